Context: an optimization exercise on an open-source flow, tuned for small area, a short achievable clock period and few clock cycles per item. The choices shown serve that exercise and are no tape-out recipe. In this exercise RTL edits were held to simulation tests only and were not proved equivalent to the original. Runs are listed by start time; runs that overlapped did not see each other's results, and the first one shown may already differ from the original design. Some runs may be left out. An edit can pass the tests and still lose a function that they never use. Power is estimated from default activity; no workload was simulated.

`design/flow/run.sh`:
```
#!/bin/bash
# synth_recipe.tcl (not shown) runs the flow's synth.tcl, then flattens the netlist and writes it again
# the make line also repeats each setting of config.mk as NAME=value (left out here)
make -C /OpenROAD-flow-scripts/flow DESIGN_CONFIG=/design/flow/config.mk WORK_HOME=/design/flow/orfs CLKGATE_MAP_FILE= SYNTH_SCRIPT=/design/flow/synth_recipe.tcl finish
```
`design/flow/config.mk`:
```
export PLATFORM = sky130hd
export DESIGN_NAME = lz77_match_finder
export DESIGN_NICKNAME = lz77_match_finder
export VERILOG_FILES = /design/flow/design.v
export SDC_FILE = /design/flow/constraint.sdc
export NUM_CORES = 4
export LEC_CHECK = 0
export CAP_MARGIN = 20
export CORE_MARGIN = 2
export CORE_UTILIZATION = 40
export SLEW_MARGIN = 20
```
`design/flow/constraint.sdc`:
```
create_clock -name core_clock -period 8.0 [get_ports {clk}]
set_input_delay 1.6000 -clock core_clock [delete_from_list [all_inputs] [get_ports {clk}]]
set_output_delay 1.6000 -clock core_clock [all_outputs]
set_load 0.01 [all_outputs]
```
`design/flow/design.v`:
```
module lz77_match_finder #(
    parameter W      = 256,    
    parameter MAXLEN = 255     
) (
    input  wire       clk,
    input  wire       rst,       
    input  wire       s_valid,
    output reg        s_ready,
    input  wire [7:0] s_data,
    input  wire       s_last,
    output reg        t_valid,
    input  wire       t_ready,
    output reg  [8:0] t_offset,
    output reg  [7:0] t_length,
    output reg  [7:0] t_char
);
    reg [8*W-1:0] hist;
    reg [8:0]     count;    
    reg [W-1:0]   live;
    reg           rs;       
    reg [7:0]     len;      
    reg           c_v;      
    reg           c_last;
    reg [7:0]     c_char;
    reg [7:0]     near;     
    wire acc = s_valid && s_ready;
    wire any_live = |live;
    wire grow     = c_v && any_live && (len != MAXLEN) && !c_last;
    wire emit     = c_v && !grow;
    wire rs_eff   = c_v ? !grow : rs;
    wire [7:0] len_eff = c_v ? (grow ? len + 8'd1 : 8'd0) : len;
    wire [8:0] tok_off = rs ? 9'd0 : {1'b0, near} + 9'd1;
    wire [24:0] tok = {tok_off, len, c_char};
    wire [3:0] ch = count[7:4];
    wire [3:0] cl = count[3:0];
    reg [15:0] lt_h, eq_h, lt_l;
    integer k;
    always @* begin
        for (k = 0; k < 16; k = k + 1) begin
            lt_h[k] = count[8] || (k < ch);
            eq_h[k] = !count[8] && (k == ch);
            lt_l[k] = (k < cl);
        end
    end
    wire rs_acc = acc && rs_eff;
    reg [W-1:0] live_nx;
    integer p;
    always @* begin
        for (p = 0; p < W; p = p + 1)
            live_nx[p] = (!acc || ((hist[8*p+7 -: 8] == s_data) &&
                                   (lt_h[p/16] || (eq_h[p/16] && lt_l[p%16]))))
                         && (rs_acc || live[p]);
    end
    function [7:0] first_set;
        input [W-1:0] v;
        reg [W-1:0] a;        
        reg [8*W-1:0] ix;     
        integer lv, n;
        begin
            a  = v;
            ix = {8*W{1'b0}};
            for (lv = 0; lv < 8; lv = lv + 1) begin
                for (n = 0; n < (W >> (lv + 1)); n = n + 1) begin
                    ix[8*n +: 8] = a[2*n] ? ix[8*(2*n) +: 8]
                                          : (ix[8*(2*n+1) +: 8] | (8'd1 << lv));
                    a[n] = a[2*n] || a[2*n+1];
                end
            end
            first_set = ix[7:0];
        end
    endfunction
    reg         q1_v, q2_v;
    reg [24:0]  q1, q2;
    wire pop = t_valid && t_ready;
    wire tv_nx = (t_valid && !t_ready) || q1_v || emit;
    wire q1v_nx = pop ? (q2_v || (q1_v && emit)) : (q1_v || (t_valid && emit));
    wire q2v_nx = pop ? (q2_v && emit) : (q2_v || (q1_v && emit));
    always @(posedge clk) begin
        near <= first_set(live);
        c_char <= s_data;
        c_last <= s_last;
        live <= live_nx;
        if (acc)
            hist <= {hist[8*W-9:0], s_data};
        if (!t_valid || t_ready)
            {t_offset, t_length, t_char} <= q1_v ? q1 : tok;
        q1 <= pop ? (q2_v ? q2 : tok) : (q1_v ? q1 : tok);
        if (!q2_v || pop)
            q2 <= tok;
        if (rst) begin
            count   <= 9'd0;
            rs      <= 1'b1;
            len     <= 8'd0;
            c_v     <= 1'b0;
            t_valid <= 1'b0;
            q1_v    <= 1'b0;
            q2_v    <= 1'b0;
            s_ready <= 1'b1;
        end else begin
            rs      <= rs_eff;
            len     <= len_eff;
            c_v     <= acc;
            t_valid <= tv_nx;
            q1_v    <= q1v_nx;
            q2_v    <= q2v_nx;
            s_ready <= acc ? !q1v_nx : !q2v_nx;
            if (acc) begin
                if (s_last)
                    count <= 9'd0;
                else if (count < W)
                    count <= count + 9'd1;
            end
        end
    end
endmodule
```
==> run notes, run 1 <==
After detailed routing, the average wire length per cell comes to 23.6 um. The via count of the first global-routing pass came to ~57000. The largest net degree at the start of global routing came out at approximately 190. Measured on the finished design, the core utilization comes to 45.2%.

The first detailed-routing pass ran for 5 iterations. The worst hold path belongs to the class register to register. Among all stages on the critical path, the largest delay is contributed by sky130_fd_sc_hd__nor4bb_1. The startpoint identified for the worst register-to-register timing path is live[53]. Detailed placement ended at an HPWL of 147000 um. The net total in the final layout is about 7000. Walking the worst path, the cells encountered are or4_1, nor4bb_1, nand4_1, nand2b_1, inv_2, a21oi_2, nor3_4, buf_12, o22a_1. The number of distinct library cells after synthesis is approximately 80. The mean area per synthesized cell came out at 14.8 um^2. In this run the power density over the cells is 243 mW/mm^2. Counting every sink on the clock net gives ~2400. The reg-to-reg critical path endpoint is live[25].

For the pin with the worst max-slew slack, the measured transition is 1.07 ns. The total die area is 0.258 mm^2. The latest clock arrival within the worst-skew pair came out at 0.94 ns. In the synthesized netlist the dominant register cell turns out to be sky130_fd_sc_hd__edfxtp_1. The maximum VDD drop came out at 201 uV.

Synthesis produced a netlist with a net count of around 6900. The synthesis-to-layout area growth is 12.7%. The maximum root-to-sink buffer count is 4. The proportion of layout cells with a drive suffix above 1 came out at 8.07%.

For this design the static power due to leakage is 32.3 nW. The achievable frequency is about 210 MHz. Dividing the final minimum period by the clock period gives 58.9%. The DRC violation count after routing came out at 0. The final count of pins violating max slew was 0. The initialized floorplan defines 185 standard-cell rows. The number of buffers inserted by hold repair at cts is 0. The first global-routing pass estimated 371000 um of wire.

The floorplan step set the die height to 508 um. The count of synthesis-stage warnings from yosys is 1. The die span in x came out at 508 um. Setup repair after global routing left no endpoint under its margin. STA classifies the critical path endpoint as a register. The clock slew seen by the registers of the worst setup and hold paths came out at 0.06 ns.

The core region is around 0.25 mm^2. In this run, CTS created clock tree buffers numbering 279. Across every metal layer, demand over resource in global routing totals between 10% and 20%. Using the TritonRoute via totals, the vias-per-cell ratio works out to 5.40. The relative slew slack is approximately 28%. The number of instances on the worst hold path is 0.

The path with the worst hold slack has its endpoint at hist[945]. The count of endpoints failing hold in the final timing report is 0. The startpoint identified for the worst hold timing path is hist[937]. The total of buffers placed on input and output ports is 39.

The worst setup path is of the register to register kind. The count of buffering cells on the critical path with inverters included came out at 2. The post-detailed-routing wire length is 248000 um. The weighted congestion at the end of routability-driven global placement is about 0.81. For this run, the slowest stage of the critical path takes ~0.91 ns. After synthesis, the share of flip-flops with an asynchronous set or reset is 0%. CTS placed an instance of sky130_fd_sc_hd__clkbuf_16 at the clock tree root. The sequential fraction of the synthesis area came out at 68.2%.

The initial utilization of the core area, before any placement, comes to 40.2%. Grouping stages by cell kind, the critical path spends the most delay in simple AND/OR/NAND/NOR gates. Setup violations remaining at the end of the flow were counted as 0. For flop-to-flop paths, the worst setup slack is ~3.3 ns. TritonCTS built the clock tree. Between clock sinks in the finished design, the worst skew comes to 0.0570 ns. In the final timing run, aggregate negative setup slack is 0 ns. The netlist area before placement is 0.102 mm^2.

In this run, post-CTS repair resized a total of 0 instances. The number of antenna violations at the first check in global routing was 14. The number of I/O pins came out at 40. The post-route worst hold slack came out at roughly 0.44 ns. The residual antenna-violating net count after detailed routing came out at 0.

The final global-route overflow total came out at 0. The H-tree depth reported by CTS came out at 5. The data required time of the worst path came out at 8.83 ns. The run finished with no timing, DRC or antenna violations. The number of setup buffers added after CTS is 0. Subtracting the final worst setup slack from the clock period gives 4.71 ns. The instance count of the mapped netlist came out at 6888.

The data arrival time of the worst path came out at 5.54 ns. The worst-case reg-to-reg path depth came out at 9. Across the run, the number of max-cap violations was 0.

The detailed router finished its first iteration with between 5000 and 6000 violations. The kind of start point of the critical path is a register. Counting flops and latches in the post-synthesis netlist gives 2419. Across all layers, the routed design uses 56800 vias. The number of enable-type register cells in the synthesized netlist is 2098.

Of all nets on the critical path, the largest fanout is 129.
==> cell families (layout without fill, tap and decap cells) <==
family / count (synthesis) / count (layout) / synth area share, %
adders and majority gates: 4 / 4 / 0.0492
and+or+nand+nor: 1168 / 1168 / 6.43
AOI/OAI and AO/OA: 757 / 757 / 5.48
buffers and inverters: 441 / 692 / 1.68
DFF: 2419 / 2419 / 68.2
xor gates and xnor gates: 2063 / 2063 / 17.8
other: 0 / 4 / 0
muxes: 36 / 36 / 0.375
==> cells in the final DEF (no fill, tap or decap), drive strengths merged, types with 63 or more instances in the layout <==
cell / Yosys / routed
buf: 159 / 121
xnor2: 1550 / 1550
nand4: 407 / 407
edfxtp: 2098 / 2098
clkinv: 0 / 79
o22a: 199 / 199
dfxtp: 321 / 321
nor4: 197 / 197
xor2: 513 / 513
nor3: 214 / 214
inv: 60 / 63
nor2: 162 / 162
clkbuf: 222 / 392
a21oi: 273 / 273
==> how the worst max path moves through the flow <==
| stage | depth (start not counted) | slack [ns] | from | end |
|---|---|---|---|---|
| 6_report | 9 | 3.29 | live[53] | live[25] |
| 5_1_grt | 9 | 3.11 | live[57] | live[25] |
| 4_1_cts | 9 | 3.31 | live[53] | live[25] |
| 3_5_place_dp | 9 | 3.37 | live[53] | live[25] |
| 3_3_place_gp | 9 | 2.98 | s_valid | count[0] |
| 2_1_floorplan | 3 | 0.03 | s_valid | hist[0] |
==> stage by stage <==
step / setup WS (ns) / std cells / power [mW] / area, um^2
detailed placement: 3.37 / 10000 / 16.3 / 106000
CTS: 3.31 / 10500 / 28.1 / 115000
global placement: 2.98 / 10000 / 16.3 / 106000
finish: 3.29 / 10500 / 27.9 / 115000
floorplan: 0.0265 / 6888 / 15.9 / 102000
global route: 3.11 / 10500 / 28.8 / 115000
==> where the power goes <==
| group | internal [mW] | switching [mW] | total (mW) |
|---|---|---|---|
| combinational | 0.683 | 1.11 | 1.79 |
| sequential | 14.0 | 0.251 | 14.3 |
| clock | 6.94 | 4.91 | 11.8 |
==> layout make-up <==
class                      instances  area, um^2
antenna                            4        10.0
clock buffer                     391        7810
sequential                      2419       69400
fill                           22200      139000
inverter                          60         233
tap                             3366        4210
multi-input combinational       4028       30800
clock inverter                    88         544
timing repair buffer             153        1690
==> Yosys cell counts, types with 21 or more instances <==
cell type	number	area [um^2]
sky130_fd_sc_hd__o211ai_1	27	203
sky130_fd_sc_hd__clkbuf_1	222	833
sky130_fd_sc_hd__inv_1	58	218
sky130_fd_sc_hd__o31ai_1	22	165
sky130_fd_sc_hd__nor2_1	162	608
sky130_fd_sc_hd__xnor2_1	1550	13600
sky130_fd_sc_hd__nand3_1	23	115
sky130_fd_sc_hd__nand4_1	407	2550
sky130_fd_sc_hd__dfxtp_1	321	6430
sky130_fd_sc_hd__buf_2	25	125
sky130_fd_sc_hd__buf_1	128	480
sky130_fd_sc_hd__nor3_1	213	1070
sky130_fd_sc_hd__a21oi_1	272	1360
sky130_fd_sc_hd__a2bb2oi_2	39	586
sky130_fd_sc_hd__nand2_1	60	225
sky130_fd_sc_hd__nor4_1	196	1230
sky130_fd_sc_hd__edfxtp_1	2098	63000
sky130_fd_sc_hd__or4_1	21	158
sky130_fd_sc_hd__o22a_1	199	1740
sky130_fd_sc_hd__xor2_1	513	4490
sky130_fd_sc_hd__o2111ai_1	30	263
sky130_fd_sc_hd__o21ai_0	34	170
sky130_fd_sc_hd__nand2b_1	24	150
==> metal layers <==
layer / global-route usage [%] / wire length [um]
met2: 29.7 / 114000
met1: 27.0 / 114000
met4: 5.28 / 5760
met5: 0 / 13
met3: 3.10 / 13100
==> state kept, by name, indices dropped and copies added, names as in the netlist, 8 cells and up <==
| name | count |
|---|---|
| live | 256 |
| c_char | 8 |
| hist | 2048 |
| t_char | 8 |
| t_length | 8 |
| t_offset | 9 |
| q2 | 25 |
| near | 8 |
| count | 9 |
| q1 | 25 |
| len | 8 |
==> worst reg2reg max path, cell delays in order (launching register included) <==
cell and delay, ns:
sky130_fd_sc_hd__dfxtp_1 0.33, sky130_fd_sc_hd__or4_1 0.58, sky130_fd_sc_hd__nor4bb_1 0.91, sky130_fd_sc_hd__nand4_1 0.56
sky130_fd_sc_hd__nand2b_1 0.46, sky130_fd_sc_hd__inv_2 0.27, sky130_fd_sc_hd__a21oi_2 0.17, sky130_fd_sc_hd__nor3_4 0.30
sky130_fd_sc_hd__buf_12 0.44, sky130_fd_sc_hd__o22a_1 0.60
Testbench counts, summed over its fixed seeds: cycles 49,880, items 49,864.
==> run 2, diff against run 1 <==
--- a/design/flow/config.mk
+++ b/design/flow/config.mk
@@ -9,3 +9,4 @@
 export CORE_MARGIN = 2
-export CORE_UTILIZATION = 40
+export CORE_UTILIZATION = 60
+export SETUP_SLACK_MARGIN = 5.0
 export SLEW_MARGIN = 20
==> run 2 against run 1 <==
- still clean on timing, DRC and antenna
- fmax is 43% higher
- register-to-register slack better by 1.4 ns
- die area is 33% lower
- critical endpoint is now live[2]
- highest routed layer unchanged
==> run notes, run 2 <==
The run finished with no timing, DRC or antenna violations. The detail-routed net length per standard cell is 26.6 um. The core area is 0.169 mm^2. The H-tree depth reported by CTS is 4. The synthesis-to-layout area growth came out at 12.9%. The most used standard cell by instance count after synthesis is sky130_fd_sc_hd__edfxtp_1.

The placed wire-length estimate after detailed placement is 145000 um. In the final layout, the registers with the most flip-flops are hist: 2048 flops, live: 256 flops. The count of synthesis-stage warnings from yosys came out at 1.

The number of enable-type register cells in the synthesized netlist came out at 2098. The number of endpoints failing setup at the final stage is 0. The total of buffers placed on input and output ports is 39. The detailed router's first-iteration violation count is 6313. The kind of start point of the critical path is a register. The residual antenna-violating net count after detailed routing came out at 0. hist holds more flip-flops than any other register.

By area the synthesized netlist is led by sky130_fd_sc_hd__edfxtp_1 (62%), sky130_fd_sc_hd__xnor2_1 (13%), sky130_fd_sc_hd__dfxtp_1 (6.3%). The library cell used most frequently in the layout, excluding fill and tap cells, is sky130_fd_sc_hd__edfxtp_1. The portion of synthesized area spent on multiplexers is 0.375%. The data arrival time of the worst path came out at around 4 ns.

Of the total power, the share spent switching nets is 22.3%. Setup repair after global routing could not meet its margin everywhere. The latest clock arrival within the worst-skew pair is 0.87 ns. The number of distinct library cells after synthesis is 78. The number of clock buffers added by TritonCTS is 238. Prior to clock tree synthesis, the placed netlist has a worst setup slack of 2.20 ns.

The number of I/O pins came out at 40. The proportion of layout cells with a drive suffix above 1 is 10.8%. The worst setup path is of the register to register kind. The worst-case IR drop observed on VDD is 226 uV. The number of buffers inserted by hold repair at cts came out at 0. The count of endpoints failing hold in the final timing report came to 0. The final count of pins violating max slew is 0. The combinational share of power is around 7.2%. The post-detailed-routing wire length is 250000 um.

The weighted congestion at the end of routability-driven global placement is 0.847. The endpoint class of the critical path is a register. Once the floorplan was initialized, standard cells occupied roughly 60% of the core. Per report_power, the clock group accounts for 41.2% of the total. Counting along the longest clock path gives a buffer depth of 3. The register with the most flip-flops in the layout has around 2000 of them.

The synthesized design devotes to its leading area cell type 61.9% of total area. In the synthesized netlist, the cells that appear most often are sky130_fd_sc_hd__edfxtp_1 (2098), sky130_fd_sc_hd__xnor2_1 (1550), sky130_fd_sc_hd__xor2_1 (513). The data required time of the worst path came out at just under 9 ns.

In this run the tightest slew margin relative to its limit is approximately 25%. The post-synthesis net count came out at 6905. Summing every instance area after synthesis gives 0.102 mm^2. The main flop type after synthesis is sky130_fd_sc_hd__edfxtp_1. The final worst-path setup slack is 4.70 ns.

The power per unit of standard cell area is 240 mW/mm^2. In the layout the commonest cells are sky130_fd_sc_hd__edfxtp_1 (2098), sky130_fd_sc_hd__xnor2_1 (1550), sky130_fd_sc_hd__xor2_1 (513), sky130_fd_sc_hd__nand4_1 (407), sky130_fd_sc_hd__dfxtp_1 (310). The maximum net fanout on the critical path came out at 6.

The biggest area consumer among synthesized cells is sky130_fd_sc_hd__edfxtp_1. The die span in x came out at 416 um. The DRC violation count after routing came out at 0. The measured slew at the worst slew-check pin came out at 1.11 ns. The total negative setup slack is 0 ns.

After clock tree synthesis, the clock-pin slew on the worst setup and hold paths is 0.07 ns. Counting every sink on the clock net gives 2419. The sequential fraction of the synthesis area came out at 68.2%. The total die area came out at 0.173 mm^2. The class of the tightest hold or removal check is register to register. The root buffer cell chosen for the clock tree is sky130_fd_sc_hd__clkbuf_16. The achievable frequency is slightly above 300 MHz. The register share of total power came out at between 50% and 60%. The number of antenna violations at the first check in global routing was 10. By area, the combinational part of the netlist is dominated by XOR/XNOR gates. After Yosys synthesis, and, or, nand and nor cells account for 6.43% of the synthesized area. The internal power summed over all cells is 21.5 mW. Synthesis produced 6888 cells.

The vertical die dimension came out at 416 um. The fraction of registers with async set or reset after synthesis came out at 0%. The flip-flop and latch count after synthesis is around 2400.

The mean area per synthesized cell came out at 14.8 um^2. The wire length of the first global-routing pass came out at 370000 um. The leakage dissipation came out at 33.1 nW. The net total in the final layout is around 7000. Entering global routing, the biggest net connects 187 pins. The switching component of the power is 6.16 mW. The final period demand of the worst path is ~3.3 ns. The floorplan row count is between 150 and 200. The share of synthesized cell area in full adder, half adder and majority cells is 0.0492%. In the routed layout, each cell is associated on average with a via count of ~6.2. The count of vias placed by the detailed router came out at around 58000. The final global-route overflow total is 0.

The first detailed-routing pass took 6 iterations. The clock skew is between 0.02 and 0.03 ns. The fraction of synthesized cell area in xor and xnor cells came out at about 18%. In the global route stage, overall resource usage came out at ~29%. Across the run, the number of max-cap violations was 0.

After filler insertion, the fill cell instance count of the layout stands at about 12000. Summing the areas of all compound-gate instances in the mapped netlist gives under 10% of the synthesized area. The via count of the first global-routing pass came out at approximately 57000. The post-route clock period utilization came out at 41.2%. TritonCTS built the clock tree.
## run 2: cell types whose count changed in the layout (fill, tap and decap cells not counted), sizes merged, moves of 2 or more
cell / before / now
inv: 63 / 60
nand2: 60 / 63
clkinv: 79 / 88
clkbuf: 392 / 340
bufbuf: 0 / 2
diode: 4 / 7
clkdlybuf4s50: 31 / 3
bufinv: 5 / 24
buf: 121 / 225
## run 2: repair_timing
item / CTS / global route
cloned: 30 / 8
setup buffers: 45 / 12
resized for setup: 254 / 65
pin swaps: 18 / 24
setup endpoints to repair: 2359 / 1267
endpoints found under the hold margin: 0 / 0
## run 2: metal layers
metal  GRT usage (%)  vias to the layer above  wire, um
li1                -                    25800         -
met5               0                        -        13
met4            9.03                        2      7740
met1            41.7                    29700    108000
met3            4.85                      410     18300
met2            44.2                     2098    116000
## run 2: cell families after synthesis
family	Yosys count
flip-flops	2419
XOR/XNOR	2063
AO/OA/AOI/OAI	757
AND/OR/NAND/NOR	1168
buffers and inverters	441
adder cells (fa/ha/maj)	4
multiplexers	36
## run 2: final timing paths
path | slack, ns | to | from | cells after the start
setup / recovery | 4.70 | live[2] | live[164] | 12
hold reg to reg | 0.45 | q2[3] | c_char[3] | 0
hold / removal | 0.45 | q2[3] | c_char[3] | 0
setup reg to reg | 4.70 | live[2] | live[164] | 12
## run 2: area by class of cell
class | count | area, um^2 | area share (%)
flip-flops and latches | 2419 | 69500 | 60.4
multi-input cells | 4031 | 31300 | 27.2
clock buffers | 332 | 6810 | 5.92
repair buffers | 238 | 3170 | 2.76
well taps | 2218 | 2780 | 2.42
clock inverters | 112 | 1120 | 0.978
inverters | 60 | 254 | 0.221
repair inverters | 2 | 32.5 | 0.0283
diodes | 7 | 17.5 | 0.0152
## run 2: per-stage QoR
stage	instance area (um^2)	utilization, %	std cells	hold WS, ns	power [mW]
after floorplan	102000	-	6888	0.406	15.9
after global placement	105000	62.0	8873	0.434	16.2
after detailed placement	105000	62.0	8873	0.440	16.3
after CTS	114000	67.7	9392	0.455	27.7
after global routing	115000	68.0	9412	0.467	28.4
final	115000	68.0	9419	0.452	27.6
## run 2: power by group through the flow
stage	combinational (mW)	clock, mW	sequential (mW)
2_1_floorplan	1.30	0	14.6
3_3_place_gp	1.74	0	14.5
3_5_place_dp	1.77	0	14.5
4_1_cts	1.95	11.5	14.2
5_1_grt	2.15	12.0	14.3
6_report	2.00	11.4	14.3
## run 2: critical path, cell delays in order, from the launching register on
cell and delay [ns]:
sky130_fd_sc_hd__dfxtp_4 0.35, sky130_fd_sc_hd__or4_4 0.54, sky130_fd_sc_hd__or4b_4 0.56, sky130_fd_sc_hd__nor4_4 0.26, sky130_fd_sc_hd__buf_4 0.19, sky130_fd_sc_hd__and3_4 0.20, sky130_fd_sc_hd__a21oi_4 0.07, sky130_fd_sc_hd__nor3_4 0.22
sky130_fd_sc_hd__buf_12 0.20, sky130_fd_sc_hd__buf_6 0.13, sky130_fd_sc_hd__buf_12 0.16, sky130_fd_sc_hd__clkbuf_16 0.19, sky130_fd_sc_hd__a2bb2oi_2 0.12
==> run 3, diff against run 2 <==
--- a/design/flow/design.v
+++ b/design/flow/design.v
@@ -25,3 +25,6 @@
     reg [7:0]     near;     
-    wire acc = s_valid && s_ready;
+    reg         in_v, in_last, cred;
+    reg  [7:0]  in_d;
+    wire acc  = s_valid && s_ready;
+    wire move = in_v && cred;    
     wire any_live = |live;
@@ -33,2 +36,3 @@
     wire [24:0] tok = {tok_off, len, c_char};
+    reg  [24:0] head;     
     wire [3:0] ch = count[7:4];
@@ -44,3 +48,3 @@
     end
-    wire rs_acc = acc && rs_eff;
+    wire rs_acc = move && rs_eff;
     reg [W-1:0] live_nx;
@@ -49,3 +53,3 @@
         for (p = 0; p < W; p = p + 1)
-            live_nx[p] = (!acc || ((hist[8*p+7 -: 8] == s_data) &&
+            live_nx[p] = (!move || ((hist[8*p+7 -: 8] == in_d) &&
                                    (lt_h[p/16] || (eq_h[p/16] && lt_l[p%16]))))
@@ -79,9 +83,14 @@
         near <= first_set(live);
-        c_char <= s_data;
-        c_last <= s_last;
+        c_char <= in_d;
+        c_last <= in_last;
         live <= live_nx;
-        if (acc)
-            hist <= {hist[8*W-9:0], s_data};
+        if (move)
+            hist <= {hist[8*W-9:0], in_d};
+        if (s_ready) begin
+            in_d    <= s_data;
+            in_last <= s_last;
+        end
+        {t_offset, t_length, t_char} <= (t_valid && !t_ready) ? head : (q1_v ? q1 : tok);
         if (!t_valid || t_ready)
-            {t_offset, t_length, t_char} <= q1_v ? q1 : tok;
+            head <= q1_v ? q1 : tok;
         q1 <= pop ? (q2_v ? q2 : tok) : (q1_v ? q1 : tok);
@@ -94,2 +103,4 @@
             c_v     <= 1'b0;
+            in_v    <= 1'b0;
+            cred    <= 1'b1;
             t_valid <= 1'b0;
@@ -101,3 +112,3 @@
             len     <= len_eff;
-            c_v     <= acc;
+            c_v     <= move;
             t_valid <= tv_nx;
@@ -105,5 +116,7 @@
             q2_v    <= q2v_nx;
-            s_ready <= acc ? !q1v_nx : !q2v_nx;
-            if (acc) begin
-                if (s_last)
+            in_v    <= acc || (in_v && !move);
+            cred    <= move ? !q1v_nx : !q2v_nx;
+            s_ready <= !(acc || (in_v && !move)) || (move ? !q1v_nx : !q2v_nx);
+            if (move) begin
+                if (in_last)
                     count <= 9'd0;
--- a/design/flow/config.mk
+++ b/design/flow/config.mk
@@ -10,2 +10,4 @@
 export CORE_UTILIZATION = 60
+export CTS_CLUSTER_DIAMETER = 120
+export CTS_CLUSTER_SIZE = 25
 export SETUP_SLACK_MARGIN = 5.0
==> run 3 against run 2 <==
- still clean on timing, DRC and antenna
- routed wire length about the same
- utilization decreased by 2.6 points
- clock power decreased by 42%
- cell area decreased by 3.3%
- via count decreased by 0.61%
- combinational power increased by 14%
- sequential cell count increased by 36
- global-route usage decreased by 0.32 points
- critical endpoint is now live[245]
- largest power group unchanged
- highest routed layer unchanged
==> run notes, run 3 <==
Between clock sinks in the finished design, the worst skew comes to around 0.030 ns. The detail-routed net length per standard cell came out at 27.0 um. Entering global routing, the biggest net connects just over 200 pins. Walking the worst path, the cells encountered are nor4_2, nand4_1, or4_4, o41ai_4, buf_6, o211a_4, buf_12, buf_16, clkbuf_16, o22a_1.

The die is about 420 um tall. Power spread over the standard cell area amounts to 217 mW/mm^2. The via count of the first global-routing pass came out at about 56000.

The worst-case reg-to-reg path depth is 10. In this run the worst hold path is classified as register to register. The number of enable-type register cells in the synthesized netlist is 2107.

The number of clock buffers added by TritonCTS is 108. VDD sags by at most 182 uV. For this run, the leading register cell type out of synthesis is sky130_fd_sc_hd__edfxtp_1. The number of antenna violations at the first check in global routing was 9.

Based on the critical path, the design can be clocked at up to roughly 300 MHz. The weighted congestion at the end of routability-driven global placement is 0.854. TritonCTS built the clock tree. The ratio of routed vias to standard cells came out at around 6.2. The starting density of the core is 60.5%.

Setup slack on the critical path of the routed design comes to roughly 4.7 ns. The reg-to-reg critical path endpoint is live[245]. The floorplan has approximately 150 rows. The post-synthesis net count came out at 7023. The count of synthesis-stage warnings from yosys came out at 1. Global routing finished with a remaining overflow of 0.

The critical path class is register to register. The fraction of synthesized cell area taken by the top area cell type is 61.6%. The sequential fraction of the synthesis area came out at 68.3%. At the worst endpoint, the required time is 8.72 ns. The residual antenna-violating net count after detailed routing is 0. The cell count after synthesis came out at 7006.

The largest registers in the layout are hist: 2048 flops, live: 256 flops. Summed over all nets, the half-perimeter wirelength after detailed placement is 152000 um. STA classifies the critical path endpoint as a register. In this run the tool buffered the top-level ports with 39 buffer cells. Ranked by instance count, the synthesized netlist is headed by sky130_fd_sc_hd__edfxtp_1 (2107), sky130_fd_sc_hd__xnor2_1 (1356), sky130_fd_sc_hd__xor2_1 (709). OpenSTA, run right after detailed placement, puts the worst setup slack at between 3 and 4 ns.

The fraction of registers with async set or reset after synthesis is 0%. The core area is 0.170 mm^2. The post-detailed-routing wire length came out at ~250000 um. The die span in x is around 420 um. The delay of the slowest cell on the worst path is 0.69 ns. The latest clock arrival within the worst-skew pair came out at 0.79 ns. The mean area per synthesized cell came out at 14.7 um^2.

Setup repair after global routing could not meet its margin everywhere. Setup total negative slack on the finished layout was measured at 0 ns. The number of flip-flops under the largest register name came out at 2048. The slowest cell on the critical path is sky130_fd_sc_hd__or4_4. The total die area came out at about 0.17 mm^2. The run finished with no timing, DRC or antenna violations. The maximum root-to-sink buffer count came out at 3. Cells with a size suffix above 1 make up 7.93% of the layout. The leakage dissipation is approximately 35 nW. Ranked by flip-flop count, first place goes to hist. The detailed router's first-iteration violation count came out at 5845.

Across all register-to-register paths, the minimum setup slack is about 4.7 ns. Data on the critical path arrives at its endpoint at 4.06 ns. The wire length of the first global-routing pass came out at between 300000 and 400000 um.

The maximum net fanout on the critical path came out at 7. Ranked by total cell area, the synthesized netlist is headed by sky130_fd_sc_hd__edfxtp_1 (62%), sky130_fd_sc_hd__xnor2_1 (12%), sky130_fd_sc_hd__dfxtp_1 (6.8%). The measured slew at the worst slew-check pin came out at 1.13 ns. The total of max-cap violations is 0.

The DRC violation count after routing is 0. Before antenna repair, the detailed router went through 5 iterations. The library cell used most frequently in the layout, excluding fill and tap cells, is sky130_fd_sc_hd__edfxtp_1. Tracing the worst setup path back leads to its startpoint at live[65]. Summed over all instances, the cell type with the most area after synthesis is sky130_fd_sc_hd__edfxtp_1. Across every metal layer, demand over resource in global routing totals 28.3%. The kind of start point of the critical path is a register. The final count of pins violating max slew is 0.

The critical path capture point is live[245]. The root cell of the clock tree is sky130_fd_sc_hd__clkbuf_16. The netlist area before placement is 0.103 mm^2.

The number of hold buffers added after CTS was 0. For this design, the sink count on the clock tree is 2455. The H-tree depth reported by CTS is 3. The count of vias placed by the detailed router came out at 57600. The number of endpoints failing setup at the final stage came out at 0. sky130_fd_sc_hd__edfxtp_1 is the most common cell in the netlist.

The synthesis-to-layout area growth is 8.12%. Yosys mapped the design onto 72 distinct sky130hd cell types. The number of I/O pins is 40. In the finished design, the share of the clock period the worst path needs comes to a little over two fifths. Leaving out fill and tap cells, the most frequent cells in the layout are sky130_fd_sc_hd__edfxtp_1 (2107), sky130_fd_sc_hd__xnor2_1 (1356), sky130_fd_sc_hd__xor2_1 (709), sky130_fd_sc_hd__nand4_1 (348), sky130_fd_sc_hd__dfxtp_1 (329). The final period demand of the worst path came out at roughly 3.3 ns. The startpoint identified for the worst register-to-register timing path is live[65]. The relative slew slack is 24.4%. The count of endpoints failing hold in the final timing report is 0.

The clock slew seen by the registers of the worst setup and hold paths came out at 0.10 ns. For this run, the post-layout net count is between 6000 and 7000. Synthesis inferred 2455 register bits.
==> run 3: repair_timing <==
| item | CTS | global route |
|---|---|---|
| pin swaps | 12 | 15 |
| setup endpoints to repair | 1473 | 789 |
| setup buffers | 33 | 12 |
| gates resized for setup | 228 | 135 |
| cloned | 19 | 13 |
==> run 3: area by class of cell <==
class | instances | area, um^2
diodes | 2 | 5.00
clock buffers | 202 | 3160
clock inverters | 1 | 20.0
fillers | 12100 | 58700
inverters | 63 | 249
multi-input cells | 4103 | 31700
flip-flops and latches | 2455 | 70300
well taps | 2218 | 2780
repair buffers | 224 | 2970
==> run 3: worst max-delay path, delay by kind of cell, from the launching register on <==
kind / cells / cell delay, ns
buf+inv: 4 / 0.73
flops: 1 / 0.37
compound gates: 3 / 0.73
simple gates: 3 / 1.37
==> run 3: metrics by stage <==
| stage | utilization, % | cells | hold WS (ns) | area (um^2) | power [mW] |
|---|---|---|---|---|---|
| after floorplan | - | 7006 | 0.348 | 103000 | 17.0 |
| after global placement | 62.2 | 8984 | 0.438 | 106000 | 17.5 |
| after detailed placement | 62.2 | 8985 | 0.450 | 106000 | 17.6 |
| after CTS | 64.9 | 9240 | 0.462 | 110000 | 24.1 |
| after global routing | 65.4 | 9267 | 0.467 | 111000 | 24.9 |
| final | 65.4 | 9268 | 0.458 | 111000 | 24.1 |
==> run 3: per-layer routing <==
metal	global-route usage [%]	up-vias	wire length, um
met4	7.29	4	7040
li1	-	25700	-
met1	42.2	29600	111000
met5	0	-	21
met3	4.02	329	16800
met2	44.0	1959	116000
==> run 3: how the worst min path moves through the flow <==
stage | start | to | slack (ns) | cells after the start
floorplan | in_last | c_last | 0.35 | 0
global placement | c_char[1] | q2[1] | 0.44 | 0
detailed placement | c_char[1] | q2[1] | 0.45 | 0
CTS | hist[136] | hist[144] | 0.46 | 0
global route | hist[136] | hist[144] | 0.47 | 0
finish | hist[136] | hist[144] | 0.46 | 0
==> run 3: logic make-up after synthesis <==
| kind of cell | synth area share, % |
|---|---|
| flops | 68.3 |
| fa+ha+maj | 0.0487 |
| simple gates | 6.52 |
| compound gates | 5.16 |
| xor+xnor | 17.6 |
| mux | 0.569 |
| buf+inv | 1.77 |
==> run 3: where the power goes <==
group | switching (mW) | total [mW] | internal, mW | leakage (nW)
Sequential | 0.570 | 15.2 | 14.6 | 22.8
Clock | 3.89 | 6.58 | 2.69 | 1.51
Combinational | 1.30 | 2.29 | 0.994 | 10.6
Total | 5.75 | 24.1 | 18.3 | 34.9
Testbench counts for the RTL of run 3, summed over its fixed seeds: cycles 49,888, items 49,864.
==> run 4, diff against run 3 <==
--- a/design/flow/design.v
+++ b/design/flow/design.v
@@ -25,2 +25,5 @@
     reg [7:0]     near;     
+    reg [15:0]    g_cont;   
+    reg [15:0]    g_eq;     
+    reg           rs_r;     
     reg         in_v, in_last, cred;
@@ -29,3 +32,3 @@
     wire move = in_v && cred;    
-    wire any_live = |live;
+    wire any_live = rs_r ? |g_eq : |g_cont;
     wire grow     = c_v && any_live && (len != MAXLEN) && !c_last;
@@ -49,28 +52,41 @@
     wire rs_acc = move && rs_eff;
+    reg [W-1:0] eqv;       
+    reg [W-1:0] keep;      
     reg [W-1:0] live_nx;
+    reg [15:0]  g_cont_nx, g_eq_nx;
     integer p;
     always @* begin
-        for (p = 0; p < W; p = p + 1)
-            live_nx[p] = (!move || ((hist[8*p+7 -: 8] == in_d) &&
-                                   (lt_h[p/16] || (eq_h[p/16] && lt_l[p%16]))))
-                         && (rs_acc || live[p]);
+        for (p = 0; p < W; p = p + 1) begin
+            eqv[p]     = (hist[8*p+7 -: 8] == in_d) &&
+                         (lt_h[p/16] || (eq_h[p/16] && lt_l[p%16]));
+            keep[p]    = (!move || eqv[p]) && live[p];
+            live_nx[p] = (!move || eqv[p]) && (rs_acc || live[p]);
+        end
+        for (p = 0; p < 16; p = p + 1) begin
+            g_cont_nx[p] = |keep[16*p +: 16];
+            g_eq_nx[p]   = |eqv[16*p +: 16];
+        end
     end
-    function [7:0] first_set;
-        input [W-1:0] v;
-        reg [W-1:0] a;        
-        reg [8*W-1:0] ix;     
-        integer lv, n;
+    function [3:0] first16;
+        input [15:0] v;
+        integer i;
         begin
-            a  = v;
-            ix = {8*W{1'b0}};
-            for (lv = 0; lv < 8; lv = lv + 1) begin
-                for (n = 0; n < (W >> (lv + 1)); n = n + 1) begin
-                    ix[8*n +: 8] = a[2*n] ? ix[8*(2*n) +: 8]
-                                          : (ix[8*(2*n+1) +: 8] | (8'd1 << lv));
-                    a[n] = a[2*n] || a[2*n+1];
-                end
-            end
-            first_set = ix[7:0];
+            first16 = 4'd15;
+            for (i = 14; i >= 0; i = i - 1)
+                if (v[i]) first16 = i;
         end
     endfunction
+    reg [15:0] g_any;
+    reg [63:0] g_ix;
+    reg [3:0]  g_sel;
+    reg [7:0]  first_set;
+    integer g;
+    always @* begin
+        for (g = 0; g < 16; g = g + 1) begin
+            g_any[g]      = |live[16*g +: 16];
+            g_ix[4*g +: 4] = first16(live[16*g +: 16]);
+        end
+        g_sel = first16(g_any);
+        first_set = {g_sel, g_ix[4*g_sel +: 4]};
+    end
     reg         q1_v, q2_v;
@@ -82,3 +98,6 @@
     always @(posedge clk) begin
-        near <= first_set(live);
+        near <= first_set;
+        g_cont <= g_cont_nx;
+        g_eq   <= g_eq_nx;
+        rs_r   <= rs_acc;
         c_char <= in_d;
--- a/design/flow/config.mk
+++ b/design/flow/config.mk
@@ -10,4 +10,4 @@
 export CORE_UTILIZATION = 60
-export CTS_CLUSTER_DIAMETER = 120
-export CTS_CLUSTER_SIZE = 25
+export CTS_CLUSTER_DIAMETER = 100
+export CTS_CLUSTER_SIZE = 20
 export SETUP_SLACK_MARGIN = 5.0
==> run 4 against run 3 <==
- sequential cell count grew 33
- critical path depth shrank 1
- fmax grew 1.8%
- clock power grew 17%
- non-clock buffer count grew 43
- power grew 2.0%
- global-route usage grew 3.1 points
- utilization grew 0.75 points
- via count grew 9.8%
- count of clock-buffer cells in the layout grew 40
- synthesized cell count grew 7.5%
- largest cell class unchanged
- setup slack gained 0.058 ns
==> run notes, run 4 <==
The run finished with no timing, DRC or antenna violations. The number of distinct library cells after synthesis came out at 86. Ranked by total cell area, the synthesized netlist is headed by sky130_fd_sc_hd__edfxtp_1 (60%), sky130_fd_sc_hd__xnor2_1 (12%), sky130_fd_sc_hd__dfxtp_1 (7.2%). The number of fill cells in the layout came out at ~13000. The total global-route track usage came out at a little under a third. After layout, the worst setup slack is 4.72 ns.

By startpoint and endpoint, the worst setup path is classified as register to register. The number of I/O pins came out at 40. No sink is reached through more buffers than the 3 on the longest clock path.

The starting density of the core came out at 60.3%. The detail-routed net length per standard cell is 29.3 um. The ratio of routed vias to standard cells is roughly 6.3. By count the netlist is led by sky130_fd_sc_hd__edfxtp_1 (2107), sky130_fd_sc_hd__xnor2_1 (1465), sky130_fd_sc_hd__xor2_1 (600). The largest registers in the layout are hist: 2048 flops, live: 256 flops.

Entering global routing, the biggest net connects 190 pins. The clock net sink count came out at ~2500. The most used standard cell by instance count after synthesis is sky130_fd_sc_hd__edfxtp_1. In this run the core area contains 154 standard-cell rows. The via count of the first global-routing pass came out at 60800.

The mapped netlist covers between 0.1 and 0.15 mm^2. The tree is rooted in a sky130_fd_sc_hd__clkbuf_16. The endpoint class of the critical path is a register. The sequential fraction of the synthesis area came out at between 60% and 70%.

Input and output buffers added on the ports amount to 39. hist holds more flip-flops than any other register. The tool flagged a number of max-cap violations equal to 0. The clock tree from TritonCTS is done.

Setup repair after global routing could not meet its margin everywhere. The number of antenna violations at the first check in global routing is 11. The area of the multi-input gates came out at between 0.03 and 0.04 mm^2. The post-synthesis net count is 7549. The worst path needs 3.28 ns of the cycle, external delays included. The H-tree depth reported by CTS is 4. The data arrival time of the worst path came out at 4.01 ns. The residual antenna-violating net count after detailed routing came out at 0. The count of endpoints failing hold in the final timing report came out at 0.

The final global-route overflow total is 0. The fraction of synthesized cell area taken by the top area cell type is roughly 60%. The number of flip-flops under the largest register name came out at 2048. For the worst-skew pair, the clock arrives at the later sink with an insertion delay of between 0.8 and 0.9 ns.

Setup violations remaining at the end of the flow were counted as 0. The clock skew came out at 0.0226 ns. The most common cell after layout, fill and taps aside is sky130_fd_sc_hd__edfxtp_1. The DRC violation count after routing came out at 0. The maximum net fanout on the critical path came out at 5. The data required time of the worst path came out at between 8 and 9 ns. The wire length of the first global-routing pass came out at a little over 400000 um.

The final count of pins violating max slew came out at 0. Of all cell types, the one taking the most synthesized area is sky130_fd_sc_hd__edfxtp_1. The min-delay analysis places its worst path in the category register to register.

The die covers 0.180 mm^2. The mean area per synthesized cell is around 14 um^2. Summed over all failing endpoints, the final setup total negative slack is 0 ns. The achievable frequency is 305 MHz. The count of synthesis-stage warnings from yosys came out at 1. Wires add up to ~290000 um.

The number of buffers inserted during clock tree synthesis is 142. The placed wire-length estimate after detailed placement is between 150000 and 200000 um. Dividing the final minimum period by the clock period gives 41.0%. The synthesized design contains 2107 enable-type register cells. Relative to the synthesized area, the layout overhead comes to 9.67%. In this run, synthesis produced a sequential element count of 2488. Of the cells placed in the final design, the portion with a size suffix greater than 1 is 8.72%. The relative slew slack is 25.3%. Across the VDD grid, the largest voltage drop is roughly 190 uV. The detailed router's first-iteration violation count came out at 7722. The power per unit of standard cell area is 211 mW/mm^2.

The sequential cells in the finished layout cover a total of 0.0709 mm^2. Before CTS, the worst setup slack after placement is 3.81 ns. For this run, asynchronously set or reset flops after synthesis account for 0%. The die is 425 um wide. The vertical die dimension came out at 425 um. The core area came out at 0.176 mm^2. In the synthesized netlist the dominant register cell turns out to be sky130_fd_sc_hd__edfxtp_1. The net total in the final layout came out at 7563. The measured slew at the worst slew-check pin came out at 1.12 ns. The clock slew seen by the registers of the worst setup and hold paths came out at 0.09 ns. The weighted congestion at the end of routability-driven global placement is 0.910. The worst setup path is launched from a register. The top cell types in the final layout, fill and taps aside, are sky130_fd_sc_hd__edfxtp_1 (2107), sky130_fd_sc_hd__xnor2_1 (1465), sky130_fd_sc_hd__xor2_1 (600), sky130_fd_sc_hd__nand4_1 (443), sky130_fd_sc_hd__dfxtp_1 (361). The leakage dissipation came out at approximately 32 nW. The final route contains 63300 vias.

Synthesis produced 7532 cells. The first-pass detailed-route iteration total came out at 6.
==> run 4: changes by cell type after synthesis, sizes merged, moves of 26 or more <==
cell | before | now
dfxtp | 348 | 381
nand2 | 59 | 158
a21oi | 304 | 233
o21ai | 49 | 263
nand4 | 348 | 444
o2111ai | 60 | 33
nand3 | 34 | 68
xnor2 | 1356 | 1465
xor2 | 709 | 600
o21a | 5 | 71
nor3 | 164 | 208
clkbuf | 207 | 181
nor2 | 235 | 194
buf | 182 | 221
==> run 4: what timing repair did <==
item,4_1_cts,5_1_grt
gates cloned,19,14
hold endpoints to repair,0,0
pin swaps,24,15
hold buffers,0,0
setup buffers,53,16
setup endpoints to repair,1686,497
gates resized for setup,315,130
==> run 4: worst paths after layout <==
kind | startpoint | endpoint | slack, ns | depth (start not counted)
setup reg to reg | live[141] | near[1] | 4.72 | 9
hold / removal | hist[14] | hist[22] | 0.46 | 0
setup / recovery | live[141] | near[1] | 4.72 | 9
hold reg to reg | hist[14] | hist[22] | 0.46 | 0
==> run 4: routing by layer <==
layer | vias to the layer above | wire [um] | global-route usage (%)
met5 | - | 61 | 0
met4 | 8 | 9760 | 10.2
met3 | 450 | 22200 | 4.85
met2 | 2520 | 136000 | 48.8
met1 | 32500 | 125000 | 45.5
li1 | 27800 | - | -
==> run 4: critical path, cell delays in order (launching register included) <==
cell                       delay, ns
sky130_fd_sc_hd__dfxtp_1        0.36
sky130_fd_sc_hd__nor4_1         0.65
sky130_fd_sc_hd__nand4_1        0.39
sky130_fd_sc_hd__nor3_1         0.37
sky130_fd_sc_hd__o31ai_4        0.15
sky130_fd_sc_hd__a31oi_4        0.26
sky130_fd_sc_hd__mux2_4         0.33
sky130_fd_sc_hd__a221oi_2       0.23
sky130_fd_sc_hd__nand3_1        0.11
sky130_fd_sc_hd__a222oi_1       0.32
==> run 4: area by class of cell <==
cell class              count  share of cell area [%]
diodes                      3                 0.00645
clock buffers             242                    3.50
clock inverters             6                  0.0645
inverters                  87                   0.318
multi-input cells        4557                    29.5
flip-flops and latches   2488                    60.9
well taps                2340                    2.51
repair buffers            267                    3.10
repair inverters            3                  0.0247
==> run 4: metrics by stage <==
step	area, um^2	power, mW	hold WS [ns]	instances	util (%)
6_report	116000	24.5	0.455	9993	66.2
5_1_grt	116000	25.3	0.463	9990	66.2
4_1_cts	115000	24.6	0.456	9960	65.6
3_5_place_dp	109000	16.9	0.444	9640	62.1
3_3_place_gp	109000	16.9	0.435	9638	62.1
2_1_floorplan	106000	16.4	0.363	7532	-
==> run 4: cell families after synthesis <==
| group | share of synthesized area, % |
|---|---|
| buf+inv | 1.89 |
| fa+ha+maj | 0.0471 |
| simple gates | 7.55 |
| mux | 0.685 |
| xor+xnor | 17.0 |
| flops | 66.8 |
| compound gates | 6.00 |
==> run 4: power breakdown <==
group	leakage [nW]	internal [mW]	switching, mW
clock	1.98	3.51	4.19
sequential	17.7	14.3	0.364
combinational	12.0	0.855	1.31
Testbench counts for the RTL of run 4, summed over its fixed seeds: cycles 49,888, items 49,864.
==> run 5, diff against run 4 <==
--- a/design/flow/design.v
+++ b/design/flow/design.v
@@ -29,5 +29,5 @@
     reg         in_v, in_last, cred;
+    reg         move;            
     reg  [7:0]  in_d;
     wire acc  = s_valid && s_ready;
-    wire move = in_v && cred;    
     wire any_live = rs_r ? |g_eq : |g_cont;
@@ -40,11 +40,18 @@
     reg  [24:0] head;     
-    wire [3:0] ch = count[7:4];
-    wire [3:0] cl = count[3:0];
     reg [15:0] lt_h, eq_h, lt_l;
+    reg [8:0]  count_nx;
+    reg [15:0] lt_h_nx, eq_h_nx, lt_l_nx;
     integer k;
     always @* begin
+        count_nx = count;
+        if (move) begin
+            if (in_last)
+                count_nx = 9'd0;
+            else if (count < W)
+                count_nx = count + 9'd1;
+        end
         for (k = 0; k < 16; k = k + 1) begin
-            lt_h[k] = count[8] || (k < ch);
-            eq_h[k] = !count[8] && (k == ch);
-            lt_l[k] = (k < cl);
+            lt_h_nx[k] = count_nx[8] || (k < count_nx[7:4]);
+            eq_h_nx[k] = !count_nx[8] && (k == count_nx[7:4]);
+            lt_l_nx[k] = (k < count_nx[3:0]);
         end
@@ -85,3 +92,3 @@
         for (g = 0; g < 16; g = g + 1) begin
-            g_any[g]      = |live[16*g +: 16];
+            g_any[g]      = rs_r ? g_eq[g] : g_cont[g];    
             g_ix[4*g +: 4] = first16(live[16*g +: 16]);
@@ -97,2 +104,4 @@
     wire q2v_nx = pop ? (q2_v && emit) : (q2_v || (q1_v && emit));
+    wire in_v_nx = acc || (in_v && !move);
+    wire cred_nx = move ? !q1v_nx : !q2v_nx;
     always @(posedge clk) begin
@@ -115,3 +124,3 @@
         q1 <= pop ? (q2_v ? q2 : tok) : (q1_v ? q1 : tok);
-        if (!q2_v || pop)
+        if (!q2_v)
             q2 <= tok;
@@ -119,2 +128,5 @@
             count   <= 9'd0;
+            lt_h    <= 16'd0;
+            eq_h    <= 16'd1;
+            lt_l    <= 16'd0;
             rs      <= 1'b1;
@@ -124,2 +136,3 @@
             cred    <= 1'b1;
+            move    <= 1'b0;
             t_valid <= 1'b0;
@@ -135,11 +148,10 @@
             q2_v    <= q2v_nx;
-            in_v    <= acc || (in_v && !move);
-            cred    <= move ? !q1v_nx : !q2v_nx;
-            s_ready <= !(acc || (in_v && !move)) || (move ? !q1v_nx : !q2v_nx);
-            if (move) begin
-                if (in_last)
-                    count <= 9'd0;
-                else if (count < W)
-                    count <= count + 9'd1;
-            end
+            in_v    <= in_v_nx;
+            cred    <= cred_nx;
+            move    <= in_v_nx && cred_nx;
+            s_ready <= !in_v_nx || cred_nx;
+            count   <= count_nx;
+            lt_h    <= lt_h_nx;
+            eq_h    <= eq_h_nx;
+            lt_l    <= lt_l_nx;
         end
--- a/design/flow/config.mk
+++ b/design/flow/config.mk
@@ -9,3 +9,3 @@
 export CORE_MARGIN = 2
-export CORE_UTILIZATION = 60
+export CORE_UTILIZATION = 65
 export CTS_CLUSTER_DIAMETER = 100
==> run 5 against run 4 <==
- still clean on timing, DRC and antenna
- sequential share of layout area up 0.88 points
- sequential power up 4%
- via count up 0.48%
- sequential cell count up 45
- setup slack better by 0.068 ns
- critical endpoint is now g_cont[9]
==> run notes, run 5 <==
The detailed router's first-iteration violation count is 7820. The core area is 0.165 mm^2. The data required time of the worst path came out at 8.65 ns. The combinational share of power is 10.4%.

For the finished layout, the period the worst path requires is about 3.2 ns. The number of I/O pins is 40. The library cell used most frequently in the layout, excluding fill and tap cells, is sky130_fd_sc_hd__edfxtp_1.

The complex-gate fraction of the synthesized area came out at 5.37%. After detailed routing, the number of remaining DRC violations is 0. TritonCTS built the clock tree. The clock net sink count is between 2000 and 3000.

The fraction of synthesized cell area in xor and xnor cells came out at 16.8%. The worst-case reg-to-reg path depth is 6. Sorting the synthesized cells by area gives the leading types as sky130_fd_sc_hd__edfxtp_1 (58%), sky130_fd_sc_hd__xor2_1 (13%), sky130_fd_sc_hd__dfxtp_1 (8.4%).

At the pin with the least slew margin, the transition time is 1.15 ns. The switching component of the power is 6.45 mW. The worst setup path is captured at a register. The clock network fraction of total power is 30.5%. The register with the most flip-flops in the layout has 2048 of them.

Power comes to 25.8 mW. The number of fill cells in the layout is 11200. The post-synthesis net count is 7695. In this run the power density over the cells is 223 mW/mm^2. The net count of the finished layout is around 7600. For this configuration, the core starts out at a cell density of 65.3%.

The achievable frequency came out at a little over 300 MHz. The weighted congestion at the end of routability-driven global placement came out at between 0.9 and 1. The maximum VDD drop is 248 uV. The total negative setup slack is 0 ns. The latest clock arrival within the worst-skew pair came out at 0.84 ns. For this run, the leading register cell type out of synthesis is sky130_fd_sc_hd__edfxtp_1.

The number of endpoints failing setup at the final stage came out at 0. The critical path class is register to register. The critical path ends at g_cont[9].

Input and output buffers added on the ports amount to 39. In the layout the commonest cells are sky130_fd_sc_hd__edfxtp_1 (2082), sky130_fd_sc_hd__xor2_1 (1536), sky130_fd_sc_hd__xnor2_1 (528), sky130_fd_sc_hd__dfxtp_1 (428), sky130_fd_sc_hd__nor4_1 (340). The proportion of layout cells with a drive suffix above 1 came out at 6.65%.

The instance count of the mapped netlist is 7679. The post-detailed-routing wire length came out at 283000 um. The total global-route track usage is 32.9%.

The startpoint identified for the worst register-to-register timing path is move. The min-delay analysis places its worst path in the category register to register. The number of different library cells used by synthesis comes to between 70 and 80. The maximum net fanout on the critical path is 39. Of the post-synthesis cell area, the dominant cell type holds 58.2%. The most flop-heavy register is hist.

The floorplan row count is 149. The count of vias placed by the detailed router came out at 63600. The data arrival time of the worst path is 3.86 ns. In this run, CTS created clock tree buffers numbering 144.

The clock slew seen by the registers of the worst setup and hold paths is 0.09 ns. The mux contribution to synthesized area is less than 1%. STA classifies the critical path startpoint as a register. The combinational family with the most area after synthesis is XOR/XNOR gates. The mean area per synthesized cell came out at 14.0 um^2.

The netlist area before placement came out at between 0.1 and 0.15 mm^2. The relative slew slack came out at a little under a quarter. The reg-to-reg critical path endpoint is g_cont[9]. The wire length of the first global-routing pass came out at 409000 um.

Summing the areas of all fa, ha and maj instances in the mapped netlist gives 0.0349% of the synthesized area. The count of endpoints failing hold in the final timing report was 0. Dividing the final minimum period by the clock period gives 40.2%.

In this run the register-to-register setup slack is approximately 4.8 ns. In this run the most critical hold path is launched from in_d[0]. The run finished with no timing, DRC or antenna violations.

The count of synthesis-stage warnings from yosys came out at 1. In the post-synthesis netlist, the cell with the most instances is sky130_fd_sc_hd__edfxtp_1. The largest net degree at the start of global routing came out at 181. The detail-routed net length per standard cell is between 20 and 30 um.

The placed wire-length estimate after detailed placement came out at 167000 um. The ratio of routed vias to standard cells is 6.39. Clock skew on the completed layout was measured at approximately 0.027 ns. The maximum root-to-sink buffer count is 3. The origin of the worst setup path is move. The largest total area in the synthesized netlist belongs to sky130_fd_sc_hd__edfxtp_1. The internal power summed over all cells is approximately 19 mW. The number of enable-type register cells in the synthesized netlist came out at around 2100.

The simple-gate share of the synthesized area came out at 8.08%. The via count of the first global-routing pass came to 61300. The sequential fraction of the synthesis area came out at 66.6%. CTS placed an instance of sky130_fd_sc_hd__clkbuf_16 at the clock tree root.

The vertical die dimension came out at 411 um. From synthesis to final layout, the design area changed by 7.84%. The total of max-cap violations is 0. The final count of pins violating max slew is 0. Setup repair after global routing could not meet its margin everywhere. The leakage dissipation came out at 32.9 nW. After synthesis, the most frequently instantiated cells are sky130_fd_sc_hd__edfxtp_1 (2082), sky130_fd_sc_hd__xor2_1 (1536), sky130_fd_sc_hd__xnor2_1 (529).

The die span in x came out at 411 um. The final global-route overflow total is 0. The total die area is 0.169 mm^2. The synthesized design contains 2533 register bits. The fraction of registers with async set or reset after synthesis came out at 0%. The first-pass detailed-route iteration total is 6. The register share of total power came out at 59.1%. The residual antenna-violating net count after detailed routing came out at 0. The H-tree depth reported by CTS came out at 4. The switching portion of total power is 25.0%.

The largest registers in the layout are hist: 2048 flops, live: 256 flops. The number of antenna violations at the first check in global routing came to 10.
[run 5: cell count changes after synthesis, moves of 143 or more]
cell and change:
sky130_fd_sc_hd__xor2_1 +936, sky130_fd_sc_hd__xnor2_1 -936, sky130_fd_sc_hd__buf_4 +155, sky130_fd_sc_hd__o21a_1 +143
sky130_fd_sc_hd__o21ai_0 -179, sky130_fd_sc_hd__o22a_1 -148, sky130_fd_sc_hd__nand4_1 -176
[run 5: area by class of cell]
type	count	area (um^2)	share of cell area (%)
tap	2189	2740	2.36
antenna	10	25.0	0.0216
clock inverter	4	35.0	0.0302
multi-input combinational	4663	33600	29.0
sequential	2533	71600	61.8
timing repair buffer	214	3250	2.80
clock buffer	257	4260	3.68
inverter	77	290	0.251
[run 5: power groups by stage]
stage                     sequential, mW  combinational, mW  clock, mW
after floorplan                     16.0               1.59          0
after global placement              15.5               2.39          0
after detailed placement            15.5               2.43          0
after CTS                           15.2               2.61       7.98
after global routing                15.3               2.88       8.40
final                               15.3               2.69       7.89
[run 5: worst min path at each step]
| stage | endpoint | slack [ns] | depth (start not counted) |
|---|---|---|---|
| CTS | c_char[0] | 0.44 | 0 |
| global route | c_char[0] | 0.46 | 0 |
| global placement | c_char[5] | 0.42 | 0 |
| floorplan | c_char[0] | 0.36 | 0 |
| finish | c_char[0] | 0.44 | 0 |
| detailed placement | c_char[5] | 0.42 | 0 |
[run 5: worst max-delay path: stages (launching register included)]
cell and delay [ns]:
sky130_fd_sc_hd__dfxtp_4 0.68, sky130_fd_sc_hd__clkinv_2 0.47, sky130_fd_sc_hd__buf_4 0.46, sky130_fd_sc_hd__buf_4 0.37, sky130_fd_sc_hd__o21ai_0 0.20, sky130_fd_sc_hd__nand3_1 0.10
sky130_fd_sc_hd__or4_1 0.68
[run 5: kinds of logic after synthesis]
family	after synthesis
buf+inv	483
compound gates	874
flops	2533
xor+xnor	2065
simple gates	1656
mux	65
fa+ha+maj	3
[run 5: metrics by stage]
stage	worst slack (ns)	util [%]	std cells	area (um^2)	hold slack [ns]
2_1_floorplan	-9.00	-	7679	108000	0.360
6_report	4.79	70.4	9947	116000	0.440
5_1_grt	4.80	70.4	9938	116000	0.459
4_1_cts	4.85	70.0	9918	115000	0.440
3_3_place_gp	3.97	66.6	9613	110000	0.422
3_5_place_dp	3.99	66.6	9613	110000	0.421
[run 5: routing by layer]
| layer | wire (um) | vias to the layer above | share of wire, % | GRT usage, % |
|---|---|---|---|---|
| met5 | 25 | - | 0.0088 | 0 |
| met4 | 11500 | 4 | 4.1 | 12.7 |
| met3 | 23900 | 485 | 8.4 | 5.64 |
| met2 | 128000 | 2826 | 45 | 49.8 |
| met1 | 120000 | 32400 | 42 | 48.1 |
| li1 | - | 27900 | - | - |
[run 5: repair_timing]
item,CTS,global route
endpoints found under the setup margin,642,402
pin swaps,1,1
gates resized for setup,220,69
hold buffers,0,0
setup buffers,22,9
gates cloned,22,10
Testbench counts for the RTL of run 5, summed over its fixed seeds: cycles 49,888, items 49,864.
==> run 6, diff against run 5 <==
--- a/design/flow/design.v
+++ b/design/flow/design.v
@@ -23,7 +23,3 @@
     reg           c_last;
-    reg [7:0]     c_char;
     reg [7:0]     near;     
-    reg [15:0]    g_cont;   
-    reg [15:0]    g_eq;     
-    reg           rs_r;     
     reg         in_v, in_last, cred;
@@ -32,3 +28,3 @@
     wire acc  = s_valid && s_ready;
-    wire any_live = rs_r ? |g_eq : |g_cont;
+    wire any_live = |live;
     wire grow     = c_v && any_live && (len != MAXLEN) && !c_last;
@@ -38,3 +34,3 @@
     wire [8:0] tok_off = rs ? 9'd0 : {1'b0, near} + 9'd1;
-    wire [24:0] tok = {tok_off, len, c_char};
+    wire [24:0] tok = {tok_off, len, hist[7:0]};
     reg  [24:0] head;     
@@ -59,18 +55,9 @@
     wire rs_acc = move && rs_eff;
-    reg [W-1:0] eqv;       
-    reg [W-1:0] keep;      
     reg [W-1:0] live_nx;
-    reg [15:0]  g_cont_nx, g_eq_nx;
     integer p;
     always @* begin
-        for (p = 0; p < W; p = p + 1) begin
-            eqv[p]     = (hist[8*p+7 -: 8] == in_d) &&
-                         (lt_h[p/16] || (eq_h[p/16] && lt_l[p%16]));
-            keep[p]    = (!move || eqv[p]) && live[p];
-            live_nx[p] = (!move || eqv[p]) && (rs_acc || live[p]);
-        end
-        for (p = 0; p < 16; p = p + 1) begin
-            g_cont_nx[p] = |keep[16*p +: 16];
-            g_eq_nx[p]   = |eqv[16*p +: 16];
-        end
+        for (p = 0; p < W; p = p + 1)
+            live_nx[p] = (!move || ((hist[8*p+7 -: 8] == in_d) &&
+                                   (lt_h[p/16] || (eq_h[p/16] && lt_l[p%16]))))
+                         && (rs_acc || live[p]);
     end
@@ -92,3 +79,3 @@
         for (g = 0; g < 16; g = g + 1) begin
-            g_any[g]      = rs_r ? g_eq[g] : g_cont[g];    
+            g_any[g]      = |live[16*g +: 16];
             g_ix[4*g +: 4] = first16(live[16*g +: 16]);
@@ -108,6 +95,2 @@
         near <= first_set;
-        g_cont <= g_cont_nx;
-        g_eq   <= g_eq_nx;
-        rs_r   <= rs_acc;
-        c_char <= in_d;
         c_last <= in_last;
==> design/flow/flow/run.sh (new file) <==
#!/bin/bash
# Own flow: the standard layout, with two repair settings changed.
#  - MATCH_CELL_FOOTPRINT=0 lets timing repair resize gates to any drive
#    strength (the platform default only swaps cells of the same width).
#  - SETUP_SLACK_MARGIN above 5 ns makes repair aim below a 3 ns period.
# The clock, the constraints and the synthesis are the standard flow's, unchanged.
set -euo pipefail
cd "$(dirname "$0")/.."
bash standard.sh MATCH_CELL_FOOTPRINT=0 SETUP_SLACK_MARGIN=5.4 finish > flow_make.log 2>&1
==> design/flow/standard.sh (new file) <==
#!/bin/bash
# synth_recipe.tcl (not shown) runs the flow's synth.tcl, then flattens the netlist and writes it again
# the make line also repeats each setting of config.mk as NAME=value (left out here)
make -C /OpenROAD-flow-scripts/flow DESIGN_CONFIG=/design/flow/config.mk WORK_HOME=/design/flow/orfs CLKGATE_MAP_FILE= SYNTH_SCRIPT=/design/flow/synth_recipe.tcl "${@:-finish}"
removed: design/flow/run.sh
==> run 6 against run 5 <==
- sequential cell count shrank 41
- clock power shrank 3.3%
- register-to-register slack gained 0.06 ns
- sequential power is essentially flat
- routed wire length shrank 13%
- largest power group unchanged
==> run notes, run 6 <==
The area of the multi-input gates came out at 0.0318 mm^2. The number of buffers inserted during clock tree synthesis came out at 142. The largest net degree at the start of global routing is 164. Once layout is complete, the cells apart from fillers number 9502. Clock skew on the completed layout was measured at 0.0288 ns. The proportion of layout cells with a drive suffix above 1 came out at 7.90%. The post-synthesis net count came out at about 7400. The net total in the final layout is 7320. The clock slew seen by the registers of the worst setup and hold paths is 0.10 ns. In this run, synthesis produced a sequential element count of approximately 2500. The netlist area before placement is 0.103 mm^2. The worst register-to-register path begins at live[119]. The maximum root-to-sink buffer count came out at 3. The total of buffers placed on input and output ports is 39.

The number of I/O pins came out at 40. The weighted congestion at the end of routability-driven global placement is 0.852. The largest registers in the layout are hist: 2048 flops, live: 256 flops. The slack of the worst reg-to-reg path is 4.85 ns. The count of vias placed by the detailed router came out at 58800. The flow ran to the end and the layout has no timing, DRC or antenna violations. From left edge to right edge, the die measures 403 um.

The maximum net fanout on the critical path is 6. The maximum VDD drop came out at roughly 240 uV. The sequential fraction of the synthesis area is 68.4%.

The via count of the first global-routing pass is 58300. The share of the core filled with cells is 71.0%. The power per unit of standard cell area came out at about 220 mW/mm^2. Across the whole layout, storage elements account for 0.0708 mm^2. The fraction of synthesized cell area taken by the top area cell type is 60.4%. The path with the worst hold slack has its endpoint at hist[510]. The root cell of the clock tree is sky130_fd_sc_hd__clkbuf_16. The number of distinct library cells after synthesis came out at 63. The achievable frequency is between 300 and 400 MHz. The number of stages on the worst setup path came out at 12. The analysis attributes to cell leakage a power of 30.9 nW.

Ranked by total cell area, the synthesized netlist is headed by sky130_fd_sc_hd__edfxtp_1 (60%), sky130_fd_sc_hd__xor2_1 (13%), sky130_fd_sc_hd__dfxtp_1 (7.9%). Setup repair after global routing could not meet its margin everywhere. The final global-route overflow total came out at 0. The measured slew at the worst slew-check pin is ~1.1 ns.

The largest total area in the synthesized netlist belongs to sky130_fd_sc_hd__edfxtp_1. In the synthesized netlist the dominant register cell turns out to be sky130_fd_sc_hd__edfxtp_1. For the worst flop-to-flop path, the logic depth is 12. The total of max-cap violations is 0. For this run, the number of Yosys warnings is 1.

The number of endpoints failing setup at the final stage came out at 0. sky130_fd_sc_hd__edfxtp_1 is the most common cell in the netlist. The number of fill cells in the layout is 10600.

For this design, the slowest cell found on the critical path is sky130_fd_sc_hd__a2111o_1. The final count of pins violating max slew came out at 0. The worst register-to-register path ends at near[1].

On the critical path the largest part of the delay comes from simple AND/OR/NAND/NOR gates. The latest clock arrival within the worst-skew pair is 0.79 ns. The data arrival time of the worst path came out at 3.86 ns.

STA classifies the critical path endpoint as a register. The detail-routed net length per standard cell is 25.9 um. The total global-route track usage is between 30% and 40%. The count of buffering cells on the critical path with inverters included is 3.

The floorplan has 146 rows. The relative slew slack came out at about a quarter. The initial utilization of the core area, before any placement, comes to 65.4%. For this block, the initial DRC count from the detailed router was 6355. The data required time of the worst path is between 8 and 9 ns. The final period demand of the worst path came out at 3.15 ns.

The ratio of routed vias to standard cells came out at around 6.2. The kind of start point of the critical path is a register. The post-detailed-routing wire length is 246000 um.

The critical path goes through nor4_4, nand4_4, nand2b_4, a2111o_1, nand3_4, buf_12, buf_12, buf_8, mux2i_1, mux2i_1, a2111o_1, o221ai_2. The fraction of registers with async set or reset after synthesis is 0%. The synthesis-to-layout area growth is 8.57%. The number of antenna violations at the first check in global routing is 9. The number of enable-type register cells in the synthesized netlist came out at 2082. The commonest cells after synthesis are sky130_fd_sc_hd__edfxtp_1 (2082), sky130_fd_sc_hd__xor2_1 (1564), sky130_fd_sc_hd__a21oi_1 (569).

The mean area per synthesized cell came out at 14.1 um^2. The delay of the slowest cell on the worst path is 0.44 ns. The core area is 0.158 mm^2.

The cell count after placement came out at 9147. The H-tree was split into 4 levels. More flip-flops sit in one register than any other, and that register is hist.

TritonCTS built the clock tree. The post-route clock period utilization is between 30% and 40%. The count of endpoints failing hold in the final timing report is 0. Leaving out fill and tap cells, the most frequent cells in the layout are sky130_fd_sc_hd__edfxtp_1 (2082), sky130_fd_sc_hd__xor2_1 (1564), sky130_fd_sc_hd__a21oi_1 (567), sky130_fd_sc_hd__xnor2_1 (499), sky130_fd_sc_hd__nor2_1 (420). The wire length of the first global-routing pass is 368000 um. The class of the tightest hold or removal check is register to register. The most common cell after layout, fill and taps aside is sky130_fd_sc_hd__edfxtp_1. The first detailed-routing pass took 6 iterations. The number of instances on the worst hold path came out at 0.

In this run the vertical extent of the chip is ~400 um. The placed wire-length estimate after detailed placement came out at 143000 um. The total negative setup slack came out at 0 ns. The instance count of the mapped netlist came out at 7345. In the routed design, unresolved DRC markers number 0. The start point of the worst hold path is hist[502]. The total die area came out at 0.162 mm^2. The tree built by TritonCTS fans out to 2492 sinks. The number of flip-flops under the largest register name is 2048. The residual antenna-violating net count after detailed routing is 0. The number of buffers inserted by hold repair at cts came out at 0.

By startpoint and endpoint, the worst setup path is classified as register to register.
==> run 6: cell types whose count changed after synthesis, moves of 73 or more <==
cell                       change
sky130_fd_sc_hd__nor2_1      +191
sky130_fd_sc_hd__o21a_1      -212
sky130_fd_sc_hd__nand2_1     -240
sky130_fd_sc_hd__a21oi_1     +253
sky130_fd_sc_hd__buf_1       +128
sky130_fd_sc_hd__buf_4       -151
sky130_fd_sc_hd__nor3_1       +80
sky130_fd_sc_hd__clkbuf_1     +73
==> run 6: logic make-up after synthesis <==
kind of cell,count (synthesis),synth area share [%]
fa+ha+maj,3,0.0363
simple gates,1545,7.90
compound gates,720,3.81
flops,2492,68.4
xor+xnor,2063,17.5
mux,61,0.658
buf+inv,461,1.74
==> run 6: where the power goes <==
group / internal [mW] / total, mW / leakage (nW) / switching (mW)
logic: 0.830 / 2.31 / 11.0 / 1.48
registers: 14.5 / 15.0 / 17.8 / 0.473
clock network: 3.49 / 7.63 / 1.97 / 4.14
==> run 6: what timing repair did <==
| item | 4_1_cts | 5_1_grt |
|---|---|---|
| cloned | 14 | 1 |
| pin swaps | 47 | 9 |
| endpoints found under the setup margin | 1806 | 474 |
| setup buffers | 64 | 6 |
| gates resized for setup | 332 | 39 |
==> run 6: layout make-up <==
cell class | instances | share of cell area (%)
multi-input combinational | 4393 | 28.4
inverter | 60 | 0.218
tap | 2072 | 2.31
clock buffer | 254 | 3.63
sequential | 2492 | 63.0
timing repair buffer | 215 | 2.35
antenna | 9 | 0.0201
clock inverter | 7 | 0.0680
==> run 6: through the flow <==
stage	total power, mW	area (um^2)	worst slack, ns	hold slack (ns)
after detailed placement	17.3	106000	3.36	0.447
after floorplan	17.1	103000	-9.53	0.422
final	24.9	112000	4.85	0.462
after global routing	25.7	112000	4.74	0.475
after global placement	17.3	106000	3.44	0.435
after CTS	25.0	112000	4.91	0.455
==> run 6: worst register-to-register path, cell delays in order (launching register included) <==
cell	delay [ns]
sky130_fd_sc_hd__dfxtp_2	0.36
sky130_fd_sc_hd__nor4_4	0.40
sky130_fd_sc_hd__nand4_4	0.30
sky130_fd_sc_hd__nand2b_4	0.24
sky130_fd_sc_hd__a2111o_1	0.43
sky130_fd_sc_hd__nand3_4	0.12
sky130_fd_sc_hd__buf_12	0.16
sky130_fd_sc_hd__buf_12	0.15
sky130_fd_sc_hd__buf_8	0.12
sky130_fd_sc_hd__mux2i_1	0.18
sky130_fd_sc_hd__mux2i_1	0.12
sky130_fd_sc_hd__a2111o_1	0.44
sky130_fd_sc_hd__o221ai_2	0.07
==> run 6: worst max-delay path by stage <==
stage / to / from / slack [ns]
floorplan: lt_l[14] / move / -9.53
global placement: live[199] / live[96] / 3.44
detailed placement: live[230] / live[96] / 3.36
CTS: near[1] / live[167] / 4.91
global route: near[1] / live[104] / 4.74
finish: near[1] / live[119] / 4.85
==> run 6: routing by layer <==
layer	track usage, %	share of wire [%]	vias up
li1	-	-	26400
met1	43.6	43	29900
met2	47.3	47	2081
met3	4.29	6.7	398
met4	9.76	3.4	10
met5	0	0.027	-
Testbench counts for the RTL of run 6, summed over its fixed seeds: cycles 49,888, items 49,864.
==> run 7, diff against run 6 <==
--- a/design/flow/design.v
+++ b/design/flow/design.v
@@ -23,3 +23,7 @@
     reg           c_last;
+    reg [7:0]     c_char;
     reg [7:0]     near;     
+    reg [15:0]    g_cont;   
+    reg [15:0]    g_eq;     
+    reg           rs_r;     
     reg         in_v, in_last, cred;
@@ -28,3 +32,3 @@
     wire acc  = s_valid && s_ready;
-    wire any_live = |live;
+    wire any_live = rs_r ? |g_eq : |g_cont;
     wire grow     = c_v && any_live && (len != MAXLEN) && !c_last;
@@ -34,3 +38,3 @@
     wire [8:0] tok_off = rs ? 9'd0 : {1'b0, near} + 9'd1;
-    wire [24:0] tok = {tok_off, len, hist[7:0]};
+    wire [24:0] tok = {tok_off, len, c_char};
     reg  [24:0] head;     
@@ -55,9 +59,18 @@
     wire rs_acc = move && rs_eff;
+    reg [W-1:0] eqv;       
+    reg [W-1:0] keep;      
     reg [W-1:0] live_nx;
+    reg [15:0]  g_cont_nx, g_eq_nx;
     integer p;
     always @* begin
-        for (p = 0; p < W; p = p + 1)
-            live_nx[p] = (!move || ((hist[8*p+7 -: 8] == in_d) &&
-                                   (lt_h[p/16] || (eq_h[p/16] && lt_l[p%16]))))
-                         && (rs_acc || live[p]);
+        for (p = 0; p < W; p = p + 1) begin
+            eqv[p]     = (hist[8*p+7 -: 8] == in_d) &&
+                         (lt_h[p/16] || (eq_h[p/16] && lt_l[p%16]));
+            keep[p]    = (!move || eqv[p]) && live[p];
+            live_nx[p] = (!move || eqv[p]) && (rs_acc || live[p]);
+        end
+        for (p = 0; p < 16; p = p + 1) begin
+            g_cont_nx[p] = |keep[16*p +: 16];
+            g_eq_nx[p]   = |eqv[16*p +: 16];
+        end
     end
@@ -79,3 +92,3 @@
         for (g = 0; g < 16; g = g + 1) begin
-            g_any[g]      = |live[16*g +: 16];
+            g_any[g]      = rs_r ? g_eq[g] : g_cont[g];    
             g_ix[4*g +: 4] = first16(live[16*g +: 16]);
@@ -95,2 +108,6 @@
         near <= first_set;
+        g_cont <= g_cont_nx;
+        g_eq   <= g_eq_nx;
+        rs_r   <= rs_acc;
+        c_char <= in_d;
         c_last <= in_last;
==> run 7 against run 6 <==
- still clean
- critical path type is now register to output port
- worst hold slack lost 0.0037 ns
- routed wire length grew 32%
- largest power group unchanged
- combinational power grew 46%
- first-iteration DRC count grew 36%
- area after synthesis grew 3.9%
- sequential cell count grew 41
- register-to-register slack gained 0.27 ns
- highest routed layer unchanged
- count of clock-buffer cells in the layout grew 13
==> run notes, run 7 <==
The run finished with no timing, DRC or antenna violations. At the end of the flow the core is filled with cells to 75.0%. The routed layout has 67700 vias. The count of endpoints failing hold in the final timing report came out at 0.

Wires add up to 325000 um. From left edge to right edge, the die measures 411 um. The worst-case reg-to-reg path depth came out at 13.

The analysis attributes to cell leakage a power of 36.2 nW. The proportion of layout cells with a drive suffix above 1 came out at 15.2%. The vertical die dimension is 411 um. The cell count after placement is just under 10000. The clock slew seen by the registers of the worst setup and hold paths is 0.10 ns. The worst path uses between 30% and 40% of the clock period. During I/O placement, the number of pins put on the boundary was 40. TritonCTS built the clock tree. The final count of pins violating max slew is 0. The number of antenna violations at the first check in global routing came to 18.

The achievable frequency is 332 MHz. The combinational family with the most area after synthesis is XOR/XNOR gates. The first global-routing pass estimated around 440000 um of wire.

The maximum net fanout on the critical path is 2. The number of buffers inserted by hold repair at cts came out at 0. Yosys mapped a number of flops with a built-in enable equal to 2082.

The internal power summed over all cells came out at between 15 and 20 mW. The number of fill cells in the layout is roughly 10000. The total negative setup slack came out at 0 ns.

Port buffering added 39 buffers. Leaving out fill and tap cells, the most frequent cell in the layout is sky130_fd_sc_hd__edfxtp_1. In this run, distinct cell masters in the synthesized netlist total 72. Summing the areas of all compound-gate instances in the mapped netlist gives approximately 5.4% of the synthesized area. The biggest area consumer among synthesized cells is sky130_fd_sc_hd__edfxtp_1. The most prevalent standard cell on the critical path is sky130_fd_sc_hd__buf_6. The power consumption is 26.6 mW. The final worst-path setup slack came out at between 4 and 5 ns. The tool flagged a number of max-cap violations equal to 0. The combinational share of power came out at 12.7%. The class of the tightest hold or removal check is register to register.

The ratio of routed vias to standard cells is 6.52. Compared with the post-synthesis result, the final layout area differs by 15.0%. Timing analysis after detailed placement gives a worst setup slack of 4.14 ns. The fraction of synthesized cell area in xor and xnor cells came out at 16.8%. The first routing iteration left 8674 violations.

The congestion estimate from routability-driven global placement came to 0.919. The clock net in this run drives a total of 2533 sinks. Dividing the detail-routed wire length by the instance count gives approximately 31 um. The power per unit of standard cell area came out at 216 mW/mm^2. The fraction of synthesized cell area taken by the top area cell type came out at 58.2%. STA classifies the critical path endpoint as an output port. The residual antenna-violating net count after detailed routing came out at 0. The net total in the final layout came out at 8090. The measured slew at the worst slew-check pin is 1.19 ns.

The maximum root-to-sink buffer count came out at 3. The simple-gate share of the synthesized area came out at 8.08%. The latest clock arrival within the worst-skew pair came out at roughly 0.86 ns.

The share of synthesized cell area in full adder, half adder and majority cells came out at 0.0349%. The HPWL after detailed placement is 166000 um. The starting density of the core is 65.3%. The die covers 0.169 mm^2.

The clock skew is 0.0382 ns. The largest net degree at the start of global routing is 161. Walking the worst path, the cells encountered are buf_6, buf_6. The worst setup path is launched from a register. The total global-route track usage came out at 36.2%. The DRC violation count after routing came out at 0. The core area came out at roughly 0.16 mm^2. The most common cell in the synthesized netlist is sky130_fd_sc_hd__edfxtp_1.

Setup repair after global routing could not meet its margin everywhere. On the critical path, the stage with the largest delay is an instance of sky130_fd_sc_hd__dfxtp_2. Clock tree synthesis selected as its root buffer the cell sky130_fd_sc_hd__clkbuf_16. The count of synthesis-stage warnings from yosys came out at 1.

The critical path in this run is classified as register to output port. The number of endpoints failing setup at the final stage came out at 0. VDD sags by at most 267 uV. In this design, the stage delay of the slowest critical-path cell is between 0.3 and 0.4 ns.

The mux contribution to synthesized area is less than 1%. When the netlist entered floorplanning its net count stood at 7695. By count the netlist is led by sky130_fd_sc_hd__edfxtp_1 (2082), sky130_fd_sc_hd__xor2_1 (1536), sky130_fd_sc_hd__xnor2_1 (529). Sequential cells were found to cover 66.6% of the synthesized design area. The mean area per synthesized cell came out at 14.0 um^2.

For this run, the leading register cell type out of synthesis is sky130_fd_sc_hd__edfxtp_1. Headroom to the max-slew limit came out at roughly 19%. The first-pass detailed-route iteration total came out at 6.

Synthesis produced a netlist whose cell count is 7679. After floorplanning, the core was divided into 149 placement rows. The number of instances on the worst hold path came out at 0.

The data arrival time of the worst path came out at roughly 1.4 ns. The clock network is responsible for 29.9% of the overall power. Of all flip-flops after synthesis, the portion carrying an async set or reset was 0%.

After synthesis, the cell types taking the most area are sky130_fd_sc_hd__edfxtp_1 (58%), sky130_fd_sc_hd__xor2_1 (13%), sky130_fd_sc_hd__dfxtp_1 (8.4%). For this run the aggregate overflow at the end of global routing stands at 0. Registers are responsible for 57.4% of the overall power. TritonCTS created 144 clock buffers. The data required time of the worst path came out at 6.40 ns. The switching portion of total power is 25.6%.

The H-tree depth reported by CTS is 4. Summing every instance area after synthesis gives 0.107 mm^2. The final period demand of the worst path is between 3 and 4 ns. The final non-filler cell total came out at roughly 10000. In the layout the commonest cells are sky130_fd_sc_hd__edfxtp_1 (2082), sky130_fd_sc_hd__xor2_1 (1463), sky130_fd_sc_hd__xnor2_1 (525), sky130_fd_sc_hd__dfxtp_1 (419), sky130_fd_sc_hd__a21oi_1 (307). The switching component of the power came out at roughly 7 mW. The flip-flop and latch count after synthesis is between 2000 and 3000. Ranked by flip-flop count, first place goes to hist. The via count of the first global-routing pass is 63500. The number of flip-flops under the largest register name is 2048.

The largest registers in the layout are hist: 2048 flops, live: 256 flops.
[run 7: cell count changes in the layout (fill, tap and decap cells not counted), sizes merged, moves of 48 or more]
cell / previous run / this run
a21oi: 572 / 317
nor3: 329 / 249
nor2: 425 / 234
o21a: 2 / 214
nand3: 30 / 96
clkbuf: 267 / 348
buf: 190 / 561
a22oi: 4 / 52
nand2: 59 / 301
[run 7: logic make-up (layout without fill, tap and decap cells)]
logic type / Yosys count / in the layout
AOI/OAI and AO/OA: 874 / 874
xor gates and xnor gates: 2065 / 2065
adders and majority gates: 3 / 3
buffers and inverters: 483 / 1001
DFF: 2533 / 2533
muxes: 65 / 65
other: 0 / 3
and+or+nand+nor: 1656 / 1657
[run 7: power groups by stage]
stage	Clock, mW	Sequential (mW)	Combinational [mW]
after floorplan	0	16.0	1.59
after global placement	0	15.5	2.37
after detailed placement	0	15.5	2.41
after CTS	8.02	15.2	2.93
after global routing	8.44	15.3	3.54
final	7.97	15.3	3.38
[run 7: path summary, 6_finish.rpt]
check             slack (ns)       start    endpoint
setup / recovery        4.98     s_ready     s_ready
hold / removal          0.46  hist[1597]  hist[1605]
setup reg to reg        5.12     in_d[1]   g_cont[2]
hold reg to reg         0.46  hist[1597]  hist[1605]
[run 7: cell type report]
cell class | instances | area [um^2] | share of cell area (%)
flip-flops and latches | 2533 | 71600 | 58.0
multi-input cells | 4664 | 35800 | 29.0
repair buffers | 654 | 8730 | 7.07
clock buffers | 267 | 4340 | 3.51
well taps | 2189 | 2740 | 2.22
inverters | 77 | 295 | 0.239
clock inverters | 3 | 26.3 | 0.0213
diodes | 3 | 7.51 | 0.00608
[run 7: layer usage]
metal | vias to the layer above | global-route usage [%] | share of wire, %
li1 | 28700 | - | -
met1 | 34200 | 49.4 | 37
met2 | 3940 | 56.3 | 46
met3 | 828 | 7.18 | 11
met4 | 12 | 17.3 | 6.3
met5 | - | 0 | 0.024
[run 7: stage by stage]
step / hold slack [ns] / instance area, um^2
after CTS: 0.464 / 119000
final: 0.458 / 124000
after detailed placement: 0.442 / 110000
after floorplan: 0.360 / 108000
after global placement: 0.435 / 110000
after global routing: 0.474 / 124000
[run 7: worst max-delay path: cells and delay by family, from the launching register on]
family / cells / cell delay [ns]
flip-flops: 1 / 0.33
buffers and inverters: 2 / 0.23
[run 7: timing repair]
action,CTS,global route
setup buffers,149,244
endpoints found under the hold margin,0,0
setup endpoints to repair,1570,680
cloned,74,37
resized for setup,509,389
pin swaps,90,288
Testbench counts for the RTL of run 7, summed over its fixed seeds: cycles 49,888, items 49,864.
==> run 8, diff against run 7 <==
--- a/design/flow/design.v
+++ b/design/flow/design.v
@@ -23,7 +23,3 @@
     reg           c_last;
-    reg [7:0]     c_char;
     reg [7:0]     near;     
-    reg [15:0]    g_cont;   
-    reg [15:0]    g_eq;     
-    reg           rs_r;     
     reg         in_v, in_last, cred;
@@ -31,4 +27,5 @@
     reg  [7:0]  in_d;
-    wire acc  = s_valid && s_ready;
-    wire any_live = rs_r ? |g_eq : |g_cont;
+    wire in_free = !in_v || cred;
+    wire acc  = s_valid && in_free;
+    wire any_live = |live;
     wire grow     = c_v && any_live && (len != MAXLEN) && !c_last;
@@ -38,20 +35,13 @@
     wire [8:0] tok_off = rs ? 9'd0 : {1'b0, near} + 9'd1;
-    wire [24:0] tok = {tok_off, len, c_char};
+    wire [24:0] tok = {tok_off, len, hist[7:0]};
     reg  [24:0] head;     
+    wire [3:0] ch = count[7:4];
+    wire [3:0] cl = count[3:0];
     reg [15:0] lt_h, eq_h, lt_l;
-    reg [8:0]  count_nx;
-    reg [15:0] lt_h_nx, eq_h_nx, lt_l_nx;
     integer k;
     always @* begin
-        count_nx = count;
-        if (move) begin
-            if (in_last)
-                count_nx = 9'd0;
-            else if (count < W)
-                count_nx = count + 9'd1;
-        end
         for (k = 0; k < 16; k = k + 1) begin
-            lt_h_nx[k] = count_nx[8] || (k < count_nx[7:4]);
-            eq_h_nx[k] = !count_nx[8] && (k == count_nx[7:4]);
-            lt_l_nx[k] = (k < count_nx[3:0]);
+            lt_h[k] = count[8] || (k < ch);
+            eq_h[k] = !count[8] && (k == ch);
+            lt_l[k] = (k < cl);
         end
@@ -59,18 +49,9 @@
     wire rs_acc = move && rs_eff;
-    reg [W-1:0] eqv;       
-    reg [W-1:0] keep;      
     reg [W-1:0] live_nx;
-    reg [15:0]  g_cont_nx, g_eq_nx;
     integer p;
     always @* begin
-        for (p = 0; p < W; p = p + 1) begin
-            eqv[p]     = (hist[8*p+7 -: 8] == in_d) &&
-                         (lt_h[p/16] || (eq_h[p/16] && lt_l[p%16]));
-            keep[p]    = (!move || eqv[p]) && live[p];
-            live_nx[p] = (!move || eqv[p]) && (rs_acc || live[p]);
-        end
-        for (p = 0; p < 16; p = p + 1) begin
-            g_cont_nx[p] = |keep[16*p +: 16];
-            g_eq_nx[p]   = |eqv[16*p +: 16];
-        end
+        for (p = 0; p < W; p = p + 1)
+            live_nx[p] = (!move || ((hist[8*p+7 -: 8] == in_d) &&
+                                   (lt_h[p/16] || (eq_h[p/16] && lt_l[p%16]))))
+                         && (rs_acc || live[p]);
     end
@@ -92,3 +73,3 @@
         for (g = 0; g < 16; g = g + 1) begin
-            g_any[g]      = rs_r ? g_eq[g] : g_cont[g];    
+            g_any[g]      = |live[16*g +: 16];
             g_ix[4*g +: 4] = first16(live[16*g +: 16]);
@@ -108,6 +89,2 @@
         near <= first_set;
-        g_cont <= g_cont_nx;
-        g_eq   <= g_eq_nx;
-        rs_r   <= rs_acc;
-        c_char <= in_d;
         c_last <= in_last;
@@ -116,3 +93,3 @@
             hist <= {hist[8*W-9:0], in_d};
-        if (s_ready) begin
+        if (in_free) begin
             in_d    <= s_data;
@@ -128,5 +105,2 @@
             count   <= 9'd0;
-            lt_h    <= 16'd0;
-            eq_h    <= 16'd1;
-            lt_l    <= 16'd0;
             rs      <= 1'b1;
@@ -152,6 +126,8 @@
             s_ready <= !in_v_nx || cred_nx;
-            count   <= count_nx;
-            lt_h    <= lt_h_nx;
-            eq_h    <= eq_h_nx;
-            lt_l    <= lt_l_nx;
+            if (move) begin
+                if (in_last)
+                    count <= 9'd0;
+                else if (count < W)
+                    count <= count + 9'd1;
+            end
         end
==> design/flow/flow/run.sh (replaced) <==
#!/bin/bash
# Own flow: the standard layout, with two repair settings changed.
#  - MATCH_CELL_FOOTPRINT=0 lets timing repair resize gates to any drive
#    strength (the platform default only swaps cells of the same width).
#  - SETUP_SLACK_MARGIN above 5 ns makes repair aim at a 2.8 ns period.
# The clock, the constraints and the synthesis are the standard flow's, unchanged.
set -euo pipefail
cd "$(dirname "$0")/.."
bash standard.sh MATCH_CELL_FOOTPRINT=0 SETUP_SLACK_MARGIN=5.2 finish > flow_make.log 2>&1
--- a/design/flow/config.mk
+++ b/design/flow/config.mk
@@ -9,6 +9,7 @@
 export CORE_MARGIN = 2
-export CORE_UTILIZATION = 65
-export CTS_CLUSTER_DIAMETER = 100
-export CTS_CLUSTER_SIZE = 20
+export CORE_UTILIZATION = 68
+export CTS_CLUSTER_DIAMETER = 110
+export CTS_CLUSTER_SIZE = 24
 export SETUP_SLACK_MARGIN = 5.0
 export SLEW_MARGIN = 20
+export TNS_END_PERCENT = 0
==> run 8 against run 7 <==
- worst hold slack worse by 0.0017 ns
- non-clock buffer count fell by 435
- sequential power decreased by 5%
- die area down 9.0%
- routed wire length shrank 25%
==> run notes, run 8 <==
The maximum VDD drop came out at approximately 220 uV. The power per unit of standard cell area came out at 212 mW/mm^2. The data required time of the worst path came out at 8.65 ns.

The total global-route track usage came out at a little under a third. The ratio of routed vias to standard cells came out at approximately 6.4. STA classifies the critical path endpoint as a register. The biggest area consumer among synthesized cells is sky130_fd_sc_hd__edfxtp_1. The routed design could run at a clock period as short as 3.41 ns. The fraction of registers with async set or reset after synthesis is 0%. The final non-filler cell total came out at 9233. The clock slew seen by the registers of the worst setup and hold paths came out at 0.10 ns. Counting every net in the synthesized netlist gives 7183. The worst setup path is of the register to register kind. The post-route netlist has 6.56% of its cells at a drive strength greater than 1. In the final layout, the registers with the most flip-flops are hist: 2048 flops, live: 256 flops.

The first global-routing pass estimated between 300000 and 400000 um of wire. For the worst-skew pair, the clock arrives at the later sink with an insertion delay of ~0.8 ns. STA classifies the critical path startpoint as a register. The routed metal-1 wire length came out at 101000 um. Setup repair after global routing could not meet its margin everywhere. The netlist area before placement is 0.102 mm^2. The weighted congestion at the end of routability-driven global placement came out at ~0.87. The number of flip-flops under the largest register name is 2048.

The number of I/O pins came out at 40. The core area came out at 0.150 mm^2. The largest net degree at the start of global routing is 183. The synthesis-to-layout area growth is 7.15%. The H-tree generated during clock tree synthesis spans 3 levels. Based on the critical path, the design can be clocked at up to 293 MHz. The highest metal layer carrying signal wires in the routed design is met5. Summed over all failing endpoints, the final setup total negative slack is 0 ns. Before antenna repair, the detailed router went through 8 iterations. The wire length on met2 came out at 115000 um. The tightest min-delay check is of the register to register type. After synthesis, the most frequently instantiated cells are sky130_fd_sc_hd__edfxtp_1 (2082), sky130_fd_sc_hd__xor2_1 (1519), sky130_fd_sc_hd__xnor2_1 (541). The placed wire-length estimate after detailed placement came out at 148000 um. Wire segments on met3 add up to between 15000 and 20000 um in the final route. The maximum root-to-sink buffer count is 3.

For the worst setup path, the data arrival time is ~4.1 ns. More flip-flops sit in one register than any other, and that register is hist. The total overflow left after global routing is 0.

Leaving out fill and tap cells, the most frequent cell in the layout is sky130_fd_sc_hd__edfxtp_1. For this run, design rule violations remaining after detail routing come to 0. The main flop type after synthesis is sky130_fd_sc_hd__edfxtp_1. The most used standard cell by instance count after synthesis is sky130_fd_sc_hd__edfxtp_1.

The mean area per synthesized cell came out at roughly 14 um^2. The leakage dissipation came out at approximately 30 nW. The number of distinct library cells after synthesis is 68.

The net total in the final layout came out at 7132. The maximum net fanout on the critical path came out at 4. The synthesized design devotes to its leading area cell type 61.2% of total area.

The number of buffers inserted during clock tree synthesis came out at 111. The flow ran to the end and the layout has no timing, DRC or antenna violations. The number of antenna violations at the first check in global routing is 12. The sequential fraction of the synthesis area came out at 68.3%. The measured slew at the worst slew-check pin is roughly 1.3 ns. Clock skew on the completed layout was measured at between 0.03 and 0.04 ns.

For this run, the number of Yosys warnings is 1. The residual antenna-violating net count after detailed routing is 0. The library cells used most frequently in the layout, excluding fill and tap cells, are sky130_fd_sc_hd__edfxtp_1 (2082), sky130_fd_sc_hd__xor2_1 (1519), sky130_fd_sc_hd__xnor2_1 (541), sky130_fd_sc_hd__nor4_1 (398), sky130_fd_sc_hd__nor2_1 (389). Yosys attributes the largest share of cell area to sky130_fd_sc_hd__edfxtp_1 (61%), sky130_fd_sc_hd__xor2_1 (13%), sky130_fd_sc_hd__dfxtp_1 (7.2%). The final count of pins violating max slew came to 0. The post-route clock period utilization is 42.6%. The relative slew slack is approximately 14%. The flip-flop and latch count after synthesis is roughly 2400. The cell count after placement came out at 8953. The total of buffers placed on input and output ports came out at 39. The count of vias placed by the detailed router is 58700. The vertical die dimension is 392 um. The floorplan step set the die width to 392 um. The share of the core filled with cells came out at 73.2%.

The instance count of the mapped netlist is 7166. The total die area came out at 0.153 mm^2. The number of enable-type register cells in the synthesized netlist is 2082. TritonCTS built the clock tree.

The detailed router's first-iteration violation count is ~7000. After detailed routing, the average wire length per cell comes to 26.5 um. The cell sitting at the root of the clock tree is a sky130_fd_sc_hd__clkbuf_16. After clock tree synthesis, the flow added hold-fix buffers numbering 0. The starting density of the core is 68.3%. The number of fill cells in the layout is 9710. The total of max-cap violations is 0.

Counting every sink on the clock net gives 2448. The count of endpoints failing hold in the final timing report came to 0. The via count of the first global-routing pass is 56700. In this run the core area contains 142 standard-cell rows. The post-detailed-routing wire length came out at roughly 240000 um. Setup violations remaining at the end of the flow were counted as 0. Total power for the finished layout comes to 23.3 mW.
[run 8: cell type report]
class / instances / area, um^2 / area share (%)
antenna: 4 / 10.0 / 0.00914
clock buffer: 208 / 3210 / 2.93
clock inverter: 3 / 33.8 / 0.0308
inverter: 63 / 246 / 0.225
multi-input combinational: 4272 / 31300 / 28.6
sequential: 2448 / 69900 / 63.8
tap: 2016 / 2520 / 2.30
timing repair buffer: 219 / 2300 / 2.10
[run 8: kinds of logic after synthesis]
logic type / Yosys count / synth area share, %
muxes: 55 / 0.606
DFF: 2448 / 68.3
xor gates and xnor gates: 2060 / 17.7
AOI/OAI and AO/OA: 731 / 4.31
and+or+nand+nor: 1422 / 7.35
buffers and inverters: 446 / 1.70
adders and majority gates: 4 / 0.0490
[run 8: worst paths after layout]
| path | from | end | slack [ns] | depth (start not counted) |
|---|---|---|---|---|
| worst max-delay path | live[244] | s_ready | 4.59 | 10 |
| worst min-delay path | hist[690] | hist[698] | 0.46 | 0 |
| worst max register to register | live[244] | s_ready | 4.59 | 10 |
| worst min register to register | hist[690] | hist[698] | 0.46 | 0 |
[run 8: power breakdown]
part	switching, mW	internal (mW)	total [mW]
Clock	3.85	2.72	6.58
Combinational	1.33	0.725	2.06
Sequential	0.381	14.2	14.6
[run 8: routing by layer]
metal  vias up  GRT usage (%)
li1      25900              -
met1     29900           45.8
met2      2463           49.4
met3       424           4.44
met4         8           10.7
met5         -              0
[run 8: repair_timing]
| action | 4_1_cts | 5_1_grt |
|---|---|---|
| hold endpoints to repair | 0 | 0 |
| pin swaps | 25 | 20 |
| setup buffers | 30 | 23 |
| setup endpoints to repair | 1685 | 1290 |
| gates resized for setup | 102 | 51 |
| cloned | 8 | 4 |
[run 8: metrics by stage]
stage                     hold WS [ns]  setup WS (ns)  cell area [um^2]
after detailed placement         0.451           2.70            105000
after CTS                        0.463           4.67            109000
after global routing             0.477           4.55            110000
final                            0.457           4.59            110000
after global placement           0.435           2.44            105000
after floorplan                  0.423          -7.21            102000
[run 8: critical path, cell delays in order (launching register included)]
cell and delay [ns]:
sky130_fd_sc_hd__dfxtp_1 0.36, sky130_fd_sc_hd__nor4_1 0.74, sky130_fd_sc_hd__nand4_1 0.36, sky130_fd_sc_hd__nor4_2 0.51
sky130_fd_sc_hd__nand4_4 0.16, sky130_fd_sc_hd__buf_12 0.19, sky130_fd_sc_hd__nand2_4 0.08, sky130_fd_sc_hd__nand2_4 0.06
sky130_fd_sc_hd__o311ai_4 0.26, sky130_fd_sc_hd__o211ai_1 0.17, sky130_fd_sc_hd__or3_1 0.39
Testbench counts for the RTL of run 8, summed over its fixed seeds: cycles 49,888, items 49,864.
==> run 9, diff against run 8 <==
--- a/design/flow/design.v
+++ b/design/flow/design.v
@@ -66,5 +66,4 @@
     endfunction
-    reg [15:0] g_any;
+    reg [15:0] g_any, g_first;
     reg [63:0] g_ix;
-    reg [3:0]  g_sel;
     reg [7:0]  first_set;
@@ -73,7 +72,10 @@
         for (g = 0; g < 16; g = g + 1) begin
-            g_any[g]      = |live[16*g +: 16];
+            g_any[g]       = |live[16*g +: 16];
             g_ix[4*g +: 4] = first16(live[16*g +: 16]);
         end
-        g_sel = first16(g_any);
-        first_set = {g_sel, g_ix[4*g_sel +: 4]};
+        for (g = 0; g < 16; g = g + 1)
+            g_first[g] = g_any[g] && !(|(g_any & ((16'd1 << g) - 16'd1)));
+        first_set = 8'd0;
+        for (g = 0; g < 16; g = g + 1)
+            first_set = first_set | ({8{g_first[g]}} & {g[3:0], g_ix[4*g +: 4]});
     end
==> run 9 against run 8 <==
- clock power barely moved
- global-route usage fell by 0.98 points
- cell area fell by 0.83%
- highest routed layer unchanged
- routed wire length fell by 3.2%
- register-to-register slack got worse by 0.12 ns
- fmax fell by 3.5%
- still clean
- setup slack got worse by 0.12 ns
- count of clock-buffer cells in the layout did not move
- critical path type unchanged
- worst hold slack got worse by 0.0059 ns
==> run notes, run 9 <==
For this run the aggregate overflow at the end of global routing stands at 0. The later pin in the worst-skew pair is clocked with a latency of 0.79 ns. The total global-route track usage came out at 30.5%. The number of enable-type register cells in the synthesized netlist came out at 2082.

The count of synthesis-stage warnings from yosys is 1. The first TritonRoute pass finished after 6 iterations. The count of endpoints failing hold in the final timing report came out at 0. Setup repair after global routing could not meet its margin everywhere. The final count of pins violating max slew was 0. The fraction of synthesized cell area taken by the top area cell type came out at about 61%. The number of nets handed over by synthesis was 6983. The clock net sink count came out at about 2400. In this run, the number of DRC markers left after iteration 0 of detailed routing was 6827. The total die area is 0.154 mm^2.

After clock tree synthesis, the clock-pin slew on the worst setup and hold paths is about 0.10 ns. The most used flip-flop cell after synthesis is sky130_fd_sc_hd__edfxtp_1. The measured slew at the worst slew-check pin came out at 1.17 ns.

The fraction of registers with async set or reset after synthesis came out at 0%. The maximum net fanout on the critical path is 22. Once detail routing completed, the nets flagged for antenna violations numbered 0. The sink of the worst hold path is hist[63]. The data arrival time of the worst path is approximately 4.2 ns. The worst hold path belongs to the class register to register. The total of buffers placed on input and output ports came out at 39. The flow ran to the end and the layout has no timing, DRC or antenna violations.

Entering global routing, the biggest net connects 195 pins. The ratio of routed vias to standard cells came out at 6.37. TritonCTS built the clock tree. The most flop-heavy register is hist.

The source of the worst register-to-register timing path is live[117]. In this run the horizontal extent of the chip is 392 um. The biggest area consumer among synthesized cells is sky130_fd_sc_hd__edfxtp_1. The core area is 0.150 mm^2. Dividing the detail-routed wire length by the instance count gives 26.4 um.

In this run the mean area of a mapped cell was 14.7 um^2. By count the netlist is led by sky130_fd_sc_hd__edfxtp_1 (2082), sky130_fd_sc_hd__xnor2_1 (1580), sky130_fd_sc_hd__xor2_1 (483). The number of flip-flops under the largest register name came out at 2048. The signal on the critical path passes through or4_1, or4b_4, nor4_4, and2_2, a211oi_4, a21oi_4, and2_4, buf_12, clkbuf_16, o22a_1. Setup violations remaining at the end of the flow were counted as 0.

Dividing the final minimum period by the clock period gives 44.1%. STA classifies the critical path startpoint as a register. The reg-to-reg critical path endpoint is live[79]. The maximum root-to-sink buffer count is 3.

The flip-flop and latch count after synthesis came out at between 2000 and 2500. The final period demand of the worst path came out at 3.53 ns. The achievable frequency is 283 MHz.

The largest individual stage delay along the critical path comes from the cell sky130_fd_sc_hd__or4_1. The data required time of the worst path is 8.71 ns. The number of distinct library cells after synthesis came out at 67.

After detailed routing, the total wire length is 237000 um. The area growth from synthesis to layout is 6.02%. The slack of the worst reg-to-reg path came out at 4.47 ns.

The number of fill cells in the layout is 9804. The sequential fraction of the synthesis area came out at between 60% and 70%. The floorplan row count came out at roughly 140.

The number of instances on the worst hold path is 0. The family with the most delay on the worst path is simple AND/OR/NAND/NOR gates. The delay of the slowest cell on the worst path is 0.61 ns. The most common cell after layout, fill and taps aside is sky130_fd_sc_hd__edfxtp_1. The via count of the first global-routing pass is 54900. The DRC violation count after routing came out at 0.

The net total in the final layout is 6885. The power per unit of standard cell area came out at about 210 mW/mm^2. The leakage dissipation is just under 30 nW.

The most used standard cell by instance count after synthesis is sky130_fd_sc_hd__edfxtp_1. Measured in cells, the most critical reg-to-reg path has a length of 10. The count of buffering cells on the critical path with inverters included came out at 2. The critical path crosses 10 cells after its start point. Summed over all failing endpoints, the final setup total negative slack is 0 ns.

The worst setup path is captured at a register. In the post-synthesis netlist, the biggest area contributors are sky130_fd_sc_hd__edfxtp_1 (61%), sky130_fd_sc_hd__xnor2_1 (14%), sky130_fd_sc_hd__dfxtp_1 (7.2%). Leaving out fill and tap cells, the most frequent cells in the layout are sky130_fd_sc_hd__edfxtp_1 (2082), sky130_fd_sc_hd__xnor2_1 (1580), sky130_fd_sc_hd__xor2_1 (483), sky130_fd_sc_hd__nand4_1 (417), sky130_fd_sc_hd__dfxtp_1 (363). The count of vias placed by the detailed router is 57200. The placed wire-length estimate after detailed placement came out at 143000 um.

The number of buffers inserted during clock tree synthesis is 111. The number of antenna violations at the first check in global routing came out at 6. The H-tree generated during clock tree synthesis spans 3 levels.

The wire length of the first global-routing pass is 351000 um. The proportion of layout cells with a drive suffix above 1 came out at 5.51%. The relative slew slack came out at 21.5%. The netlist area before placement is 0.102 mm^2. The root cell of the clock tree is sky130_fd_sc_hd__clkbuf_16. On the final layout, the worst clock skew is a little under 0.04 ns. Across all hold checks on the routed design, the worst slack comes to between 0.4 and 0.5 ns. The maximum VDD drop came out at between 150 and 200 uV. The worst hold path begins at hist[55]. The weighted congestion at the end of routability-driven global placement is 0.855.

The cell area reported after detailed placement is 0.105 mm^2. Once the floorplan was initialized, standard cells occupied around 68% of the core. The number of I/O pins is 40. The instance count of the mapped netlist came out at between 6000 and 7000. In the final layout, the registers with the most flip-flops are hist: 2048 flops, live: 256 flops. The design area is about 0.11 mm^2.

The vertical die dimension is 392 um. The total of max-cap violations is 0. The critical path in this run is classified as register to register.
==> run 9: cell count changes in the layout (fill, tap and decap cells not counted), moves of 134 or more <==
cell	change
sky130_fd_sc_hd__nor3_1	+140
sky130_fd_sc_hd__nand3_1	-152
sky130_fd_sc_hd__nand4_1	+256
sky130_fd_sc_hd__o21ai_0	-134
sky130_fd_sc_hd__o22a_1	+192
sky130_fd_sc_hd__nor4_1	-223
sky130_fd_sc_hd__xnor2_1	+1039
sky130_fd_sc_hd__xor2_1	-1036
sky130_fd_sc_hd__nor2_1	-193
==> run 9: metal layers <==
layer  up-vias  track usage [%]  part of all wire (%)
met4         8             7.58                   2.4
met3       298             5.10                   8.7
met1     29300             46.6                    43
met2      2163             46.1                    45
met5         -                0                 0.022
li1      25400                -                     -
==> run 9: final cells by class <==
class / count / area, um^2 / share of cell area (%)
flip-flops and latches: 2448 / 69900 / 64.3
multi-input cells: 4074 / 30900 / 28.5
clock buffers: 208 / 3230 / 2.97
well taps: 2016 / 2520 / 2.32
repair buffers: 178 / 1860 / 1.71
inverters: 55 / 214 / 0.197
clock inverters: 3 / 26.3 / 0.0242
diodes: 2 / 5.00 / 0.00461
==> run 9: kinds of logic after synthesis <==
kind of cell / synth area share [%]
flops: 68.2
xor+xnor: 17.6
simple gates: 6.84
compound gates: 4.84
buf+inv: 1.84
mux: 0.616
fa+ha+maj: 0.0489
==> run 9: worst max-delay path by stage <==
stage	startpoint	to	slack [ns]
floorplan	move	count[3]	-8.20
global placement	live[12]	live[57]	3.16
detailed placement	live[12]	live[95]	3.09
CTS	live[117]	live[95]	4.52
global route	live[149]	live[23]	4.43
finish	live[117]	live[79]	4.47
==> run 9: worst register-to-register path, cell delays in order, from the launching register on <==
cell and delay (ns):
sky130_fd_sc_hd__dfxtp_1 0.35, sky130_fd_sc_hd__or4_1 0.61, sky130_fd_sc_hd__or4b_4 0.53, sky130_fd_sc_hd__nor4_4 0.40, sky130_fd_sc_hd__and2_2 0.35, sky130_fd_sc_hd__a211oi_4 0.16, sky130_fd_sc_hd__a21oi_4 0.19, sky130_fd_sc_hd__and2_4 0.17
sky130_fd_sc_hd__buf_12 0.19, sky130_fd_sc_hd__clkbuf_16 0.33, sky130_fd_sc_hd__o22a_1 0.18
==> run 9: timing repair <==
action                                  CTS  global route
setup buffers                            20             1
endpoints found under the setup margin  854          1139
cloned                                    8             4
hold buffers                              0             0
pin swaps                                 7             1
resized for setup                        23            10
==> run 9: where the power goes <==
group | leakage (nW) | switching [mW] | internal, mW
registers | 17.5 | 0.369 | 14.3
logic | 10.2 | 1.26 | 0.818
clock network | 1.54 | 3.86 | 2.74
==> run 9: metrics by stage <==
stage | setup slack [ns] | std cells | utilization (%) | total power, mW
after floorplan | -8.20 | 6966 | - | 16.8
after global placement | 3.16 | 8737 | 70.0 | 16.8
after detailed placement | 3.09 | 8737 | 70.0 | 16.9
after CTS | 4.52 | 8976 | 72.4 | 23.4
after global routing | 4.43 | 8982 | 72.5 | 24.1
final | 4.47 | 8984 | 72.5 | 23.3
Testbench counts for the RTL of run 9, summed over its fixed seeds: cycles 49,888, items 49,864.
==> run 10, diff against run 9 <==
--- a/design/flow/design.v
+++ b/design/flow/design.v
@@ -24,2 +24,5 @@
     reg [7:0]     near;     
+    reg [15:0]    g_cont;   
+    reg [15:0]    g_eq;     
+    reg           rs_r;     
     reg         in_v, in_last, cred;
@@ -29,3 +32,3 @@
     wire acc  = s_valid && in_free;
-    wire any_live = |live;
+    wire any_live = rs_r ? |g_eq : |g_cont;
     wire grow     = c_v && any_live && (len != MAXLEN) && !c_last;
@@ -37,11 +40,18 @@
     reg  [24:0] head;     
-    wire [3:0] ch = count[7:4];
-    wire [3:0] cl = count[3:0];
     reg [15:0] lt_h, eq_h, lt_l;
+    reg [8:0]  count_nx;
+    reg [15:0] lt_h_nx, eq_h_nx, lt_l_nx;
     integer k;
     always @* begin
+        count_nx = count;
+        if (move) begin
+            if (in_last)
+                count_nx = 9'd0;
+            else if (count < W)
+                count_nx = count + 9'd1;
+        end
         for (k = 0; k < 16; k = k + 1) begin
-            lt_h[k] = count[8] || (k < ch);
-            eq_h[k] = !count[8] && (k == ch);
-            lt_l[k] = (k < cl);
+            lt_h_nx[k] = count_nx[8] || (k < count_nx[7:4]);
+            eq_h_nx[k] = !count_nx[8] && (k == count_nx[7:4]);
+            lt_l_nx[k] = (k < count_nx[3:0]);
         end
@@ -49,9 +59,18 @@
     wire rs_acc = move && rs_eff;
+    reg [W-1:0] eqv;       
+    reg [W-1:0] keep;      
     reg [W-1:0] live_nx;
+    reg [15:0]  g_cont_nx, g_eq_nx;
     integer p;
     always @* begin
-        for (p = 0; p < W; p = p + 1)
-            live_nx[p] = (!move || ((hist[8*p+7 -: 8] == in_d) &&
-                                   (lt_h[p/16] || (eq_h[p/16] && lt_l[p%16]))))
-                         && (rs_acc || live[p]);
+        for (p = 0; p < W; p = p + 1) begin
+            eqv[p]     = (hist[8*p+7 -: 8] == in_d) &&
+                         (lt_h[p/16] || (eq_h[p/16] && lt_l[p%16]));
+            keep[p]    = (!move || eqv[p]) && live[p];
+            live_nx[p] = (!move || eqv[p]) && (rs_acc || live[p]);
+        end
+        for (p = 0; p < 16; p = p + 1) begin
+            g_cont_nx[p] = |keep[16*p +: 16];
+            g_eq_nx[p]   = |eqv[16*p +: 16];
+        end
     end
@@ -66,4 +85,5 @@
     endfunction
-    reg [15:0] g_any, g_first;
+    reg [15:0] g_any;
     reg [63:0] g_ix;
+    reg [3:0]  g_sel;
     reg [7:0]  first_set;
@@ -72,10 +92,7 @@
         for (g = 0; g < 16; g = g + 1) begin
-            g_any[g]       = |live[16*g +: 16];
+            g_any[g]      = rs_r ? g_eq[g] : g_cont[g];    
             g_ix[4*g +: 4] = first16(live[16*g +: 16]);
         end
-        for (g = 0; g < 16; g = g + 1)
-            g_first[g] = g_any[g] && !(|(g_any & ((16'd1 << g) - 16'd1)));
-        first_set = 8'd0;
-        for (g = 0; g < 16; g = g + 1)
-            first_set = first_set | ({8{g_first[g]}} & {g[3:0], g_ix[4*g +: 4]});
+        g_sel = first16(g_any);
+        first_set = {g_sel, g_ix[4*g_sel +: 4]};
     end
@@ -91,2 +108,5 @@
         near <= first_set;
+        g_cont <= g_cont_nx;
+        g_eq   <= g_eq_nx;
+        rs_r   <= rs_acc;
         c_last <= in_last;
@@ -107,2 +127,5 @@
             count   <= 9'd0;
+            lt_h    <= 16'd0;
+            eq_h    <= 16'd1;
+            lt_l    <= 16'd0;
             rs      <= 1'b1;
@@ -128,8 +151,6 @@
             s_ready <= !in_v_nx || cred_nx;
-            if (move) begin
-                if (in_last)
-                    count <= 9'd0;
-                else if (count < W)
-                    count <= count + 9'd1;
-            end
+            count   <= count_nx;
+            lt_h    <= lt_h_nx;
+            eq_h    <= eq_h_nx;
+            lt_l    <= lt_l_nx;
         end
==> design/flow/flow/run.sh (replaced) <==
#!/bin/bash
# Own flow: the standard layout, with two repair settings changed.
#  - MATCH_CELL_FOOTPRINT=0 lets timing repair resize gates to any drive
#    strength (the platform default only swaps cells of the same width).
#  - SETUP_SLACK_MARGIN above 5 ns makes repair aim at a 2.6 ns period.
# The clock, the constraints and the synthesis are the standard flow's, unchanged.
set -euo pipefail
cd "$(dirname "$0")/.."
bash standard.sh MATCH_CELL_FOOTPRINT=0 SETUP_SLACK_MARGIN=5.4 finish > flow_make.log 2>&1
--- a/design/flow/config.mk
+++ b/design/flow/config.mk
@@ -14,2 +14 @@
 export SLEW_MARGIN = 20
-export TNS_END_PERCENT = 0
==> run 10 against run 9 <==
- fmax rose by 24%
- area after synthesis grew 5.0%
- power grew 7.7%
- routed wire length grew 31%
- cell area increased by 11%
- sequential share of layout area is 4.8 points lower
- worst hold slack improved by 0.015 ns
- synthesized cell count grew 11%
- count of clock-buffer cells in the layout up 6
- register-to-register slack improved by 0.68 ns
- utilization up 4.2 points
- critical endpoint is now t_valid
- largest cell class unchanged
==> run notes, run 10 <==
Across the routed clock network, the largest skew measured is roughly 0.028 ns. The top cell types in the final layout, fill and taps aside, are sky130_fd_sc_hd__edfxtp_1 (2082), sky130_fd_sc_hd__xor2_1 (1525), sky130_fd_sc_hd__xnor2_1 (511), sky130_fd_sc_hd__dfxtp_1 (410), sky130_fd_sc_hd__a21oi_1 (321). The number of enable-type register cells in the synthesized netlist is ~2100. In this run the critical register-to-register path is captured at near[1].

Along the worst path, the maximum fanout reaches 2. STA puts the critical path data required time at 6.40 ns. The synthesis-to-layout area growth is 11.7%. For this design the top-level I/O count stands at 40. For this run, the slowest stage of the critical path takes 0.36 ns. In the synthesized netlist the dominant register cell turns out to be sky130_fd_sc_hd__edfxtp_1. The net count of the finished layout is 7894. The number of antenna violations at the first check in global routing came out at 12. The netlist area before placement is 0.108 mm^2. Combinational logic burns 12.2% of the power. The worst setup path is launched from a register. Among all stages on the critical path, the largest delay is contributed by sky130_fd_sc_hd__dfxtp_4. The starting density of the core is 68.7%. For this run, design rule violations remaining after detail routing come to 0. Across the run, the number of max-cap violations was 0. The root cell of the clock tree is sky130_fd_sc_hd__clkbuf_16. The count of buffering cells on the critical path with inverters included came out at 1. hist holds more flip-flops than any other register. The share of total power dissipated in sequential elements is 60.5%. The final count of pins violating max slew came out at 0. The worst hold path begins at hist[196]. The flow ran to the end and the layout has no timing, DRC or antenna violations. The detailed router's first-iteration violation count is 8778.

Across the VDD grid, the largest voltage drop is 254 uV. The number of instances on the worst hold path came out at 0. CTS saw around 2500 sinks.

In the final layout, the registers with the most flip-flops are hist: 2048 flops, live: 256 flops. By area the synthesized netlist is led by sky130_fd_sc_hd__edfxtp_1 (58%), sky130_fd_sc_hd__xor2_1 (13%), sky130_fd_sc_hd__dfxtp_1 (8.3%). The via count of the first global-routing pass is 62600.

Synthesis inferred 2526 register bits. The ratio of routed vias to standard cells is roughly 6.7. By count the netlist is led by sky130_fd_sc_hd__edfxtp_1 (2082), sky130_fd_sc_hd__xor2_1 (1554), sky130_fd_sc_hd__xnor2_1 (512).

The weighted congestion at the end of routability-driven global placement is 0.903. The worst hold path belongs to the class register to register. The proportion of layout cells with a drive suffix above 1 came out at 12.3%. The final global-route overflow total came out at 0. Buffers inserted during clock tree synthesis total 115. In this run the deepest clock path goes through 3 buffers.

Walking the worst path, the cells encountered are buf_6. The relative slew slack came out at 25.4%. Internal power comes to 18.7 mW. The core region is 0.157 mm^2. The latest clock arrival within the worst-skew pair came out at 0.80 ns. TritonCTS built the clock tree. The worst-case reg-to-reg path depth came out at 12. The number of endpoints failing setup at the final stage is 0. The biggest area consumer among synthesized cells is sky130_fd_sc_hd__edfxtp_1. Leaving out fill and tap cells, the most frequent cell in the layout is sky130_fd_sc_hd__edfxtp_1. The die span in x came out at 402 um.

The H-tree depth reported by CTS came out at 3. The sequential fraction of the synthesis area came out at about 66%. The leakage dissipation is 34.5 nW. The first global-routing pass estimated 419000 um of wire. Net switching is 25.6% of the power. The number of distinct library cells after synthesis is 75. Summing over every cut layer, the via total after detailed routing is around 67000. The count of synthesis-stage warnings from yosys came out at 1. The detail-routed net length per standard cell came out at just over 30 um. The post-detailed-routing wire length is ~310000 um. The clock slew seen by the registers of the worst setup and hold paths is 0.10 ns. The clock network is responsible for 27.3% of the overall power. The total global-route track usage came out at 35.2%. The instance count of the mapped netlist came out at slightly below 8000. The number of flip-flops under the largest register name is 2048. Derived from the worst setup path, the maximum achievable clock frequency is about 350 MHz. The post-synthesis net count came out at 7720. The power per unit of standard cell area is 209 mW/mm^2. In the final timing run, aggregate negative setup slack is 0 ns.

The residual antenna-violating net count after detailed routing is 0. The mean area per synthesized cell came out at 14.0 um^2. For the pin with the worst max-slew slack, the measured transition is 1.10 ns.

Summing internal, switching and leakage power gives 25.1 mW. The post-route clock period utilization came out at 35.6%. After clock tree synthesis, the flow added hold-fix buffers numbering 0.

The critical path is of the register to output port type. The largest net degree at the start of global routing is 201. The die is 402 um tall. The worst hold path terminates at hist[204]. The final period demand of the worst path came out at about 2.9 ns.

The worst register-to-register path begins at rs_r. Among cell families on the critical path, the largest total delay comes from flip-flops. The total die area is 0.161 mm^2. The count of endpoints failing hold in the final timing report came out at 0. The slack of the worst reg-to-reg path is 5.15 ns. The fraction of registers with async set or reset after synthesis came out at 0%. Among all cell types in the netlist, the one instantiated most often is sky130_fd_sc_hd__edfxtp_1.

Setup repair after global routing could not meet its margin everywhere. The switching component of the power came out at about 6.4 mW. STA classifies the critical path endpoint as an output port.

The floorplan row count came out at ~150. The count of buffers added on input and output ports is 39. Data arrives at the worst endpoint at 1.25 ns.

The placed wire-length estimate after detailed placement is 162000 um. The fraction of synthesized cell area taken by the top area cell type is 58.1%. The first-pass detailed-route iteration total came out at 6.
==> run 10: area by class of cell <==
type	count	area, um^2
diodes	9	22.5
clock buffers	214	3290
clock inverters	3	37.5
fillers	9294	36400
inverters	80	305
multi-input cells	4691	35800
flip-flops and latches	2526	71500
well taps	2058	2570
repair buffers	464	6630
==> run 10: stage by stage <==
| stage | hold WS, ns | cells | area, um^2 | setup slack (ns) | util (%) |
|---|---|---|---|---|---|
| global placement | 0.435 | 9498 | 109000 | 2.79 | 69.9 |
| global route | 0.463 | 10000 | 120000 | 5.11 | 76.7 |
| floorplan | 0.362 | 7704 | 108000 | -8.79 | - |
| CTS | 0.464 | 9836 | 116000 | 5.11 | 74.1 |
| finish | 0.466 | 10000 | 120000 | 5.15 | 76.8 |
| detailed placement | 0.452 | 9501 | 109000 | 3.58 | 69.9 |
==> run 10: routing by layer <==
| metal | vias to the layer above | share of wire [%] | track usage [%] |
|---|---|---|---|
| met1 | 33900 | 38 | 50.4 |
| met4 | 10 | 5.1 | 13.7 |
| met5 | - | 0.021 | 0 |
| met2 | 3882 | 46 | 54.6 |
| li1 | 28400 | - | - |
| met3 | 694 | 11 | 5.96 |
==> run 10: worst max path at each step <==
| stage | from | to | slack (ns) | depth (start not counted) |
|---|---|---|---|---|
| 2_1_floorplan | move | g_cont[13] | -8.79 | 6 |
| 3_3_place_gp | rs_r | near[3] | 2.79 | 8 |
| 3_5_place_dp | rs_r | near[0] | 3.58 | 8 |
| 4_1_cts | t_valid | t_valid | 5.11 | 1 |
| 5_1_grt | t_valid | t_valid | 5.11 | 1 |
| 6_report | t_valid | t_valid | 5.15 | 1 |
==> run 10: cell families after synthesis <==
group | share of synthesized area, %
and+or+nand+nor | 8.13
xor gates and xnor gates | 16.8
muxes | 0.672
buffers and inverters | 2.61
DFF | 66.4
adders and majority gates | 0.0349
AOI/OAI and AO/OA | 5.35
==> run 10: repair_timing <==
action	CTS	global route
hold endpoints to repair	0	0
setup endpoints to repair	1497	511
pin swaps	26	185
gates cloned	51	41
resized for setup	450	348
setup buffers	67	158
==> run 10: power groups by stage <==
stage,Combinational [mW],Sequential (mW),Clock [mW]
after detailed placement,2.30,15.5,0
after floorplan,1.57,16.0,0
after global placement,2.24,15.4,0
after global routing,3.23,15.2,7.34
after CTS,2.69,15.2,6.89
final,3.07,15.2,6.85
Testbench counts for the RTL of run 10, summed over its fixed seeds: cycles 49,888, items 49,864.
==> run 11, diff against run 10 <==
==> design/flow/flow/run.sh (replaced) <==
#!/bin/bash
# Own flow: the standard layout, with two repair settings changed.
#  - MATCH_CELL_FOOTPRINT=0 lets timing repair resize gates to any drive
#    strength (the platform default only swaps cells of the same width).
#  - SETUP_SLACK_MARGIN above 5 ns makes repair aim at a 2.85 ns period.
# The clock, the constraints and the synthesis are the standard flow's, unchanged.
set -euo pipefail
cd "$(dirname "$0")/.."
bash standard.sh MATCH_CELL_FOOTPRINT=0 SETUP_SLACK_MARGIN=5.15 finish > flow_make.log 2>&1
==> run 11 against run 10 <==
- area after synthesis unchanged
- count of clock-buffer cells in the layout unchanged
- cell count decreased by 2.3%
- sequential power about the same
- register-to-register slack got worse by 0.08 ns
- first-iteration DRC count decreased by 10%
- sequential share of layout area increased by 2.4 points
- setup slack got worse by 0.085 ns
==> run notes, run 11 <==
The biggest area consumer among synthesized cells is sky130_fd_sc_hd__edfxtp_1. The achievable frequency came out at 341 MHz. The maximum root-to-sink buffer count is 3. The area occupied by registers is 0.0715 mm^2. STA classifies the critical path endpoint as a register. Among all flip-flop cells after synthesis, the most frequent one is sky130_fd_sc_hd__edfxtp_1. The clock slew seen by the registers of the worst setup and hold paths came out at 0.10 ns.

The final period demand of the worst path is a little under 3 ns. The total area inside the core boundary comes to 0.157 mm^2. During I/O placement, the number of pins put on the boundary was 40. The number of endpoints failing setup at the final stage is 0. The via count of the first global-routing pass is between 60000 and 70000.

The worst path uses 36.7% of the clock period. The most numerous cell type found on the critical path is sky130_fd_sc_hd__buf_16. The residual antenna-violating net count after detailed routing came out at 0. The layout has 9964 filler cells. TritonCTS built the clock tree. TritonCTS created ~120 clock buffers.

The sequential fraction of the synthesis area is roughly 66%. In the layout the commonest cells are sky130_fd_sc_hd__edfxtp_1 (2082), sky130_fd_sc_hd__xor2_1 (1554), sky130_fd_sc_hd__xnor2_1 (511), sky130_fd_sc_hd__dfxtp_1 (412), sky130_fd_sc_hd__a21oi_1 (322). The measured slew at the worst slew-check pin came out at ~1.1 ns. The area growth from synthesis to layout is 7.35%. Of all nets on the critical path, the largest fanout is 15.

The latest clock arrival within the worst-skew pair is 0.80 ns. The maximum VDD drop is 262 uV. The post-synthesis net count came out at 7720. The tree built by TritonCTS fans out to 2526 sinks. The ratio of routed vias to standard cells came out at 6.52. Once placement completed, the tool counted placed cells totaling 9501. The critical path class is register to register.

The starting density of the core came out at 68.7%. The total negative setup slack came out at 0 ns. The final global-route overflow total came out at 0.

Synthesis inferred between 2000 and 3000 register bits. The DRC violation count after routing came out at 0. The post-detailed-routing wire length came out at 280000 um. By area the synthesized netlist is led by sky130_fd_sc_hd__edfxtp_1 (58%), sky130_fd_sc_hd__xor2_1 (13%), sky130_fd_sc_hd__dfxtp_1 (8.3%). The number of enable-type register cells in the synthesized netlist is 2082.

The floorplan row count came out at 145. Between clock sinks in the finished design, the worst skew comes to 0.0281 ns. Setup repair after global routing could not meet its margin everywhere. After technology mapping, the gate count stands at 7704. The count of vias placed by the detailed router came out at 63900. The H-tree depth reported by CTS came out at 3. Counting instances in the post-synthesis netlist gives the leading cell types as sky130_fd_sc_hd__edfxtp_1 (2082), sky130_fd_sc_hd__xor2_1 (1554), sky130_fd_sc_hd__xnor2_1 (512). The count of synthesis-stage warnings from yosys came out at 1. The area of the multi-input gates is 0.0345 mm^2.

The flow ran to the end and the layout has no timing, DRC or antenna violations. The leakage dissipation is 32.5 nW. The most used standard cell by instance count after synthesis is sky130_fd_sc_hd__edfxtp_1. The detail-routed net length per standard cell came out at 28.5 um. STA classifies the critical path startpoint as a register.

The total of buffers placed on input and output ports is 39. The largest registers in the layout are hist: 2048 flops, live: 256 flops. The die span in x came out at 402 um. Summing every instance area after synthesis gives 0.108 mm^2. Of all flip-flops after synthesis, the portion carrying an async set or reset was 0%.

The tightest min-delay check is of the register to register type. The total of max-cap violations is 0. The number of buffers inserted by hold repair at cts is 0. The fraction of synthesized cell area taken by the top area cell type is around 58%. The data required time of the worst path came out at approximately 8.7 ns. The total global-route track usage is ~33%. Walking the worst path, the cells encountered are buf_6, mux2_2, o21ai_0, o21ai_4, buf_16, buf_16, a311oi_4, a211oi_2, or4_1.

In this design, the stage delay of the slowest critical-path cell is 0.53 ns. The relative slew slack came out at approximately 23%. Leaving out fill and tap cells, the most frequent cell in the layout is sky130_fd_sc_hd__edfxtp_1. Detailed placement ended at an HPWL of 162000 um. The number of flip-flops under the largest register name is 2048. The count of endpoints failing hold in the final timing report came out at 0. The vertical die dimension is 402 um. The final non-filler cell total came out at about 9800. The number of antenna violations at the first check in global routing came out at 17.

The most flop-heavy register is hist. The detailed router's first-iteration violation count came out at 7869. The power per unit of standard cell area came out at roughly 210 mW/mm^2. The slowest cell on the critical path is sky130_fd_sc_hd__or4_1. The proportion of layout cells with a drive suffix above 1 came out at 7.56%. Data on the critical path arrives at its endpoint at 3.61 ns. The first detailed-routing pass ran for 6 iterations. The total die area is 0.161 mm^2. Entering global routing, the biggest net connects 201 pins. Yosys mapped the design onto 75 distinct sky130hd cell types. The final count of pins violating max slew came out at 0. The weighted congestion at the end of routability-driven global placement is 0.903.

The wire length of the first global-routing pass came out at ~400000 um. The mean area per synthesized cell came out at approximately 14 um^2. The net total in the final layout came out at 7666. The root cell of the clock tree is sky130_fd_sc_hd__clkbuf_16.
## run 11: area by class of cell
cell class / instances / share of cell area, %
well taps: 2058 / 2.23
clock inverters: 3 / 0.0325
diodes: 5 / 0.0108
repair buffers: 236 / 2.88
clock buffers: 214 / 2.85
inverters: 80 / 0.262
flip-flops and latches: 2526 / 61.9
multi-input cells: 4691 / 29.8
## run 11: what timing repair did
action | in CTS | in global routing
hold endpoints to repair | 0 | 0
cloned | 20 | 17
pin swaps | 10 | 13
endpoints found under the setup margin | 1146 | 523
setup buffers | 31 | 21
resized for setup | 278 | 118
## run 11: cells by family after synthesis
kind of cell | after synthesis | synth area share, %
XOR/XNOR | 2066 | 16.8
AO/OA/AOI/OAI | 881 | 5.35
adder cells (fa/ha/maj) | 3 | 0.0349
buffers and inverters | 491 | 2.61
flip-flops | 2526 | 66.4
multiplexers | 65 | 0.672
AND/OR/NAND/NOR | 1672 | 8.13
## run 11: worst paths after layout
kind	end	cells after the start	slack, ns	startpoint
setup / recovery	near[2]	9	5.06	rs_r
hold / removal	hist[1372]	0	0.46	hist[1364]
setup reg to reg	near[2]	9	5.06	rs_r
hold reg to reg	hist[1372]	0	0.46	hist[1364]
## run 11: worst max-delay path, delay by kind of cell, from the launching register on
family,cells,cell delay [ns]
AOI/OAI and AO/OA,4,0.85
buffers and inverters,3,0.54
and+or+nand+nor,1,0.53
DFF,1,0.48
muxes,1,0.40
## run 11: report_power, final
group          leakage [nW]  total, mW  switching (mW)  internal [mW]
clock                  1.58       6.82            4.02           2.80
sequential             18.1       15.2           0.484           14.7
combinational          12.8       2.66            1.67          0.989
total                  32.5       24.7            6.17           18.5
## run 11: layer usage
layer / vias to the layer above / routed length [um] / share of wire (%) / global-route usage, %
li1: 27900 / - / - / -
met1: 32600 / 115000 / 41 / 48.4
met2: 2923 / 129000 / 46 / 52.3
met3: 490 / 25100 / 9.0 / 5.00
met4: 14 / 10900 / 3.9 / 11.1
met5: - / 92 / 0.033 / 0
## run 11: metrics by stage
| stage | power (mW) | instance area [um^2] | setup WS (ns) | util, % | hold slack (ns) |
|---|---|---|---|---|---|
| floorplan | 17.5 | 108000 | -8.79 | - | 0.362 |
| global placement | 17.7 | 109000 | 2.79 | 69.9 | 0.435 |
| detailed placement | 17.8 | 109000 | 3.58 | 69.9 | 0.452 |
| CTS | 24.5 | 114000 | 5.07 | 73.0 | 0.464 |
| global route | 25.4 | 115000 | 5.00 | 73.7 | 0.462 |
| finish | 24.7 | 115000 | 5.06 | 73.8 | 0.464 |
==> run 12, diff against run 11 <==
--- a/design/flow/config.mk
+++ b/design/flow/config.mk
@@ -9,3 +9,3 @@
 export CORE_MARGIN = 2
-export CORE_UTILIZATION = 68
+export CORE_UTILIZATION = 70
 export CTS_CLUSTER_DIAMETER = 110
==> run 12 against run 11 <==
- utilization rose by 1.7 points
- sequential share of layout area is 0.35 points higher
- clock skew is 0.0040 ns lower
- non-clock buffer count fell by 22
- register-to-register slack worse by 0.02 ns
- area after synthesis did not move
- sequential cell count stayed put
- highest routed layer is now met4
==> run notes, run 12 <==
In the layout the commonest cells are sky130_fd_sc_hd__edfxtp_1 (2082), sky130_fd_sc_hd__xor2_1 (1554), sky130_fd_sc_hd__xnor2_1 (511), sky130_fd_sc_hd__dfxtp_1 (408), sky130_fd_sc_hd__nor4_1 (324). Clock tree synthesis inserted a total of 115 buffers. The H-tree depth reported by CTS is 3. The clock tree from TritonCTS is done. The count of synthesis-stage warnings from yosys came out at 1.

The final period demand of the worst path came out at around 3 ns. In this run switching power makes up between 20% and 30% of total power. The number of endpoints failing setup at the final stage is 0. The number of distinct library cells after synthesis is 75. Ranked by flip-flop count, first place goes to hist.

A synthesized cell averages 14.0 um^2. At the placement stage, the worst setup path has a slack of 3.62 ns. sky130_fd_sc_hd__edfxtp_1 is the most common cell in the netlist. The number of enable-type register cells in the synthesized netlist is 2082. Leaving out fill and tap cells, the most frequent cell in the layout is sky130_fd_sc_hd__edfxtp_1. Tracing the worst setup path back leads to its startpoint at g_cont[11].

The source of the worst register-to-register timing path is g_cont[11]. Summed over all layers, the global routing overflow is 0. The maximum net fanout on the critical path is 13.

The sequential fraction of the synthesis area is 66.4%. Ranked by total cell area, the synthesized netlist is headed by sky130_fd_sc_hd__edfxtp_1 (58%), sky130_fd_sc_hd__xor2_1 (13%), sky130_fd_sc_hd__dfxtp_1 (8.3%). The largest registers in the layout are hist: 2048 flops, live: 256 flops. The placed instances occupy a cell area of 0.109 mm^2. Hold timing on the final database bottoms out at a slack of 0.468 ns. The wire-length estimate of the detail-placed layout is 159000 um. The reg-to-reg critical path endpoint is near[2]. The power consumption is 24.6 mW. The most critical setup path has its endpoint at near[2]. The fraction of synthesized cell area taken by the top area cell type came out at 58.1%. The post-synthesis net count came out at 7720. The clock network burns 27.7% of the power. In the routed design, unresolved DRC markers number 0. The count of buffering cells on the critical path with inverters included is 1. The netlist area before placement is 0.108 mm^2. The data arrival time of the worst path is 3.61 ns. The analysis attributes to cell leakage a power of 32.3 nW. Counting the fill cells in the layout gives roughly 9400. The main flop type after synthesis is sky130_fd_sc_hd__edfxtp_1. The kind of start point of the critical path is a register. For the worst flop-to-flop path, the logic depth is 8. The total negative setup slack is 0 ns.

Setup repair after global routing could not meet its margin everywhere. Measured along the y axis, the die boundary spans 396 um. The proportion of layout cells with a drive suffix above 1 came out at under 10%.

The worst hold path belongs to the class register to register. The routed layout has ~64000 vias. The largest net degree at the start of global routing came out at roughly 190. The total global-route track usage came out at 34.9%. Cell internal power was estimated by the tool at 18.5 mW. For the pin with the worst max-slew slack, the measured transition is about 1.1 ns. The number of antenna violations at the first check in global routing is 7. The number of stages on the worst setup path is 8. The detailed router's first-iteration violation count came out at 7955. The clock slew seen by the registers of the worst setup and hold paths came out at about 0.10 ns.

The starting density of the core is 70.6%. The clock net sink count is about 2500. The achievable frequency is 338 MHz. The slack of the worst reg-to-reg path came out at 5.04 ns. The count of endpoints failing hold in the final timing report was 0.

STA classifies the critical path endpoint as a register. Compared with the post-synthesis result, the final layout area differs by 6.75%. Walking the worst path, the cells encountered are nor3_1, o21ai_1, nand4_4, buf_12, nand2_8, a31oi_1, a211oi_1, or4_1. The ratio of routed vias to standard cells is 6.56. The total of max-cap violations is 0.

The flip-flop and latch count after synthesis is ~2500. The post-route clock period utilization came out at a little under two fifths. The delay of the slowest cell on the worst path came out at 0.55 ns.

The relative slew slack came out at 26.5%. The register share of total power is 61.6%. After detailed routing, the total wire length is 280000 um. The switching component of the power is 6.17 mW. The number of I/O pins is 40. Per report_power, the combinational group accounts for approximately a tenth of the total. The largest individual stage delay along the critical path comes from the cell sky130_fd_sc_hd__or4_1. The family with the most delay on the worst path is simple AND/OR/NAND/NOR gates. After the last flow step, the layout net total stands at approximately 7600. The die span in x came out at 396 um. The core area came out at ~0.15 mm^2. After detailed routing, the average wire length per cell comes to 28.7 um. The critical path in this run is classified as register to register. The total die area came out at between 0.15 and 0.2 mm^2. The latest clock arrival within the worst-skew pair is ~0.78 ns. The count of buffers added on input and output ports is 39. The wire length of the first global-routing pass is 406000 um. The cell sitting at the root of the clock tree is a sky130_fd_sc_hd__clkbuf_16. The flow ran to the end and the layout has no timing, DRC or antenna violations. The final worst-path setup slack came out at 5.04 ns. The data required time of the worst path is 8.66 ns.

The register with the most flip-flops in the layout has 2048 of them. The clock skew is between 0.02 and 0.025 ns. The final count of pins violating max slew is 0. The fraction of registers with async set or reset after synthesis is 0%. After routing the design area is 0.115 mm^2.

The instance count of the mapped netlist came out at roughly 7700. The maximum root-to-sink buffer count came out at 3. The floorplan has 143 rows. The residual antenna-violating net count after detailed routing came out at 0. The maximum VDD drop came out at 209 uV. After synthesis, the most frequently instantiated cells are sky130_fd_sc_hd__edfxtp_1 (2082), sky130_fd_sc_hd__xor2_1 (1554), sky130_fd_sc_hd__xnor2_1 (512).

The weighted congestion at the end of routability-driven global placement is 0.905. The via count of the first global-routing pass came out at roughly 63000. The power per unit of standard cell area is 214 mW/mm^2. The biggest area contributor in the post-synthesis netlist is sky130_fd_sc_hd__edfxtp_1. The first-pass detailed-route iteration total is 6.
## run 12: power groups by stage
stage	combinational, mW	clock (mW)	sequential [mW]
2_1_floorplan	1.57	0	16.0
3_3_place_gp	2.25	0	15.4
3_5_place_dp	2.31	0	15.5
4_1_cts	2.54	6.89	15.2
5_1_grt	2.80	7.30	15.2
6_report	2.62	6.83	15.2
## run 12: metrics by stage
step / std cells / utilization [%]
final: 9767 / 75.4
after global routing: 9759 / 75.4
after CTS: 9744 / 75.0
after detailed placement: 9465 / 71.9
after global placement: 9463 / 71.8
after floorplan: 7704 / -
## run 12: cells by family after synthesis
logic type                 after synthesis  synth area share (%)
AOI/OAI and AO/OA                      881                  5.35
xor gates and xnor gates              2066                  16.8
adders and majority gates                3                0.0349
buffers and inverters                  491                  2.61
DFF                                   2526                  66.4
muxes                                   65                 0.672
and+or+nand+nor                       1672                  8.13
## run 12: area by class of cell
class                   instances  area [um^2]  area share, %
flip-flops and latches       2526        71500           62.2
multi-input cells            4689        34300           29.8
clock buffers                 214         3290           2.87
repair buffers                214         2850           2.48
well taps                    2030         2540           2.21
inverters                      80          305          0.266
clock inverters                 6         78.8         0.0686
diodes                          8         20.0         0.0174
## run 12: worst min-delay path by stage
stage	depth (start not counted)	startpoint	end
final	0	hist[296]	hist[304]
after CTS	2	q2[19]	q2[19]
after global routing	0	hist[586]	hist[594]
after floorplan	0	in_last	c_last
after detailed placement	2	q2[19]	q2[19]
after global placement	2	q2[19]	q2[19]
## run 12: routing by layer
metal	vias to the layer above	GRT usage (%)	wire length (um)
met3	549	6.19	27200
met2	3180	55.2	130000
met1	32500	49.0	110000
li1	27900	-	-
met4	0	13.2	12800
met5	-	0	0
## run 12: repair_timing
action                     4_1_cts  5_1_grt
pin swaps                        5        8
gates resized for setup        214       91
cloned                          27        6
setup endpoints to repair      953      236
setup buffers                   32        9
hold buffers                     0        0

afterwards: timing with drivers on the ports:
Ports are ideal in the flow. The routed layouts listed here were re-timed in OpenROAD.
Step 1, drivers: a clkbuf_16 drives clk and a buf_2 each remaining input, both assumed.
Step 2 adds t to the input delays and takes it off the output delays; t is the mean of the earliest and latest rising clock arrival at the registers after step 1. Input paths then give back, and output paths get back, about the clock's delay inside the block.
a / b / c = ideal / step 1 / step 2; a / b = the first two.
| run | t (ns) | slack for setup (ns) | worst setup path at the end | worst slew at a driven data input, ns |
|---|---|---|---|---|
| run 1 | 0.998 | 3.290 / 3.290 / 3.290 | register to register | 0.10 |
| run 2 | 0.938 | 4.701 / 4.701 / 3.958 | input to register | 0.09 |
| run 3 | 0.859 | 4.659 / 4.659 / 4.274 | input to register | 0.04 |
| run 4 | 0.904 | 4.717 / 4.717 / 4.422 | input to register | 0.05 |
| run 5 | 0.917 | 4.785 / 4.785 / 4.416 | input to register | 0.04 |
| run 6 | 0.872 | 4.850 / 4.850 / 4.507 | input to register | 0.03 |
| run 7 | 0.934 | 4.984 / 4.895 / 4.569 | input to register | 0.04 |
| run 8 | 0.862 | 4.592 / 4.592 / 4.198 | input to register | 0.04 |
| run 9 | 0.855 | 4.469 / 4.469 / 4.205 | input to register | 0.07 |
| run 10 | 0.867 | 5.150 / 5.069 / 4.650 | input to register | 0.05 |
| run 11 | 0.861 | 5.065 / 5.065 / 4.514 | input to register | 0.04 |
| run 12 | 0.849 | 5.042 / 5.042 / 4.483 | input to register | 0.05 |
After both steps setup and hold are still met in every run listed. The setup slack of run 2, which loses most, moves by 0.000 ns with the drivers and by -0.743 ns with both steps.
